From an optimization exercise on the open Yosys and OpenROAD flow, aimed at small area, a short achievable clock period and few clock cycles per item; shortcuts taken in it are not production practice. Where RTL was checked, it was by simulation tests only, not by an equivalence proof against the original. Order is by start time. A run may have started before the one above it ended, and the first run may already hold edits. Not every run is shown, and edits may drop behaviour that the tests do not exercise. For runs 8, 9, 11 and 12, only the layout was checked, not whether the RTL still works.

==> design.v <==
module vkg_tca (
    input  wire        clk,
    input  wire        rst,           
    input  wire        cmd_valid,
    output wire        cmd_ready,
    input  wire [63:0] cmd,
    output reg         done,
    output reg  [6:0]  t_min,
    output reg  [6:0]  t_sec,
    output reg  [63:0] t_rem,
    output reg  [63:0] t_delta,
    output reg  [63:0] acc,
    output reg         cy,
    output reg         range_rem,
    output reg         range_delta,
    output wire [7:0]  err,
    output reg  [31:0] einfo,
    output wire [15:0] sticky
);
    localparam [7:0] OP_NOP   = 8'h00;
    localparam [7:0] OP_RESET = 8'h01;
    localparam [7:0] OP_CLR   = 8'h40;
    localparam [7:0] OP_FIN   = 8'h41;
    localparam [7:0] OP_LAP   = 8'h42;
    localparam [65:0] NWRAP = 66'h3ffffffffc4653600;
    reg rdy;
    assign cmd_ready = rdy;
    reg err0, err1, err6;
    reg stk0, stk12, stk13;
    assign err    = {1'b0, err6, 4'b0000, err1, err0};
    assign sticky = {2'b00, stk13, stk12, 11'd0, stk0};
    function ge_const66;
        input [65:0] x;
        input [65:0] k;
        integer j;
        reg r;
        begin
            r = 1'b1;
            for (j = 0; j < 66; j = j + 1)
                r = k[j] ? (x[j] & r) : (x[j] | r);
            ge_const66 = r;
        end
    endfunction
    reg        a_v;
    reg [63:0] a_cmd;
    reg        a_hx;       
    reg        a_slow;     
    reg        a_p2;       
    wire       in_op_tc  = (cmd[63:56] == OP_FIN) || (cmd[63:56] == OP_LAP);
    wire       in_fin    = (cmd[63:56] == OP_FIN);
    wire       in_small  = (cmd[30:23] <= 8'd156);
    wire       acc_ok;     
    wire       in_slow   = in_op_tc && !(in_small && (in_fin || acc_ok));
    always @(posedge clk) begin
        if (rst) begin
            a_v    <= 1'b0;
            a_p2   <= 1'b0;
            a_slow <= 1'b0;
            rdy    <= 1'b1;
        end else begin
            a_v    <= (cmd_valid && rdy) || (a_v && a_slow && !a_p2 && !rdy);
            a_p2   <= !rdy;
            if (rdy) a_slow <= in_slow;
            rdy    <= !(cmd_valid && rdy && in_slow);
        end
        if (rdy) begin
            a_cmd <= {cmd[63:23], cmd[22:0] ^ {23{cmd[31]}}};
            a_hx  <= (cmd[30:23] != 8'd0) ^ cmd[31];
        end
    end
    wire [22:0] a_fx    = a_cmd[22:0];
    wire [31:0] a_fbits = {a_cmd[31:23], a_fx ^ {23{a_cmd[31]}}};
    wire [7:0]  a_op    = a_cmd[63:56];
    wire        a_zfmt  = (a_cmd[55:0] == 56'd0);
    wire [7:0]  a_exp   = a_fbits[30:23];
    wire        a_fin   = (a_op == OP_FIN);
    wire        a_lap   = (a_op == OP_LAP);
    wire        a_nop   = (a_op == OP_NOP)   && a_zfmt;
    wire        a_reset = (a_op == OP_RESET) && a_zfmt;
    wire        a_clr   = (a_op == OP_CLR)   && a_zfmt;
    wire        a_ill   = !(a_fin || a_lap || a_nop || a_reset || a_clr);
    wire        a_norm  = (a_exp != 8'd0);
    wire        a_s     = a_fbits[31];
    wire [23:0] a_mm    = {a_hx, a_fx};
    wire [24:0] a_pp    = {~a_s, a_mm};         
    wire [24:0] a_pn    = {a_s, ~a_mm};         
    wire [46:0] a_t0 = {22'd0, a_pp};
    wire [46:0] a_t1 = {20'd0, a_pp, 2'd0};
    wire [46:0] a_t2 = {17'd0, a_pn, 5'd0};
    wire [46:0] a_t3 = {15'd0, a_pn, 7'd0};
    wire [46:0] a_t4 = {13'd0, a_pn, 9'd0};
    wire [46:0] a_t5 = {10'd0, a_pp, 12'd0};
    wire [46:0] a_t6 = {8'd0, a_pn, 14'd0};
    wire [46:0] a_t7 = {5'd0, a_pn, 17'd0};
    wire [46:0] a_t8 = {1'd0, a_pp, 21'd0};
    wire [46:0] a_tc = a_s ? 47'h5dad5b201005 : 47'h5dad5b0242a0;
    wire [46:0] a_s1a, a_c1a, a_s1b, a_c1b, a_s1c, a_c1c;
    csa #(47) ca1 (a_t0, a_t1, a_t2, a_s1a, a_c1a);
    csa #(47) cb1 (a_t3, a_t4, a_t5, a_s1b, a_c1b);
    csa #(47) cc1 (a_t6, a_t7, a_t8, a_s1c, a_c1c);
    wire [46:0] a_s2a, a_c2a, a_s2b, a_c2b;
    csa #(47) ca2 (a_s1a, a_c1a, a_s1b, a_s2a, a_c2a);
    csa #(47) cb2 (a_c1b, a_s1c, a_c1c, a_s2b, a_c2b);
    wire [46:0] a_s3, a_c3;
    csa #(47) ca3 (a_s2a, a_c2a, a_s2b, a_s3, a_c3);
    wire [46:0] a_s4, a_c4;
    csa #(47) ca4 (a_s3, a_c3, a_c2b, a_s4, a_c4);
    wire [46:0] a_s5, a_c5;
    csa #(47) ca5 (a_s4, a_c4, a_tc, a_s5, a_c5);
    wire [46:0] a_p;
    bk_add #(47, 6) pa (.a(a_s5), .b(a_c5), .cin(1'b0), .s(a_p), .cout());
    wire        a_neg   = a_s && (a_norm || (a_fx != 23'h7fffff));
    wire [7:0]  a_eeff  = a_norm ? a_exp : 8'd1;
    wire        a_big   = (a_eeff > 8'd160);            
    wire [7:0]  a_sh    = 8'd160 - a_eeff;              
    wire signed [65:0] a_z  = {a_p, 19'd0};
    wire signed [65:0] a_zs = a_z >>> {a_sh[5:2], 2'b00};
    wire [65:0] a_zq    = (a_sh[7:6] != 2'b00) ? {66{a_neg}} : a_zs;
    wire        a_movf  = a_big || ((a_sh == 8'd0) && (a_p[46:44] != 3'b000) && (a_p[46:44] != 3'b111));
    wire [9:0]  a_ms  = a_cmd[41:32];
    wire [30:0] a_nms = {21'd0, ~a_ms};
    wire [30:0] a_pms = {21'd0, a_ms};
    wire [30:0] a_m0 = a_pms,       a_m1 = a_pms << 2,  a_m2 = a_nms << 5,
                a_m3 = a_nms << 7,  a_m4 = a_nms << 9,  a_m5 = a_pms << 12,
                a_m6 = a_nms << 14, a_m7 = a_nms << 17, a_m8 = a_pms << 21;
    localparam [30:0] A_MC = 31'h76f7c2a0;
    wire [30:0] a_ms1a, a_mc1a, a_ms1b, a_mc1b, a_ms1c, a_mc1c;
    csa #(31) cm1a (a_m0, a_m1, a_m2, a_ms1a, a_mc1a);
    csa #(31) cm1b (a_m3, a_m4, a_m5, a_ms1b, a_mc1b);
    csa #(31) cm1c (a_m6, a_m7, a_m8, a_ms1c, a_mc1c);
    wire [30:0] a_ms2a, a_mc2a, a_ms2b, a_mc2b;
    csa #(31) cm2a (a_ms1a, a_mc1a, a_ms1b, a_ms2a, a_mc2a);
    csa #(31) cm2b (a_mc1b, a_ms1c, a_mc1c, a_ms2b, a_mc2b);
    wire [30:0] a_ms3, a_mc3;
    csa #(31) cm3 (a_ms2a, a_mc2a, a_ms2b, a_ms3, a_mc3);
    wire [30:0] a_ms4, a_mc4;
    csa #(31) cm4 (a_ms3, a_mc3, a_mc2b, a_ms4, a_mc4);
    wire [30:0] a_ms5, a_mc5;
    csa #(31) cm5 (a_ms4, a_mc4, A_MC, a_ms5, a_mc5);
    wire [30:0] a_m;
    bk_add #(31, 5) am (.a(a_ms5), .b(a_mc5), .cin(1'b0), .s(a_m), .cout());
    wire        a_small = (a_exp <= 8'd156);
    reg        b_v;
    reg        b_slow, b_p2, b_small;
    reg        b_fin, b_lap, b_nop, b_reset, b_clr, b_ill;
    reg        b_nonfin, b_movf;
    reg [65:0] b_zq;
    reg [3:0]  b_sel;      
    reg        b_sx;       
    reg [13:0] b_a;        
    reg [30:0] b_m;        
    reg [31:0] b_info;     
    always @(posedge clk) begin
        b_v      <= a_v && !rst;
        b_slow   <= a_slow;
        b_p2     <= a_p2;
        b_small  <= a_small;
        b_fin    <= a_fin;
        b_lap    <= a_lap;
        b_nop    <= a_nop;
        b_reset  <= a_reset;
        b_clr    <= a_clr;
        b_ill    <= a_ill;
        b_nonfin <= (a_exp == 8'hFF);
        b_movf   <= a_movf;
        b_zq     <= a_zq;
        b_sel    <= 4'b0001 << a_sh[1:0];
        b_a      <= a_cmd[55:42];
        b_m      <= a_m;
        b_info   <= a_ill ? a_cmd[63:32] : a_cmd[31:0];
        b_sx     <= !a_ill && a_s;
    end
    wire [66:0] b_zq67 = {b_zq[65], b_zq};
    wire [63:0] b_raw = ({64{b_sel[0]}} & b_zq67[63:0]) | ({64{b_sel[1]}} & b_zq67[64:1])
                      | ({64{b_sel[2]}} & b_zq67[65:2]) | ({64{b_sel[3]}} & b_zq67[66:3]);
    wire [31:0] b_dat = {b_info[31:23], b_info[22:0] ^ {23{b_sx}}};
    wire acc_small = (acc[63:60] == 4'b0000) || (acc[63:60] == 4'b1111);
    wire b_zero    = b_v && (b_clr || b_reset);
    wire b_keep    = !b_v || !(b_fin || b_lap) || b_small;
    wire a_zero    = a_v && (a_clr || a_reset);
    wire a_keep    = !a_v || !(a_fin || a_lap) || a_small;
    wire acc_ok_b  = b_zero || (acc_small && b_keep);
    assign acc_ok  = a_zero || (acc_ok_b && a_keep);
    wire [6:0]  b_min = b_a[13:7];
    wire [6:0]  b_sec = b_a[6:0];
    wire [65:0] x66  = {{2{b_raw[63]}}, b_raw};
    wire [65:0] xo66 = {2'b00, ~b_raw[63], b_raw[62:0]};
    wire [63:0] acc_op = b_lap ? acc : 64'd0;
    wire [65:0] y66  = ~{{2{acc_op[63]}}, acc_op};
    wire [65:0] m66  = {26'd0, b_m, 9'd0};
    wire [65:0] d1o, d1mo, r0o, r1o, tsum;
    bk_add #(66, 7) ad1 (.a(xo66), .b(y66), .cin(1'b1), .s(d1o), .cout());
    wire [65:0] dm_s, dm_c;
    csa #(66) cdm (xo66, y66, NWRAP, dm_s, dm_c);
    bk_add #(66, 7) ad1m (.a(dm_s), .b(dm_c), .cin(1'b1), .s(d1mo), .cout());
    wire [65:0] tr_s, tr_c;
    csa #(66) ctr (x66, y66, NWRAP, tr_s, tr_c);
    bk_add #(66, 7) atr (.a(tr_s), .b(tr_c), .cin(1'b0), .s(tsum), .cout());
    wire trig = b_lap && !tsum[65];
    wire [65:0] r_s, r_c, rm_s, rm_c;
    csa #(66) cr (xo66, y66, m66, r_s, r_c);
    bk_add #(66, 7) ar0 (.a(r_s), .b(r_c), .cin(1'b1), .s(r0o), .cout());
    csa #(66) crm (r_s, r_c, NWRAP, rm_s, rm_c);
    bk_add #(66, 7) ar1 (.a(rm_s), .b(rm_c), .cin(1'b1), .s(r1o), .cout());
    wire [63:0] d   = trig ? {~d1mo[63], d1mo[62:0]} : {~d1o[63], d1o[62:0]};
    wire [63:0] rem = trig ? {~r1o[63], r1o[62:0]} : {~r0o[63], r0o[62:0]};
    wire [65:0] rawm;
    bk_add #(66, 7) araw (.a(x66), .b(NWRAP), .cin(1'b0), .s(rawm), .cout());
    wire [63:0] acc_new = trig ? rawm[63:0] : b_raw;
    wire fit_d1  = (d1o[65:64] == 2'b00);
    wire fit_r0  = (r0o[65:64] == 2'b00);
    wire fit_r1  = (r1o[65:64] == 2'b00);
    wire ovf = b_movf || !fit_d1 || (trig ? !fit_r1 : !fit_r0);
    reg  ovf_q;
    always @(posedge clk) ovf_q <= ovf;
    wire b_go  = b_v && !(b_slow && !b_p2);
    wire b_ovf = b_slow && ovf_q;
    wire rr_0 = !r0o[63] || ge_const66({3'd0, r0o[62:0]}, 66'd1000000000000);
    wire rr_1 = !r1o[63] || ge_const66({3'd0, r1o[62:0]}, 66'd1000000000000);
    wire rr  = trig ? rr_1 : rr_0;
    wire rd_0 = !d1o[63] || ge_const66({3'd0, d1o[62:0]}, 66'd1000000000);
    wire rd_1 = ge_const66({3'd0, d1mo[62:0]}, 66'd1000000000);
    wire rd  = b_lap && (trig ? rd_1 : rd_0);
    always @(posedge clk) begin
        if (rst || (b_go && b_reset)) begin
            done <= !rst;
            t_min <= 7'd0; t_sec <= 7'd0; t_rem <= 64'd0; t_delta <= 64'd0;
            acc <= 64'd0; cy <= 1'b0; range_rem <= 1'b0; range_delta <= 1'b0;
            err0 <= 1'b0; err1 <= 1'b0; err6 <= 1'b0;
            einfo <= 32'd0; stk0 <= 1'b0; stk12 <= 1'b0; stk13 <= 1'b0;
        end else begin
            done <= b_go;
            if (b_go) begin
                if (b_nop) begin
                    err0 <= 1'b0; err1 <= 1'b0; err6 <= 1'b0;
                end else if (b_clr) begin
                    t_min <= 7'd0; t_sec <= 7'd0; t_rem <= 64'd0; t_delta <= 64'd0;
                    acc <= 64'd0; cy <= 1'b0; range_rem <= 1'b0; range_delta <= 1'b0;
                    err0 <= 1'b0; err1 <= 1'b0; err6 <= 1'b0;
                end else if (b_ill) begin
                    err0 <= 1'b1; err1 <= 1'b0; err6 <= 1'b0;
                    einfo <= b_dat; stk0 <= 1'b1;
                end else if (b_nonfin) begin
                    err0 <= 1'b1; err1 <= 1'b0; err6 <= 1'b1;
                    einfo <= b_dat; stk12 <= 1'b1;
                end else if (b_ovf) begin
                    err0 <= 1'b0; err1 <= 1'b1; err6 <= 1'b1;
                    einfo <= b_dat; stk13 <= 1'b1;
                end else begin
                    if (b_lap) begin
                        acc <= acc_new;
                        if (trig) cy <= ~cy;
                    end
                    t_min <= b_min; t_sec <= b_sec;
                    t_delta <= d; t_rem <= rem;
                    range_rem <= rr; range_delta <= rd;
                    err0 <= 1'b0; err1 <= 1'b0; err6 <= 1'b0;
                end
            end
        end
    end
endmodule
module csa #(parameter W = 64) (
    input  wire [W-1:0] a,
    input  wire [W-1:0] b,
    input  wire [W-1:0] c,
    output wire [W-1:0] s,
    output wire [W-1:0] co
);
    wire [W-1:0] maj = (a & b) | (a & c) | (b & c);
    assign s  = a ^ b ^ c;
    assign co = {maj[W-2:0], 1'b0};
endmodule
module bk_add #(parameter N = 64, parameter L = 6) (input [N-1:0] a, input [N-1:0] b, input cin,
                                   output [N-1:0] s, output cout);
    reg [N-1:0] g, p, c;
    reg         co;
    integer j, i;
    always @(*) begin
        p = a ^ b;
        g = a & b;
        g[0] = g[0] | (p[0] & cin);
        for (j = 0; j < L; j = j + 1)
            for (i = 0; i < N; i = i + 1)
                if ((i % (2 << j)) == (2 << j) - 1) begin
                    g[i] = g[i] | (p[i] & g[i - (1 << j)]);
                    p[i] = p[i] & p[i - (1 << j)];
                end
        for (j = L - 1; j >= 1; j = j - 1)
            for (i = 0; i < N; i = i + 1)
                if (i >= (1 << j) && (i % (1 << j)) == (1 << (j - 1)) - 1)
                    g[i] = g[i] | (p[i] & g[i - (1 << (j - 1))]);
        c  = {g[N-2:0], cin};
        co = g[N-1];
    end
    assign s = a ^ b ^ c;
    assign cout = co;
endmodule
==> flow/run.sh <==
#!/bin/bash
# The standard layout (standard.sh, unchanged synthesis and steps),
# with one difference: buffer_ports gives every input and output port a
# sky130_fd_sc_hd__buf_2 instead of the delay buffer it picks by default.
# Each tool's full output stays in orfs/logs; make's own output goes to
# standard.log in the work folder.
set -euo pipefail
cd "$(dirname "$0")/.."
export BUFFER_PORTS_ARGS="-buffer_cell sky130_fd_sc_hd__buf_2"
bash standard.sh > standard.log 2>&1
==> standard.sh <==
#!/bin/bash
# synth_recipe.tcl (not shown) runs the flow's synth.tcl, then flattens the netlist and writes it again
# the make line also repeats each setting of config.mk as NAME=value (left out here)
make -C /OpenROAD-flow-scripts/flow DESIGN_CONFIG=/design/flow/config.mk WORK_HOME=/design/flow/orfs CLKGATE_MAP_FILE= SYNTH_SCRIPT=/design/flow/synth_recipe.tcl "${@:-finish}"
==> config.mk <==
export PLATFORM = sky130hd
export DESIGN_NAME = vkg_tca
export DESIGN_NICKNAME = vkg_tca
export VERILOG_FILES = /design/flow/design.v
export SDC_FILE = /design/flow/constraint.sdc
export NUM_CORES = 4
export LEC_CHECK = 0
export CAP_MARGIN = 50
export CORE_MARGIN = 2
export CORE_UTILIZATION = 40
export PLACE_DENSITY = 0.6
export SLEW_MARGIN = 70
==> constraint.sdc <==
create_clock -name core_clock -period 30.0 [get_ports {clk}]
set_input_delay 6.0000 -clock core_clock [delete_from_list [all_inputs] [get_ports {clk}]]
set_output_delay 6.0000 -clock core_clock [all_outputs]
set_load 0.01 [all_outputs]
==> results by group, run 1 <==
CTS
  • Clock latency on the worst-skew pair: roughly 0.69 ns
  • Num Clock Sinks: about 480
  • Max clock buf depth: 3
  • TritonCTS clock tree: done
  • CTS buffer count: 57
  • Clock root cell: clkbuf_16
  • # hold bufs at CTS: 0
  • Reg clk slew, reported paths: 0.06 ns
  • Setup bufs post-CTS: 0
  • Cts repair resizes: 0
  • Max H-tree Level: 2

Finish
  • Fraction of layout instances using a drive strength above 1: between 10% and 20%
  • Area grow syn2layout: 14.43%
  • FILL cells: 10941
  • # diodes: 0
  • Commonest non-fill, non-tap cells in the layout: inv_1, ha_1, nand2_1
  • Commonest non-fill, non-tap cell in the layout: inv_1
  • Nets: ~6500
  • Final Core Density: 46.24%

Global route
  • GRT Resource Usage Total: about a quarter
  • Antenna violations before repair: 4
  • Global-route wire length before repair: roughly 230 mm
  • Vias in the first global route: 37461
  • Largest net degree at the start of global routing: slightly below 70
  • GRT overflow: 0

Route
  • DRC violations left: 0
  • Vias/cell: around 5.4
  • 1st-pass router iterations: 6
  • DRT Wirelength: approximately 150 mm
  • Routed Antenna Nets: 0
  • Wire length per cell: between 20 and 25 µm
  • Initial detailed-routing violation count: roughly 2600
  • Routed vias: 37864

Floorplanning
  • Num ports: about 330
  • FP Rows: ~120
  • Initial Util: 40.41%
  • Core area: between 100000 and 150000 µm²
  • Die Ht: 341.6 µm
  • Die width: approximately 340 µm
  • Die Area: roughly 120000 µm²

Worst setup path
  • Worst path top cell family by delay: adder cells
  • Setup CP Type: flip-flop to flip-flop
  • Setup crit end kind: flip-flop
  • Critical Path RT: roughly 31 ns
  • Worst path max stage delay: 0.57 ns
  • Slowest library cell on the worst path: fa_1
  • Crit path DAT: between 8 and 9 ns
  • CP startpoint kind: flip-flop
  • CP Buf/Inv Count: 6
  • Crit Path Max Fanout: 10
  • CP most frequent cell: fa_1

Timing
  • Fin Setup TNS: 0 ns
  • Clock skew: around 0.032 ns
  • Fmax: 0.1281 GHz
  • Final period util: a little over a quarter
  • RSZ-0062 raised after global routing: false
  • Final min period: approximately 7.8 ns
  • Max-slew violation count: 0
  • Endpoints failing hold: 0
  • Setup violators final: 0

Logic synthesis
  • Syn. warnings: 4
  • Number of synthesized flops with an enable pin: 65
  • Part of the Yosys area used for sequential elements: between 20 and 25%
  • Cell variety after synth: 102
  • Area contributors post-synth: dfxtp_1, ha_1, fa_1
  • Cell area after synthesis: roughly 46000 µm²
  • Area leader, netlist: dfxtp_1
  • Top-area cell type share of the netlist area: a little under a fifth
  • Ys flop type: dfxtp_1
  • Post-synthesis cell count: about 5200
  • Post-synth ARST share: 0%
  • #FFs+latches synth: ~480
  • Avg Cell Area, Syn: 8.802 µm²

Run
  • Max-cap violations: 0

Worst hold path
  • Worst hold path class: flip-flop to flip-flop

Run status
  • Outcome: timing/DRC/antenna clean

Placed design
  • Post-DP HPWL: 124.3 mm
  • Port Buffers: roughly 320
  • Placer Congestion: 0.9739
-- registers in the layout, summed over array words and instances, names as in the netlist, 7 cells and up --
name / flops
t_delta: 64
einfo: 32
t_sec: 7
t_min: 7
b_zq: 66
a_cmd: 64
acc: 64
b_info: 32
t_rem: 63
b_a: 14
b_m: 31
-- synth_stat cells, types with 29 or more instances --
master and n:
inv_1 762, ha_1 620, nand2_1 566, dfxtp_1 412, fa_1 370, nor2_1 334, a21oi_1 284, o21ai_0 179
a22oi_1 174, clkbuf_1 147, xnor2_1 130, a21o_1 126, xor2_1 109, o211ai_1 91, edfxtp_1 65, nand4_1 56
mux2i_1 54, nand3_1 46, a211oi_1 41, nor3_1 39, buf_2 37, nor4_1 37, o21bai_1 32, mux2_2 29
-- logic make-up after synthesis --
logic type	Yosys count	share of synthesized area, %
XOR/XNOR	239	4.592
other	1	0.008226
multiplexers	83	1.902
AND/OR/NAND/NOR	1219	11.88
buffers and inverters	999	8.747
flip-flops	477	22.37
adder cells (fa/ha/maj)	990	33.26
AO/OA/AOI/OAI	1171	17.23
-- stage by stage --
stage	cells	cell area, µm²	hold slack (ns)	setup WS, ns
6_report	7001	52170	0.3568	22.20
5_1_grt	7001	52170	0.3676	21.63
4_1_cts	6982	51910	0.3556	22.17
3_5_place_dp	6877	49850	0.3481	22.15
3_3_place_gp	6819	48460	0.3423	21.64
2_1_floorplan	5196	45650	0.3317	22.18
-- path summary, 6_finish.rpt --
check | start | to | slack [ns] | cells after the start
min reg2reg | a_p2$_SDFF_PP0_ | b_p2$_DFF_P_ | 0.36 | 0
max reg2reg | a_cmd[5]$_DFFE_PP_ | b_zq[3]$_DFF_P_ | 22.20 | 27
max | a_cmd[5]$_DFFE_PP_ | b_zq[3]$_DFF_P_ | 22.20 | 27
min | a_p2$_SDFF_PP0_ | b_p2$_DFF_P_ | 0.36 | 0
-- layout make-up --
class / count / area (µm²) / area share [%]
Clock inverter: 34 / 444.2 / 0.8515
Clock buffer: 71 / 1615 / 3.096
Tap cell: 1500 / 1877 / 3.598
Inverter: 764 / 2873 / 5.507
Timing Repair Buffer: 435 / 2892 / 5.543
Multi-Input combinational cell: 3720 / 32260 / 61.83
Sequential cell: 477 / 10210 / 19.57
-- per-layer routing --
| layer | global-route usage [%] | vias up | wire (µm) |
|---|---|---|---|
| met1 | 33.48 | 18391 | 65170 |
| met4 | 9.903 | 6 | 6407 |
| li1 | - | 18058 | - |
| met5 | 0 | - | 37 |
| met3 | 3.689 | 267 | 9146 |
| met2 | 42.17 | 1142 | 70150 |
Testbench counts, summed over its fixed seeds: cycles 40,024, items 40,000.
Power of run 1 is not shown: the default activity estimate is doubtful for this run.
==> run 2, diff against run 1 <==
==> run.sh (new file) <==
#!/bin/bash
# synth_recipe.tcl (not shown) runs the flow's synth.tcl, then flattens the netlist and writes it again
# the make line also repeats each setting of config.mk as NAME=value (left out here)
make -C /OpenROAD-flow-scripts/flow DESIGN_CONFIG=/design/flow/config.mk WORK_HOME=/design/flow/orfs CLKGATE_MAP_FILE= SYNTH_SCRIPT=/design/flow/synth_recipe.tcl finish
removed: flow/run.sh
removed: standard.sh
==> run 2 against run 1 <==
  * Maximum frequency shrank 1.6%
  * Non-clock buffer count is 8 lower
  * Global-route usage is 0.078 points higher
  * Cell count hardly changed
  * Critical path depth shrank 26
  * Synthesized cell count unchanged
  * First-iteration DRC count decreased by 0.61%
  * Area after synthesis unchanged
  * Register-to-register slack better by 0.19 ns
  * Still clean
  * Via count down 0.38%
==> results by group, run 2 <==
Timing
  • Slew headroom: ~66%
  • Worst slew pin tran: 0.5047 ns
  • RSZ-0062 raised after global routing: false
  • Max-slew violation count: 0
  • Final min period: slightly below 8 ns
  • Fin Setup TNS: 0 ns
  • Endpoints failing hold: 0
  • Clock skew: roughly 0.024 ns
  • Setup violators final: 0
  • Fmax: roughly 0.13 GHz
  • Final period util: 26.44%

Worst setup path
  • Worst path top cell family by delay: buffers and inverters
  • Worst-path cell chain: clkdlybuf4s50_1
  • FF-to-FF setup slack: 22.39 ns
  • Critical R2R Capture: b_zq[12]$_DFF_P_
  • Stages on worst setup path: 1
  • Crit path DAT: 1.93 ns
  • Crit Path Max Fanout: 29
  • Critical Path End: cmd_ready
  • Setup CP Type: flip-flop to primary output
  • Worst r2r src: a_cmd[8]$_DFFE_PP_
  • Worst path max stage delay: 0.62 ns
  • CP startpoint kind: flip-flop
  • CP Buf/Inv Count: 1
  • Worst Reg-to-Reg Cells: 28
  • Worst Setup SP: rdy$_SDFF_PP1_
  • Critical Path RT: 24.00 ns
  • Slowest library cell on the worst path: clkdlybuf4s50_1
  • Setup crit end kind: primary output

CTS
  • Reg clk slew, reported paths: about 0.060 ns
  • Clock root cell: clkbuf_16
  • Max clock buf depth: 3
  • Setup bufs post-CTS: 0
  • CTS buffer count: slightly below 60
  • Num Clock Sinks: between 400 and 500
  • TritonCTS clock tree: done
  • Clock latency on the worst-skew pair: 0.69 ns
  • Max H-tree Level: 2
  • # hold bufs at CTS: 0
  • Cts repair resizes: 0

Finish
  • Area grow syn2layout: 17.99%
  • Non-filler instance count after layout: 7000
  • Max reg flops: 66
  • Nets: between 6000 and 7000
  • Fraction of layout instances using a drive strength above 1: 7.912%
  • Largest Register: b_zq
  • Commonest non-fill, non-tap cell in the layout: inv_1
  • Commonest non-fill, non-tap cells in the layout: inv_1, ha_1, nand2_1

Placed design
  • Placer Congestion: between 0.9 and 1
  • Cell total after placement: about 6900
  • Post-DP HPWL: 124.8 mm
  • Port Buffers: around 320

Logic synthesis
  • Top-area cell type share of the netlist area: 18.09%
  • Post-synth ARST share: 0%
  • Count leader, synth: inv_1
  • Post-synthesis cell count: just over 5000
  • Area contributors post-synth: dfxtp_1, ha_1, fa_1
  • Part of the Yosys area used for sequential elements: approximately 22%
  • #FFs+latches synth: 477
  • Ys flop type: dfxtp_1
  • Top cells by count, synth: inv_1, ha_1, nand2_1
  • Cell variety after synth: about 100
  • Cell area after synthesis: roughly 46000 µm²
  • Syn. warnings: 4
  • Area leader, netlist: dfxtp_1
  • Number of synthesized flops with an enable pin: 65
  • Avg Cell Area, Syn: between 8 and 9 µm²

Route
  • Routed vias: between 30000 and 40000
  • Wire length per cell: around 22 µm
  • 1st-pass router iterations: 5
  • Routed Antenna Nets: 0
  • DRT Wirelength: ~150 mm
  • DRC violations left: 0
  • Initial detailed-routing violation count: around 2600
  • Vias/cell: 5.389

Floorplanning
  • Initial Util: around two fifths
  • Die Ht: 341.6 µm
  • Num ports: 334
  • Die width: approximately 340 µm
  • Core area: about 110000 µm²
  • Die Area: 116700 µm²
  • FP Rows: approximately 120

Worst hold path
  • Worst hold stages: 0
  • Worst hold path class: flip-flop to flip-flop

Global route
  • GRT overflow: 0
  • Global-route wire length before repair: 229.2 mm
  • GRT Resource Usage Total: approximately a quarter
  • Vias in the first global route: between 30000 and 40000
  • Antenna violations before repair: 0
  • Largest net degree at the start of global routing: between 60 and 70

Run status
  • Outcome: timing/DRC/antenna clean

Run
  • Max-cap violations: 0
-- run 2: kinds of logic after synthesis --
| group | share of synthesized area, % |
|---|---|
| and+or+nand+nor | 11.88 |
| adders and majority gates | 33.26 |
| AOI/OAI and AO/OA | 17.23 |
| DFF | 22.37 |
| muxes | 1.902 |
| buffers and inverters | 8.747 |
| other | 0.008226 |
| xor gates and xnor gates | 4.592 |
-- run 2: per-layer routing --
layer / track usage [%] / share of wire, % / up-vias
met2: 42.71 / 47 / 1060
met3: 3.478 / 5.6 / 218
li1: - / - / 18091
met5: 0 / 0 / -
met1: 33.76 / 44 / 18352
met4: 8.930 / 3.9 / 0
-- run 2: worst min path at each step --
| stage | endpoint | slack, ns | start |
|---|---|---|---|
| 6_report | b_p2$_DFF_P_ | 0.35 | a_p2$_SDFF_PP0_ |
| 5_1_grt | b_p2$_DFF_P_ | 0.37 | a_p2$_SDFF_PP0_ |
| 2_1_floorplan | b_p2$_DFF_P_ | 0.33 | a_p2$_SDFF_PP0_ |
| 4_1_cts | b_p2$_DFF_P_ | 0.36 | a_p2$_SDFF_PP0_ |
| 3_3_place_gp | b_p2$_DFF_P_ | 0.34 | a_p2$_SDFF_PP0_ |
| 3_5_place_dp | b_p2$_DFF_P_ | 0.34 | a_p2$_SDFF_PP0_ |
-- run 2: through the flow --
stage	instance area (µm²)	utilization (%)	setup slack [ns]	hold WS, ns
floorplan	45650	-	22.18	0.3317
global placement	50030	44.35	21.30	0.3421
detailed placement	51380	45.55	21.89	0.3440
CTS	53490	47.42	22.01	0.3559
global route	53790	47.68	21.97	0.3693
finish	53790	47.68	22.07	0.3534
-- run 2: area by class of cell --
class                   instances  area, µm²
inverters                     764       2873
well taps                    1500       1877
flip-flops and latches        477      10210
clock buffers                  72       1574
multi-input cells            3720      32340
clock inverters                38      534.3
fillers                     10959      59020
repair buffers                427       4378
diodes                          2      5.005
Power of run 2 is not shown: the default activity estimate is doubtful for this run.
==> run 3, diff against run 2 <==
--- a/design.v
+++ b/design.v
@@ -24,5 +24,6 @@
     localparam [7:0] OP_LAP   = 8'h42;
     localparam [65:0] NWRAP = 66'h3ffffffffc4653600;
-    reg rdy;
+    reg rdy;               
+    reg stl;               
     assign cmd_ready = rdy;
     reg err0, err1, err6;
@@ -58,11 +59,13 @@
             a_slow <= 1'b0;
             rdy    <= 1'b1;
+            stl    <= 1'b0;
         end else begin
-            a_v    <= (cmd_valid && rdy) || (a_v && a_slow && !a_p2 && !rdy);
-            a_p2   <= !rdy;
-            if (rdy) a_slow <= in_slow;
-            rdy    <= !(cmd_valid && rdy && in_slow);
-        end
-        if (rdy) begin
+            a_v    <= (cmd_valid && !stl) || (a_v && a_slow && !a_p2 && stl);
+            a_p2   <= stl;
+            if (!stl) a_slow <= in_slow;
+            rdy    <= !(cmd_valid && !stl && in_slow);
+            stl    <= cmd_valid && !stl && in_slow;
+        end
+        if (!stl) begin
             a_cmd <= {cmd[63:23], cmd[22:0] ^ {23{cmd[31]}}};
             a_hx  <= (cmd[30:23] != 8'd0) ^ cmd[31];
@@ -85,5 +88,5 @@
     wire [24:0] a_pp    = {~a_s, a_mm};         
     wire [24:0] a_pn    = {a_s, ~a_mm};         
-    wire [46:0] a_t0 = {22'd0, a_pp};
+    wire [46:0] a_t0 = {a_s ? 23'h5dad5b : 23'h5dad5c, a_mm};
     wire [46:0] a_t1 = {20'd0, a_pp, 2'd0};
     wire [46:0] a_t2 = {17'd0, a_pn, 5'd0};
@@ -92,7 +95,6 @@
     wire [46:0] a_t5 = {10'd0, a_pp, 12'd0};
     wire [46:0] a_t6 = {8'd0, a_pn, 14'd0};
-    wire [46:0] a_t7 = {5'd0, a_pn, 17'd0};
-    wire [46:0] a_t8 = {1'd0, a_pp, 21'd0};
-    wire [46:0] a_tc = a_s ? 47'h5dad5b201005 : 47'h5dad5b0242a0;
+    wire [46:0] a_t7 = {5'd0, a_pn, a_s ? 17'h01006 : 17'h00000};
+    wire [46:0] a_t8 = {1'd0, a_pp, a_s ? 21'h1fffff : 21'h0242a0};
     wire [46:0] a_s1a, a_c1a, a_s1b, a_c1b, a_s1c, a_c1c;
     csa #(47) ca1 (a_t0, a_t1, a_t2, a_s1a, a_c1a);
@@ -104,8 +106,6 @@
     wire [46:0] a_s3, a_c3;
     csa #(47) ca3 (a_s2a, a_c2a, a_s2b, a_s3, a_c3);
-    wire [46:0] a_s4, a_c4;
-    csa #(47) ca4 (a_s3, a_c3, a_c2b, a_s4, a_c4);
     wire [46:0] a_s5, a_c5;
-    csa #(47) ca5 (a_s4, a_c4, a_tc, a_s5, a_c5);
+    csa #(47) ca4 (a_s3, a_c3, a_c2b, a_s5, a_c5);
     wire [46:0] a_p;
     bk_add #(47, 6) pa (.a(a_s5), .b(a_c5), .cin(1'b0), .s(a_p), .cout());
==> flow/run.sh (new file) <==
#!/bin/bash
# The standard layout (standard.sh, unchanged synthesis and steps),
# with one difference: buffer_ports gives every input and output port a
# sky130_fd_sc_hd__buf_2 instead of the delay buffer it picks by default.
# Each tool's full output stays in orfs/logs; make's own output goes to
# standard.log in the work folder.
set -euo pipefail
cd "$(dirname "$0")/.."
export BUFFER_PORTS_ARGS="-buffer_cell sky130_fd_sc_hd__buf_2"
bash standard.sh > standard.log 2>&1
==> standard.sh (new file) <==
#!/bin/bash
# synth_recipe.tcl (not shown) runs the flow's synth.tcl, then flattens the netlist and writes it again
# the make line also repeats each setting of config.mk as NAME=value (left out here)
make -C /OpenROAD-flow-scripts/flow DESIGN_CONFIG=/design/flow/config.mk WORK_HOME=/design/flow/orfs CLKGATE_MAP_FILE= SYNTH_SCRIPT=/design/flow/synth_recipe.tcl "${@:-finish}"
removed: run.sh
==> run 3 against run 2 <==
  * Clock skew rose by 0.021 ns
  * Cell count fell by 0.39%
  * Maximum frequency rose by 6.9%
  * Via count fell by 1.5%
  * Worst hold slack improved by 0.012 ns
  * Routed wire length fell by 2.4%
  * Synthesized cell count fell by 0.71%
  * Critical path type unchanged
==> results by group, run 3 <==
Run status
  • Outcome: timing/DRC/antenna clean

Floorplanning
  • FP Rows: 123
  • Num ports: approximately 330
  • Die width: approximately 340 µm
  • Die Ht: 341.3 µm
  • Initial Util: roughly two fifths
  • Core area: 112700 µm²
  • Die Area: roughly 120000 µm²

Worst setup path
  • Setup CP Type: flip-flop to primary output
  • Worst-path cell chain: buf_2
  • Slowest library cell on the worst path: dfxtp_1
  • Worst path top cell family by delay: flip-flops
  • CP Buf/Inv Count: 1
  • Crit path DAT: 1.42 ns
  • CP startpoint kind: flip-flop
  • Crit Path Max Fanout: 3
  • Critical Path RT: about 24 ns
  • Setup crit end kind: primary output
  • Worst path max stage delay: about 0.52 ns

CTS
  • Reg clk slew, reported paths: 0.06 ns
  • Cts repair resizes: 0
  • Clock latency on the worst-skew pair: 0.70 ns
  • # hold bufs at CTS: 0
  • TritonCTS clock tree: done
  • Clock root cell: clkbuf_16
  • Max clock buf depth: 3
  • Max H-tree Level: 2
  • Setup bufs post-CTS: 0
  • CTS buffer count: just under 60
  • Num Clock Sinks: 478

Finish
  • Commonest non-fill, non-tap cell in the layout: inv_1
  • Area grow syn2layout: 14.47%
  • Largest Register: b_zq
  • Nets: 6453
  • Max reg flops: between 60 and 70
  • Commonest non-fill, non-tap cells in the layout: inv_1, nand2_1, ha_1
  • FILL cells: ~11000
  • # diodes: 0
  • Fraction of layout instances using a drive strength above 1: 13.27%

Global route
  • Vias in the first global route: ~37000
  • Global-route wire length before repair: approximately 220 mm
  • GRT Resource Usage Total: between 20% and 30%
  • GRT overflow: 0
  • Antenna violations before repair: 2
  • Largest net degree at the start of global routing: 67

Timing
  • Final period util: 24.73%
  • Fmax: 0.1348 GHz
  • Clock skew: approximately 0.045 ns
  • Setup violators final: 0
  • Fin Setup TNS: 0 ns
  • Max-slew violation count: 0
  • Final min period: 7.420 ns
  • Endpoints failing hold: 0
  • RSZ-0062 raised after global routing: false

Logic synthesis
  • Syn. warnings: 4
  • Ys flop type: dfxtp_1
  • Cell area after synthesis: 45510 µm²
  • Number of synthesized flops with an enable pin: 65
  • Count leader, synth: inv_1
  • Area contributors post-synth: dfxtp_1, fa_1, ha_1
  • Avg Cell Area, Syn: roughly 9 µm²
  • Top cells by count, synth: inv_1, nand2_1, ha_1
  • #FFs+latches synth: 478
  • Top-area cell type share of the netlist area: between 10% and 20%
  • Part of the Yosys area used for sequential elements: between 20% and 30%
  • Cell variety after synth: 97
  • Post-synth ARST share: 0%
  • Area leader, netlist: dfxtp_1
  • Post-synthesis cell count: 5142

Worst hold path
  • Worst hold path class: flip-flop to flip-flop

Route
  • Initial detailed-routing violation count: 2604
  • Vias/cell: 5.331
  • Routed Antenna Nets: 0
  • 1st-pass router iterations: 6
  • DRT Wirelength: 147.7 mm
  • DRC violations left: 0
  • Routed vias: around 37000
  • Wire length per cell: ~21 µm

Placed design
  • Post-DP HPWL: approximately 120 mm
  • Port Buffers: 315
  • Placer Congestion: a little under 1

Run
  • Max-cap violations: 0
## run 3: cell count changes after synthesis, sizes merged, moves of 22 or more
| cell | delta |
|---|---|
| ha | -43 |
| a22oi | -40 |
| a21oi | -43 |
| a21o | -23 |
| inv | +22 |
| a32oi | +32 |
## run 3: path summary, 6_finish.rpt
path / start / end / cells after the start / slack, ns
setup reg to reg: a_cmd[6]$_DFFE_PN_ / b_zq[36]$_DFF_P_ / 25 / 22.79
setup / recovery: acc[32]$_SDFFE_PP0P_ / acc[32] / 1 / 22.58
hold reg to reg: a_p2$_SDFF_PP0_ / b_p2$_DFF_P_ / 0 / 0.37
hold / removal: a_p2$_SDFF_PP0_ / b_p2$_DFF_P_ / 0 / 0.37
## run 3: worst register-to-register path, stage by stage (launching register included)
cell and delay [ns]:
edfxtp_1 0.58, inv_1 0.24, fa_1 0.65, inv_1 0.07, fa_1 0.47, inv_1 0.05, fa_1 0.50, fa_1 0.42
ha_1 0.35, nand2_1 0.06, o21ai_0 0.26, o2111ai_2 0.23, o311a_1 0.47, o31ai_2 0.41, a21bo_2 0.22, a21o_1 0.11
nand2_1 0.06, a21oi_1 0.20, fa_1 0.23, xor2_1 0.39, o21ai_1 0.22, o21ai_1 0.40, nor2_1 0.09, a21oi_1 0.19
mux2i_1 0.10, o21ai_0 0.15
## run 3: cell families (layout without fill, tap and decap cells)
kind of cell	after synthesis	count (layout)	share of synthesized area, %
AND/OR/NAND/NOR	1229	1229	11.94
AO/OA/AOI/OAI	1114	1114	16.78
buffers and inverters	1020	1334	8.933
adder cells (fa/ha/maj)	962	962	32.80
flip-flops	478	478	22.46
XOR/XNOR	247	247	4.820
multiplexers	91	91	2.265
other	1	18	0.008240
## run 3: per-layer routing
layer | global-route usage (%) | vias to the layer above | part of all wire, %
li1 | - | 17927 | -
met1 | 34.39 | 17986 | 46
met2 | 40.26 | 1040 | 45
met3 | 3.528 | 213 | 5.6
met4 | 7.801 | 4 | 3.3
met5 | 0 | - | 0.018
## run 3: cell type report
type	count	area, µm²	area share [%]
inverter	786	2953	5.668
timing repair buffer	438	2863	5.496
tap	1500	1877	3.603
clock buffer	81	1684	3.233
clock inverter	29	340.3	0.6533
sequential	478	10230	19.63
multi-input combinational	3661	32150	61.71
## run 3: per-stage QoR
step	hold slack, ns	cell area, µm²	utilization, %	setup slack (ns)	instances
after floorplan	0.3224	45570	-	22.78	5159
after global placement	0.3498	48400	42.97	22.02	6791
after detailed placement	0.3520	49710	44.13	22.54	6847
after CTS	0.3626	51730	45.92	22.57	6957
after global routing	0.3756	52090	46.24	22.38	6973
final	0.3657	52090	46.24	22.58	6973
Testbench counts for the RTL of run 3, summed over its fixed seeds: cycles 40,024, items 40,000.
Power of run 3 is not shown: the default activity estimate is doubtful for this run.
==> run 4, diff against run 3 <==
--- a/design.v
+++ b/design.v
@@ -25,4 +25,5 @@
     localparam [65:0] NWRAP = 66'h3ffffffffc4653600;
     reg rdy;               
+    reg nrdy;              
     reg stl;               
     assign cmd_ready = rdy;
@@ -52,5 +53,9 @@
     wire       in_small  = (cmd[30:23] <= 8'd156);
     wire       acc_ok;     
-    wire       in_slow   = in_op_tc && !(in_small && (in_fin || acc_ok));
+    wire       in_zf     = (cmd[55:0] == 56'd0);
+    wire       in_sys    = in_zf && ((cmd[63:56] == OP_NOP) || (cmd[63:56] == OP_RESET)
+                                     || (cmd[63:56] == OP_CLR));
+    wire       in_slow   = !(in_sys || (in_op_tc && in_small && (in_fin || acc_ok)));
+    wire       accept    = cmd_valid && !nrdy;
     always @(posedge clk) begin
         if (rst) begin
@@ -59,13 +64,15 @@
             a_slow <= 1'b0;
             rdy    <= 1'b1;
+            nrdy   <= 1'b0;
             stl    <= 1'b0;
         end else begin
-            a_v    <= (cmd_valid && !stl) || (a_v && a_slow && !a_p2 && stl);
+            a_v    <= accept || stl;
             a_p2   <= stl;
-            if (!stl) a_slow <= in_slow;
-            rdy    <= !(cmd_valid && !stl && in_slow);
-            stl    <= cmd_valid && !stl && in_slow;
+            if (accept) a_slow <= in_slow;
+            stl    <= accept && in_slow;
+            nrdy   <= (accept && in_slow) || stl;
+            rdy    <= !((accept && in_slow) || stl);
         end
-        if (!stl) begin
+        if (!nrdy) begin
             a_cmd <= {cmd[63:23], cmd[22:0] ^ {23{cmd[31]}}};
             a_hx  <= (cmd[30:23] != 8'd0) ^ cmd[31];
@@ -147,8 +154,6 @@
     reg [65:0] b_zq;
     reg [3:0]  b_sel;      
-    reg        b_sx;       
     reg [13:0] b_a;        
     reg [30:0] b_m;        
-    reg [31:0] b_info;     
     always @(posedge clk) begin
         b_v      <= a_v && !rst;
@@ -168,11 +173,9 @@
         b_a      <= a_cmd[55:42];
         b_m      <= a_m;
-        b_info   <= a_ill ? a_cmd[63:32] : a_cmd[31:0];
-        b_sx     <= !a_ill && a_s;
     end
     wire [66:0] b_zq67 = {b_zq[65], b_zq};
     wire [63:0] b_raw = ({64{b_sel[0]}} & b_zq67[63:0]) | ({64{b_sel[1]}} & b_zq67[64:1])
                       | ({64{b_sel[2]}} & b_zq67[65:2]) | ({64{b_sel[3]}} & b_zq67[66:3]);
-    wire [31:0] b_dat = {b_info[31:23], b_info[22:0] ^ {23{b_sx}}};
+    wire [31:0] b_dat = a_ill ? a_cmd[63:32] : a_fbits;
     wire acc_small = (acc[63:60] == 4'b0000) || (acc[63:60] == 4'b1111);
     wire b_zero    = b_v && (b_clr || b_reset);
--- a/config.mk
+++ b/config.mk
@@ -9,4 +9,6 @@
 export CORE_MARGIN = 2
 export CORE_UTILIZATION = 40
+export CTS_CLUSTER_DIAMETER = 100
+export CTS_CLUSTER_SIZE = 22
 export PLACE_DENSITY = 0.6
 export SLEW_MARGIN = 70
==> run 4 against run 3 <==
  * Still clean on timing, DRC and antenna
  * Area after synthesis decreased by 2.9%
  * Clock-buffer cell count down 46
  * Worst setup slack worse by 0.089 ns
  * Critical path type is now flip-flop to flip-flop
==> results by group, run 4 <==
Floorplanning
  • Die Ht: 336.4 µm
  • Die Area: 113200 µm²
  • Core area: approximately 110000 µm²
  • Initial Util: 40.44%
  • Num ports: approximately 330
  • FP Rows: about 120
  • Die width: ~340 µm

Finish
  • Post-route cell area: around 50000 µm²
  • Largest Register: b_zq
  • Nets: ~6300
  • Max reg flops: 66
  • Commonest non-fill, non-tap cells in the layout: inv_1, ha_1, nand2_1
  • Commonest non-fill, non-tap cell in the layout: inv_1
  • Final Core Density: ~46%
  • Area grow syn2layout: 13.01%
  • Fraction of layout instances using a drive strength above 1: 12.81%
  • # diodes: 0

CTS
  • Max H-tree Level: 1
  • Num Clock Sinks: roughly 450
  • Setup bufs post-CTS: 0
  • Cts repair resizes: 0
  • Reg clk slew, reported paths: ~0.090 ns
  • Max clock buf depth: 3
  • TritonCTS clock tree: done
  • # hold bufs at CTS: 0
  • Clock root cell: clkbuf_16
  • Clock latency on the worst-skew pair: just under 0.7 ns
  • CTS buffer count: 30

Logic synthesis
  • Post-synthesis cell count: 4988
  • Cell area after synthesis: around 44000 µm²
  • Part of the Yosys area used for sequential elements: about 22%
  • Area contributors post-synth: fa_1, dfxtp_1, ha_1
  • Ys flop type: dfxtp_1
  • Syn. warnings: 4
  • Number of synthesized flops with an enable pin: 65
  • Post-synth ARST share: 0%
  • Count leader, synth: inv_1
  • Cell variety after synth: 94
  • Top-area cell type share of the netlist area: between 10% and 20%
  • Area leader, netlist: fa_1
  • Top cells by count, synth: inv_1, ha_1, nand2_1
  • #FFs+latches synth: 446
  • Avg Cell Area, Syn: around 9 µm²

Worst setup path
  • CP startpoint kind: flip-flop
  • Crit Path Max Fanout: 30
  • Worst-path cell chain: buf_4, buf_4, nand2_1, fa_1, ha_1, fa_1, a21o_1, a21o_1, a221o_1, and2_1, o21ai_1, nand3_1, a31o_2, a31oi_1, a21oi_1, fa_1, nor4_1, buf_4, nand4_1, or3_1, a31oi_1, mux2i_1, a22o_1
  • Setup CP Type: flip-flop to flip-flop
  • Worst path top cell family by delay: compound AO/OA/AOI/OAI gates
  • FF-to-FF setup slack: 22.49 ns
  • Slowest library cell on the worst path: dfxtp_2
  • Setup crit end kind: flip-flop
  • Crit path DAT: around 8.1 ns
  • Worst path max stage delay: slightly below 0.6 ns
  • CP Buf/Inv Count: 3
  • Critical Path RT: just over 30 ns

Route
  • Routed vias: roughly 37000
  • DR WL met3: between 8 and 9 mm
  • Vias/cell: 5.393
  • Wire length per cell: approximately 22 µm
  • Initial detailed-routing violation count: about 2700
  • Routed Antenna Nets: 0
  • DRT Wirelength: 146.2 mm
  • Met1 WL: around 66 mm
  • 1st-pass router iterations: 6
  • Met2 Wirelength: between 60 and 70 mm
  • Top sig layer: met4
  • DRC violations left: 0

Global route
  • Global-route wire length before repair: roughly 220 mm
  • Vias in the first global route: approximately 37000
  • GRT overflow: 0
  • GRT Resource Usage Total: between 20% and 30%
  • Antenna violations before repair: 1
  • Largest net degree at the start of global routing: 72

Timing
  • Final period util: between 20 and 30%
  • Setup violators final: 0
  • Fin Setup TNS: 0 ns
  • Max-slew violation count: 0
  • Fin Hold WS: approximately 0.33 ns
  • Clock skew: 0.05054 ns
  • Endpoints failing hold: 0
  • Fmax: between 0.1 and 0.15 GHz
  • RSZ-0062 raised after global routing: false
  • Final min period: 7.509 ns

Run status
  • Outcome: timing/DRC/antenna clean

Placed design
  • Placer Congestion: between 0.9 and 1
  • Post-DP HPWL: 123.8 mm
  • Cell Area, Placed: approximately 49000 µm²
  • Port Buffers: between 300 and 400

Worst hold path
  • Worst hold path class: flip-flop to flip-flop

Run
  • Max-cap violations: 0
[run 4: cell count changes after synthesis, sizes merged, moves of 24 or more]
cell and delta:
a22o +51, a22oi -32, a32o +49, a32oi -55, dfxtp -32, mux2 -24
nand2 -49, nor2 -51, o211ai -33, o21ai +38
[run 4: final timing paths]
kind / from / endpoint / cells after the start
setup / recovery: b_lap$_DFF_P_ / range_rem$_SDFFE_PP0P_ / 23
hold / removal: a_p2$_SDFF_PP0_ / b_p2$_DFF_P_ / 0
hold reg to reg: a_p2$_SDFF_PP0_ / b_p2$_DFF_P_ / 0
setup reg to reg: b_lap$_DFF_P_ / range_rem$_SDFFE_PP0P_ / 23
[run 4: cell type report]
class | instances | area [µm²]
Timing Repair Buffer | 453 | 2848
Tap cell | 1476 | 1847
Fill cell | 10764 | 59350
Sequential cell | 446 | 9585
Clock buffer | 35 | 769.5
Multi-Input combinational cell | 3568 | 31780
Clock inverter | 16 | 196.4
Inverter | 781 | 2933
[run 4: metrics by stage]
stage / setup WS, ns / instances
finish: 22.49 / 6775
global route: 22.17 / 6775
CTS: 22.47 / 6757
detailed placement: 22.14 / 6706
global placement: 21.52 / 6646
floorplan: 22.44 / 5005
[run 4: cells by family after synthesis]
kind of cell / Yosys count / synth area share [%]
simple gates: 1147 / 11.65
compound gates: 1113 / 17.26
buf+inv: 991 / 8.825
fa+ha+maj: 969 / 33.96
flops: 446 / 21.67
xor+xnor: 235 / 4.673
mux: 86 / 1.953
other cells: 1 / 0.008483
[run 4: layer usage]
metal  vias up  track usage, %
li1      17444               -
met1     17786           34.95
met4         0           7.466
met3       203           3.365
met5         -               0
met2      1104           41.93
Testbench counts for the RTL of run 4, summed over its fixed seeds: cycles 40,024, items 40,000.
Power of run 4 is not shown: default switching activity piles up to over one toggle a cycle in this logic, so the estimate is an artifact.
==> run 5, diff against run 4 <==
==> design.v: back to that of run 3 <==
--- a/config.mk
+++ b/config.mk
@@ -6,5 +6,5 @@
 export NUM_CORES = 4
 export LEC_CHECK = 0
-export CAP_MARGIN = 50
+export CAP_MARGIN = 40
 export CORE_MARGIN = 2
 export CORE_UTILIZATION = 40
@@ -12,3 +12,3 @@
 export CTS_CLUSTER_SIZE = 22
 export PLACE_DENSITY = 0.6
-export SLEW_MARGIN = 70
+export SLEW_MARGIN = 60
==> run 5 against run 4 <==
  * Critical path depth decreased by 22
  * Non-clock buffer count decreased by 67
  * Flip-flop and latch count increased by 32
  * Sequential share of layout area increased by 1.3 points
  * Critical path type is now flip-flop to primary output
  * Critical endpoint is now acc[41]
==> results by group, run 5 <==
Run status
  • Outcome: timing/DRC/antenna clean

Worst setup path
  • Setup crit end kind: primary output
  • Crit path DAT: about 1.4 ns
  • CP Buf/Inv Count: 1
  • Worst-path cell chain: buf_2
  • Worst path top cell family by delay: flip-flops
  • Slowest library cell on the worst path: dfxtp_1
  • Critical Path RT: about 24 ns
  • Worst path max stage delay: ~0.54 ns
  • CP startpoint kind: flip-flop
  • Crit Path Max Fanout: 3
  • Setup CP Type: flip-flop to primary output

CTS
  • # hold bufs at CTS: 0
  • CTS buffer count: 31
  • Num Clock Sinks: between 400 and 500
  • Max clock buf depth: 3
  • Cts repair resizes: 0
  • Clock latency on the worst-skew pair: slightly below 0.7 ns
  • Setup bufs post-CTS: 0
  • Clock root cell: clkbuf_16
  • TritonCTS clock tree: done
  • Reg clk slew, reported paths: about 0.09 ns
  • Max H-tree Level: 1

Logic synthesis
  • Syn. warnings: 4
  • Part of the Yosys area used for sequential elements: roughly 22%
  • Post-synthesis cell count: between 5000 and 6000
  • Number of synthesized flops with an enable pin: 65
  • Top-area cell type share of the netlist area: between 10% and 20%
  • #FFs+latches synth: between 400 and 500
  • Cell area after synthesis: approximately 46000 µm²
  • Cell variety after synth: 97
  • Count leader, synth: inv_1
  • Area leader, netlist: dfxtp_1
  • Post-synth ARST share: 0%
  • Avg Cell Area, Syn: 8.850 µm²
  • Ys flop type: dfxtp_1
  • Top cells by count, synth: inv_1, nand2_1, ha_1
  • Area contributors post-synth: dfxtp_1, fa_1, ha_1

Route
  • DRC violations left: 0
  • 1st-pass router iterations: 6
  • Initial detailed-routing violation count: roughly 2600
  • Vias/cell: between 5 and 6
  • DRT Wirelength: between 100 and 150 mm
  • Routed vias: ~37000
  • Wire length per cell: around 21 µm
  • Routed Antenna Nets: 0

Timing
  • Fmax: 0.1346 GHz
  • Clock skew: around 0.028 ns
  • Max-slew violation count: 0
  • Final min period: between 7 and 8 ns
  • RSZ-0062 raised after global routing: false
  • Worst slew pin tran: around 0.63 ns
  • Slew headroom: 57.86%
  • Setup violators final: 0
  • Endpoints failing hold: 0
  • Fin Hold WS: 0.3672 ns
  • Fin Setup TNS: 0 ns
  • Final period util: between 20 and 25%

Placed design
  • Post-DP HPWL: ~120 mm
  • Port Buffers: roughly 320
  • Placer Congestion: approximately 1

Worst hold path
  • Worst hold path class: flip-flop to flip-flop

Global route
  • Vias in the first global route: between 30000 and 40000
  • Global-route wire length before repair: 221.7 mm
  • GRT Resource Usage Total: approximately a quarter
  • Largest net degree at the start of global routing: 76
  • GRT overflow: 0
  • Antenna violations before repair: 1

Finish
  • Nets: about 6400
  • Commonest non-fill, non-tap cell in the layout: inv_1
  • Largest Register: b_zq
  • Commonest non-fill, non-tap cells in the layout: inv_1, nand2_1, ha_1
  • Max reg flops: 66
  • Area grow syn2layout: 9.637%
  • Fraction of layout instances using a drive strength above 1: a little over a tenth

Floorplanning
  • FP Rows: 123
  • Core area: ~110000 µm²
  • Die width: roughly 340 µm
  • Num ports: around 330
  • Initial Util: 40.40%
  • Die Ht: between 300 and 400 µm
  • Die Area: between 100000 and 150000 µm²

Run
  • Max-cap violations: 0
==> run 5: cell count changes after synthesis, moves of 49 or more <==
cell,change
a32oi_1,+55
nor2_1,+51
a22o_1,-50
o21ai_0,+63
a32o_1,-49
o21ai_1,-103
nand2_1,+50
==> run 5: area by class of cell <==
cell class | count | area (µm²)
antenna | 1 | 2.502
clock buffer | 40 | 809.5
clock inverter | 15 | 185.2
fill | 11193 | 62760
inverter | 786 | 2950
multi-input combinational | 3661 | 31590
sequential | 478 | 10230
tap | 1500 | 1877
timing repair buffer | 386 | 2248
==> run 5: final timing paths <==
check / from / end / slack [ns] / cells past startpoint
hold reg to reg: a_p2$_SDFF_PP0_ / b_p2$_DFF_P_ / 0.37 / 0
setup reg to reg: a_cmd[16]$_DFFE_PN_ / b_zq[4]$_DFF_P_ / 22.63 / 28
setup / recovery: acc[41]$_SDFFE_PP0P_ / acc[41] / 22.57 / 1
hold / removal: a_p2$_SDFF_PP0_ / b_p2$_DFF_P_ / 0.37 / 0
==> run 5: cells by family (layout without fill, tap and decap cells) <==
kind of cell	Yosys count	in the layout	synth area share, %
fa+ha+maj	962	962	32.80
xor+xnor	247	247	4.820
flops	478	478	22.46
other cells	1	19	0.008240
buf+inv	1020	1227	8.933
simple gates	1229	1229	11.94
mux	91	91	2.265
compound gates	1114	1114	16.78
==> run 5: per-stage QoR <==
step           utilization, %  std cells  setup WS, ns  cell area (µm²)
4_1_cts                 44.20       6862         22.57            49800
2_1_floorplan               -       5159         22.78            45570
5_1_grt                 44.29       6866         22.17            49890
6_report                44.29       6867         22.57            49890
3_5_place_dp            43.32       6807         22.46            48800
3_3_place_gp            42.97       6791         22.02            48400
==> run 5: layer usage <==
metal	global-route usage [%]	share of wire [%]	vias up
met5	0	0	-
met4	6.920	3.2	0
met3	2.744	5.4	172
met2	39.76	46	1082
met1	34.55	46	17939
li1	-	-	17726
Testbench counts for the RTL of run 5, summed over its fixed seeds: cycles 40,024, items 40,000.
Power of run 5 is not shown: the default activity estimate is doubtful for this run.
==> run 6, diff against run 5 <==
--- a/config.mk
+++ b/config.mk
@@ -6,5 +6,5 @@
 export NUM_CORES = 4
 export LEC_CHECK = 0
-export CAP_MARGIN = 40
+export CAP_MARGIN = 50
 export CORE_MARGIN = 2
 export CORE_UTILIZATION = 40
@@ -12,3 +12,3 @@
 export CTS_CLUSTER_SIZE = 22
 export PLACE_DENSITY = 0.6
-export SLEW_MARGIN = 60
+export SLEW_MARGIN = 70
==> run 6 against run 5 <==
  * Still clean
  * Die area unchanged
  * Cell area rose by 2.3%
  * Clock-buffer cell count did not move
  * Non-clock buffer count up 52
  * Cell count is 0.76% higher
  * Worst hold slack got worse by 0.00078 ns
  * Flip-flop and latch count stayed put
  * Highest routed layer is now met5
==> results by group, run 6 <==
Logic synthesis
  • Number of synthesized flops with an enable pin: 65
  • Syn. warnings: 4
  • Top cells by count, synth: inv_1, nand2_1, ha_1
  • Post-synthesis cell count: slightly above 5000
  • Cell area after synthesis: 45510 µm²
  • Ys flop type: dfxtp_1
  • Count leader, synth: inv_1
  • Part of the Yosys area used for sequential elements: 22.46%
  • Top-area cell type share of the netlist area: around 18%
  • Area contributors post-synth: dfxtp_1, fa_1, ha_1
  • Area leader, netlist: dfxtp_1
  • Avg Cell Area, Syn: a little under 9 µm²
  • Post-synth ARST share: 0%
  • #FFs+latches synth: between 400 and 500
  • Cell variety after synth: between 90 and 100

Floorplanning
  • Die width: 341.3 µm
  • FP Rows: around 120
  • Die Area: about 120000 µm²
  • Num ports: 334
  • Initial Util: slightly above 40%
  • Core area: approximately 110000 µm²
  • Die Ht: around 340 µm

Timing
  • Endpoints failing hold: 0
  • Fmax: 0.1346 GHz
  • Setup violators final: 0
  • Fin Setup TNS: 0 ns
  • Final min period: between 7 and 8 ns
  • Max-slew violation count: 0
  • RSZ-0062 raised after global routing: false
  • Final period util: 24.76%
  • Clock skew: between 0.03 and 0.04 ns

Route
  • Initial detailed-routing violation count: around 2600
  • DRT Wirelength: roughly 150 mm
  • 1st-pass router iterations: 6
  • Wire length per cell: around 21 µm
  • Routed Antenna Nets: 0
  • Vias/cell: between 5 and 6
  • DRC violations left: 0
  • Routed vias: around 37000

Global route
  • GRT Resource Usage Total: between 20% and 30%
  • GRT overflow: 0
  • Vias in the first global route: around 36000
  • Largest net degree at the start of global routing: 67
  • Antenna violations before repair: 2
  • Global-route wire length before repair: 222.8 mm

Finish
  • Area grow syn2layout: 12.17%
  • Largest Register: b_zq
  • Fraction of layout instances using a drive strength above 1: between 10% and 20%
  • Max reg flops: 66
  • Commonest non-fill, non-tap cell in the layout: inv_1
  • Commonest non-fill, non-tap cells in the layout: inv_1, nand2_1, ha_1
  • FILL cells: roughly 11000
  • Nets: between 6000 and 7000

CTS
  • Max H-tree Level: 1
  • Max clock buf depth: 3
  • CTS buffer count: 31
  • # hold bufs at CTS: 0
  • Clock root cell: clkbuf_16
  • TritonCTS clock tree: done
  • Clock latency on the worst-skew pair: between 0.7 and 0.8 ns
  • Setup bufs post-CTS: 0
  • Reg clk slew, reported paths: ~0.090 ns
  • Num Clock Sinks: around 480
  • Cts repair resizes: 0

Worst setup path
  • Worst Reg-to-Reg Cells: 29
  • FF-to-FF setup slack: 22.81 ns
  • Setup CP Type: flip-flop to primary output
  • Critical Path RT: 24.00 ns
  • Critical R2R Capture: range_rem$_SDFFE_PP0P_
  • Crit path DAT: ~1.4 ns
  • Worst Setup SP: acc[32]$_SDFFE_PP0P_
  • Worst path top cell family by delay: flip-flops
  • Worst-path cell chain: buf_2
  • Critical Path End: acc[32]
  • Worst r2r src: b_sel[3]$_SDFF_PN0_
  • Worst path max stage delay: 0.54 ns
  • CP startpoint kind: flip-flop
  • Slowest library cell on the worst path: dfxtp_1
  • Stages on worst setup path: 1
  • CP Buf/Inv Count: 1
  • Setup crit end kind: primary output
  • Crit Path Max Fanout: 3

Placed design
  • Port Buffers: 315
  • Placer Congestion: between 0.9 and 1
  • Post-DP HPWL: about 120 mm

Run
  • Max-cap violations: 0

Worst hold path
  • Worst hold path class: flip-flop to flip-flop

Run status
  • Outcome: timing/DRC/antenna clean
## run 6: worst min-delay path by stage
stage | to | cells past startpoint | from
4_1_cts | b_p2$_DFF_P_ | 0 | a_p2$_SDFF_PP0_
2_1_floorplan | b_p2$_DFF_P_ | 0 | a_p2$_SDFF_PP0_
6_report | b_p2$_DFF_P_ | 0 | a_p2$_SDFF_PP0_
5_1_grt | b_p2$_DFF_P_ | 0 | a_p2$_SDFF_PP0_
3_5_place_dp | b_p2$_DFF_P_ | 0 | a_p2$_SDFF_PP0_
3_3_place_gp | b_p2$_DFF_P_ | 0 | a_p2$_SDFF_PP0_
## run 6: layout make-up
| cell class | count | area [µm²] | area share [%] |
|---|---|---|---|
| Multi-Input combinational cell | 3661 | 32140 | 62.96 |
| Sequential cell | 478 | 10230 | 20.03 |
| Inverter | 786 | 2953 | 5.784 |
| Timing Repair Buffer | 438 | 2844 | 5.571 |
| Tap cell | 1500 | 1877 | 3.677 |
| Clock buffer | 40 | 819.5 | 1.605 |
| Clock inverter | 15 | 182.7 | 0.3579 |
| Antenna cell | 1 | 2.502 | 0.004902 |
## run 6: logic make-up (layout without fill, tap and decap cells)
logic type,count (synthesis),count (layout),synth area share (%)
AND/OR/NAND/NOR,1229,1229,11.94
AO/OA/AOI/OAI,1114,1114,16.78
buffers and inverters,1020,1279,8.933
adder cells (fa/ha/maj),962,962,32.80
flip-flops,478,478,22.46
XOR/XNOR,247,247,4.820
multiplexers,91,91,2.265
other,1,19,0.008240
## run 6: per-stage QoR
step / util (%) / area, µm² / hold slack (ns) / worst slack, ns / std cells
6_report: 45.31 / 51050 / 0.3664 / 22.57 / 6919
5_1_grt: 45.31 / 51050 / 0.3795 / 22.39 / 6918
2_1_floorplan: - / 45570 / 0.3224 / 22.78 / 5159
3_5_place_dp: 44.13 / 49710 / 0.3520 / 22.54 / 6847
4_1_cts: 45.02 / 50710 / 0.3626 / 22.57 / 6902
3_3_place_gp: 42.97 / 48400 / 0.3498 / 22.02 / 6791
## run 6: routing by layer
metal / track usage, % / vias to the layer above / wire length [µm]
li1: - / 17851 / -
met1: 34.49 / 18034 / 67310
met3: 3.006 / 192 / 7710
met4: 6.902 / 4 / 4877
met5: 0 / - / 27
met2: 39.98 / 1021 / 66760
Power of run 6 is not shown: the default activity estimate is doubtful for this run.
==> run 7, diff against run 6 <==
==> design.v: back to that of run 4 <==
--- a/config.mk
+++ b/config.mk
@@ -6,5 +6,5 @@
 export NUM_CORES = 4
 export LEC_CHECK = 0
-export CAP_MARGIN = 50
+export CAP_MARGIN = 40
 export CORE_MARGIN = 2
 export CORE_UTILIZATION = 40
@@ -12,3 +12,3 @@
 export CTS_CLUSTER_SIZE = 22
 export PLACE_DENSITY = 0.6
-export SLEW_MARGIN = 70
+export SLEW_MARGIN = 60
==> run 7 against run 6 <==
  * Cell area decreased by 4.1%
  * Clock skew increased by 0.0019 ns
  * Synthesized cell count decreased by 3.0%
  * Critical path depth increased by 22
  * Die area decreased by 2.8%
  * Critical endpoint is now range_rem$_SDFFE_PP0P_
  * Largest cell class unchanged
  * Highest routed layer is now met4
==> results by group, run 7 <==
Worst hold path
  • Worst hold stages: 0
  • WHS Endpoint: b_p2$_DFF_P_
  • Hold path startpoint: a_p2$_SDFF_PP0_
  • Worst hold path class: flip-flop to flip-flop

Finish
  • Area grow syn2layout: 10.74%
  • Fraction of layout instances using a drive strength above 1: a little over a tenth
  • Largest Register: b_zq
  • Commonest non-fill, non-tap cell in the layout: inv_1
  • Nets: roughly 6300
  • Post-route cell area: a little under 50000 µm²
  • Commonest non-fill, non-tap cells in the layout: inv_1, ha_1, nand2_1
  • FILL cells: about 11000
  • Max reg flops: 66

Logic synthesis
  • Ys flop type: dfxtp_1
  • #FFs+latches synth: about 450
  • Syn. warnings: 4
  • Cell area after synthesis: approximately 44000 µm²
  • Post-synthesis cell count: ~5000
  • Count leader, synth: inv_1
  • Avg Cell Area, Syn: between 8 and 9 µm²
  • Part of the Yosys area used for sequential elements: about 22%
  • Cell variety after synth: between 90 and 100
  • Top-area cell type share of the netlist area: 17.43%
  • Number of synthesized flops with an enable pin: 65
  • Top cells by count, synth: inv_1, ha_1, nand2_1
  • Post-synth ARST share: 0%
  • Area contributors post-synth: fa_1, dfxtp_1, ha_1
  • Area leader, netlist: fa_1

Timing
  • Final min period: between 7 and 8 ns
  • Final period util: around a quarter
  • Fin Setup TNS: 0 ns
  • Worst slew pin tran: ~0.62 ns
  • Slew headroom: about three fifths
  • RSZ-0062 raised after global routing: false
  • Setup violators final: 0
  • Fmax: 0.1314 GHz
  • Clock skew: ~0.041 ns
  • Endpoints failing hold: 0
  • Max-slew violation count: 0

CTS
  • Reg clk slew, reported paths: ~0.09 ns
  • TritonCTS clock tree: done
  • # hold bufs at CTS: 0
  • Num Clock Sinks: between 400 and 500
  • Cts repair resizes: 0
  • Clock root cell: clkbuf_16
  • CTS buffer count: 30
  • Max H-tree Level: 1
  • Setup bufs post-CTS: 0
  • Max clock buf depth: 3
  • Clock latency on the worst-skew pair: a little under 0.7 ns

Worst setup path
  • Critical R2R Capture: range_rem$_SDFFE_PP0P_
  • FF-to-FF setup slack: ~22 ns
  • Crit Path Max Fanout: 30
  • Worst r2r src: b_lap$_DFF_P_
  • Critical Path RT: between 30 and 40 ns
  • Setup CP Type: flip-flop to flip-flop
  • Worst Reg-to-Reg Cells: 23
  • Worst-path cell chain: buf_4, buf_4, nand2_1, fa_1, ha_1, fa_1, a21o_1, a21o_1, a221o_1, and2_1, o21ai_1, nand3_1, a31o_2, a31oi_1, nand2b_1, fa_1, xor2_2, nor4_1, nand4_1, or3_1, a31oi_1, mux2i_1, a22o_1
  • Worst path max stage delay: 0.60 ns
  • Crit path DAT: 8.17 ns
  • Slowest library cell on the worst path: dfxtp_2
  • CP startpoint kind: flip-flop
  • Setup crit end kind: flip-flop
  • CP most frequent cell: fa_1

Global route
  • Global-route wire length before repair: ~220 mm
  • Vias in the first global route: approximately 36000
  • GRT Resource Usage Total: 25.42%
  • GRT overflow: 0
  • Antenna violations before repair: 1
  • Largest net degree at the start of global routing: 77

Placed design
  • Port Buffers: around 320
  • Cell Area, Placed: ~48000 µm²
  • Post-DP HPWL: about 120 mm
  • Placer Congestion: 0.9678

Route
  • DRC violations left: 0
  • Wire length per cell: 21.69 µm
  • Vias/cell: roughly 5.4
  • DRT Wirelength: between 100 and 150 mm
  • Routed vias: between 30000 and 40000
  • Initial detailed-routing violation count: roughly 2800
  • Routed Antenna Nets: 0
  • 1st-pass router iterations: 5

Floorplanning
  • Die width: 336.4 µm
  • FP Rows: roughly 120
  • Die Area: 113200 µm²
  • Die Ht: around 340 µm
  • Initial Util: 40.44%
  • Num ports: approximately 330
  • Core area: between 100000 and 150000 µm²

Run
  • Max-cap violations: 0

Run status
  • Outcome: timing/DRC/antenna clean
==> run 7: worst max-delay path by stage <==
stage                                   start                        to  slack (ns)  cells past startpoint
final                           b_lap$_DFF_P_    range_rem$_SDFFE_PP0P_       22.39                     23
after global routing      b_sel[0]$_SDFF_PP0_    range_rem$_SDFFE_PP0P_       22.16                     27
after CTS                 b_sel[0]$_SDFF_PP0_    range_rem$_SDFFE_PP0P_       22.43                     27
after detailed placement                  rst    t_rem[13]$_SDFFE_PP0P_       22.08                      6
after global placement                    rst    t_rem[11]$_SDFFE_PP0P_       21.52                      5
after floorplan                           rst  t_delta[22]$_SDFFE_PP0P_       22.44                      6
==> run 7: area by class of cell <==
| type | instances | area [µm²] | share of cell area, % |
|---|---|---|---|
| Antenna cell | 1 | 2.502 | 0.005112 |
| Inverter | 781 | 2933 | 5.991 |
| Clock buffer | 36 | 783.3 | 1.600 |
| Sequential cell | 446 | 9585 | 19.58 |
| Multi-Input combinational cell | 3568 | 31290 | 63.91 |
| Clock inverter | 15 | 212.7 | 0.4345 |
| Timing Repair Buffer | 394 | 2305 | 4.708 |
| Tap cell | 1476 | 1847 | 3.772 |
==> run 7: layer usage <==
metal	global-route usage [%]	routed length [µm]	up-vias
li1	-	-	17328
met1	35.07	66450	17579
met2	41.63	65910	1125
met3	3.284	8429	208
met4	7.361	4930	0
met5	0	0	-
==> run 7: kinds of logic after synthesis <==
kind of cell    after synthesis  share of synthesized area (%)
simple gates               1147                          11.65
fa+ha+maj                   969                          33.96
xor+xnor                    235                          4.673
buf+inv                     991                          8.825
flops                       446                          21.67
other cells                   1                       0.008483
mux                          86                          1.953
compound gates             1113                          17.26
==> run 7: through the flow <==
stage	hold WS, ns	utilization, %	cells	worst slack (ns)
after global placement	0.3114	43.27	6646	21.52
after detailed placement	0.3144	43.76	6662	22.08
after global routing	0.3420	44.78	6716	22.16
after floorplan	0.3096	-	5005	22.44
final	0.3333	44.79	6717	22.39
after CTS	0.3358	44.67	6713	22.43
==> run 7: critical path, delay by kind of cell (launching register included) <==
family | cells | cell delay, ns
buffers and inverters | 2 | 0.88
AND/OR/NAND/NOR | 7 | 1.73
adder cells (fa/ha/maj) | 4 | 1.83
XOR/XNOR | 1 | 0.28
multiplexers | 1 | 0.12
AO/OA/AOI/OAI | 8 | 2.03
flip-flops | 1 | 0.60
Testbench counts for the RTL of run 7, summed over its fixed seeds: cycles 40,024, items 40,000.
Power of run 7 is left out: the tool's default activity adds up to more than one toggle a clock period on the data nets, which glitch-free logic cannot reach.
==> run 8, diff against run 7 <==
--- a/design.v
+++ b/design.v
@@ -151,4 +151,5 @@
     reg        b_slow, b_p2, b_small;
     reg        b_fin, b_lap, b_nop, b_reset, b_clr, b_ill;
+    reg        b_accg;     
     reg        b_nonfin, b_movf;
     reg [65:0] b_zq;
@@ -163,4 +164,5 @@
         b_fin    <= a_fin;
         b_lap    <= a_lap;
+        b_accg   <= a_v && a_lap;
         b_nop    <= a_nop;
         b_reset  <= a_reset;
@@ -189,5 +191,5 @@
     wire [65:0] x66  = {{2{b_raw[63]}}, b_raw};
     wire [65:0] xo66 = {2'b00, ~b_raw[63], b_raw[62:0]};
-    wire [63:0] acc_op = b_lap ? acc : 64'd0;
+    wire [63:0] acc_op = b_accg ? acc : 64'd0;
     wire [65:0] y66  = ~{{2{acc_op[63]}}, acc_op};
     wire [65:0] m66  = {26'd0, b_m, 9'd0};
==> run 8 against run 7 <==
  * Non-clock buffer count shrank 9
  * Clock skew decreased by 0.0071 ns
  * Sequential share of layout area down 0.064 points
  * Area after synthesis is 0.79% higher
  * Still clean
  * Synthesized cell count rose by 2.3%
  * Largest cell class unchanged
  * Critical path type unchanged
  * Routed wire length is 1.3% higher
  * Global-route usage decreased by 0.053 points
==> results by group, run 8 <==
Timing
  • Fin Hold WS: 0.3431 ns
  • Slew headroom: about three fifths
  • Fmax: 0.1289 GHz
  • RSZ-0062 raised after global routing: false
  • Fin Setup TNS: 0 ns
  • Clock skew: 0.03340 ns
  • Final min period: between 7 and 8 ns
  • Worst slew pin tran: 0.6214 ns
  • Final period util: 25.86%
  • Setup violators final: 0
  • Max-slew violation count: 0
  • Endpoints failing hold: 0

Worst hold path
  • Worst hold stages: 0
  • Worst hold path class: flip-flop to flip-flop
  • WHS Endpoint: b_p2$_DFF_P_
  • Hold path startpoint: a_p2$_SDFF_PP0_

Worst setup path
  • Worst path max stage delay: between 0.6 and 0.7 ns
  • FF-to-FF setup slack: ~22 ns
  • Critical R2R Capture: range_rem$_SDFFE_PP0P_
  • CP startpoint kind: flip-flop
  • Crit path DAT: 8.28 ns
  • Worst r2r src: b_sel[1]$_SDFF_PP0_
  • Worst-path cell chain: buf_6, a22o_1, a221oi_1, clkbuf_1, inv_1, fa_1, ha_1, fa_1, a21o_1, a21o_1, a21oi_1, o221ai_1, a2111oi_4, nand4_1, nand3_1, o21a_1, a21oi_1, o41a_1, fa_1, nor4_2, nand4_1, or4_1, o311ai_0, a21oi_1
  • CP Buf/Inv Count: 3
  • Setup CP Type: flip-flop to flip-flop
  • Critical Path RT: 30.52 ns
  • Worst Reg-to-Reg Cells: 24
  • Setup crit end kind: flip-flop
  • Slowest library cell on the worst path: a2111oi_4
  • Crit Path Max Fanout: 64
  • Worst path top cell family by delay: compound AO/OA/AOI/OAI gates

Global route
  • Antenna violations before repair: 2
  • GRT overflow: 0
  • Largest net degree at the start of global routing: 79
  • Vias in the first global route: 35988
  • Global-route wire length before repair: 223.1 mm
  • GRT Resource Usage Total: approximately 25%

CTS
  • Max clock buf depth: 3
  • Clock root cell: clkbuf_16
  • Cts repair resizes: 0
  • Setup bufs post-CTS: 0
  • Clock latency on the worst-skew pair: between 0.6 and 0.7 ns
  • Reg clk slew, reported paths: about 0.090 ns
  • TritonCTS clock tree: done
  • # hold bufs at CTS: 0
  • Num Clock Sinks: 447
  • Max H-tree Level: 1
  • CTS buffer count: 30

Finish
  • Commonest non-fill, non-tap cell in the layout: inv_1
  • Footprint of the multi-input gates: 31540 µm²
  • Largest Register: b_zq
  • Nets: approximately 6300
  • FF+latch area: 9605 µm²
  • Commonest non-fill, non-tap cells in the layout: inv_1, ha_1, nand2_1
  • Area grow syn2layout: 10.46%
  • Fraction of layout instances using a drive strength above 1: approximately a tenth
  • FILL cells: around 11000
  • Max reg flops: 66

Logic synthesis
  • Part of the Yosys area used for sequential elements: roughly 22%
  • Avg Cell Area, Syn: roughly 8.7 µm²
  • Ys flop type: dfxtp_1
  • Area contributors post-synth: fa_1, dfxtp_1, ha_1
  • #FFs+latches synth: 447
  • Cell variety after synth: 85
  • Top-area cell type share of the netlist area: around 17%
  • Syn. warnings: 4
  • Post-synthesis cell count: 5103
  • Cell area after synthesis: between 40000 and 50000 µm²
  • Count leader, synth: inv_1
  • Number of synthesized flops with an enable pin: between 60 and 70
  • Area leader, netlist: fa_1
  • Top cells by count, synth: inv_1, ha_1, nand2_1
  • Post-synth ARST share: 0%

Route
  • Wire length per cell: roughly 22 µm
  • DRT Wirelength: roughly 150 mm
  • Routed vias: about 37000
  • DRC violations left: 0
  • Routed Antenna Nets: 0
  • Vias/cell: 5.452
  • Initial detailed-routing violation count: about 3100
  • 1st-pass router iterations: 6

Run
  • Max-cap violations: 0

Run status
  • Outcome: timing/DRC/antenna clean

Floorplanning
  • Initial Util: approximately 40%
  • Die width: between 300 and 400 µm
  • Core area: 110500 µm²
  • Die Ht: approximately 340 µm
  • Num ports: 334
  • Die Area: approximately 110000 µm²
  • FP Rows: between 100 and 150

Placed design
  • Port Buffers: around 320
  • Post-DP HPWL: between 100 and 150 mm
  • Placer Congestion: between 0.9 and 1
==> run 8: cell types whose count changed in the layout (fill, tap and decap cells not counted), moves of 34 or more <==
cell and delta:
a21oi_1 +63, o211ai_1 +78, a32oi_1 +34, a22oi_1 +49
o21ai_1 -89, a22o_1 -62, a32o_1 -49
==> run 8: layout make-up <==
type / count / area share [%]
Multi-Input combinational cell: 3659 / 64.09
Sequential cell: 447 / 19.52
Inverter: 783 / 5.972
Timing Repair Buffer: 385 / 4.594
Tap cell: 1488 / 3.783
Clock buffer: 38 / 1.630
Clock inverter: 15 / 0.4144
Antenna cell: 1 / 0.005084
==> run 8: stage by stage <==
step                      setup WS [ns]  cells  area (µm²)  util [%]
final                             22.24   6816       49220     44.53
after global routing              21.95   6816       49220     44.53
after CTS                         22.03   6810       49080     44.41
after detailed placement          22.04   6757       48080     43.50
after global placement            21.76   6742       47620     43.09
after floorplan                   22.31   5120       44620         -
==> run 8: worst register-to-register path, delay by kind of cell, from the launching register on <==
family / cells / cell delay [ns]
flops: 1 / 0.33
simple gates: 5 / 1.55
fa+ha+maj: 4 / 1.84
compound gates: 12 / 3.40
buf+inv: 3 / 0.53
==> run 8: kinds of logic (layout without fill, tap and decap cells) <==
kind of cell,count (synthesis),count (layout),synth area share [%]
and+or+nand+nor,1209,1209,12.20
AOI/OAI and AO/OA,1133,1133,16.88
buffers and inverters,1014,1221,8.823
adders and majority gates,969,969,33.70
DFF,447,447,21.54
xor gates and xnor gates,236,236,4.639
muxes,94,94,2.210
other,1,19,0.008416
==> run 8: metal layers <==
| metal | wire length [µm] | vias to the layer above | GRT usage, % | part of all wire (%) |
|---|---|---|---|---|
| li1 | - | 17592 | - | - |
| met2 | 67350 | 1291 | 41.18 | 46 |
| met3 | 9627 | 191 | 2.799 | 6.5 |
| met4 | 4905 | 0 | 7.508 | 3.3 |
| met5 | 0 | - | 0 | 0 |
| met1 | 65680 | 18086 | 35.47 | 45 |
==> run 8: worst max path at each step <==
stage          cells after the start                 from                     end
6_report                          24  b_sel[1]$_SDFF_PP0_  range_rem$_SDFFE_PP0P_
5_1_grt                           26       a_hx$_DFFE_PN_         b_zq[4]$_DFF_P_
4_1_cts                           23  b_sel[1]$_SDFF_PP0_  range_rem$_SDFFE_PP0P_
3_5_place_dp                       5                  rst   t_rem[7]$_SDFFE_PP0P_
3_3_place_gp                       6               cmd[6]     a_slow$_SDFFE_PP0P_
2_1_floorplan                     28  a_cmd[31]$_DFFE_PN_         b_zq[4]$_DFF_P_
Power of run 8 is left out for the same reason.
==> run 9, diff against run 8 <==
--- a/config.mk
+++ b/config.mk
@@ -6,5 +6,5 @@
 export NUM_CORES = 4
 export LEC_CHECK = 0
-export CAP_MARGIN = 40
+export CAP_MARGIN = 30
 export CORE_MARGIN = 2
 export CORE_UTILIZATION = 40
@@ -12,3 +12,3 @@
 export CTS_CLUSTER_SIZE = 22
 export PLACE_DENSITY = 0.6
-export SLEW_MARGIN = 60
+export SLEW_MARGIN = 50
==> run 9 against run 8 <==
  * Critical path type unchanged
  * Clock-buffer cell count grew 3
  * Worst hold slack lost 0.013 ns
  * Flip-flop and latch count is the same
  * Area after synthesis is the same
  * Synthesized cell count is the same
  * Maximum frequency shrank 3.2%
  * Critical path depth shrank 1
  * Non-clock buffer count shrank 10
  * Cell count shrank 0.13%
  * Largest cell class unchanged
  * Via count grew 0.81%
  * Highest routed layer unchanged
  * Global-route usage is essentially flat
  * Clock skew grew 0.013 ns
==> results by group, run 9 <==
Floorplanning
  • Initial Util: about two fifths
  • Core area: 110500 µm²
  • Num ports: between 300 and 400
  • Die Area: 114100 µm²
  • FP Rows: ~120
  • Die Ht: 337.8 µm
  • Die width: about 340 µm

Worst hold path
  • WHS Endpoint: b_p2$_DFF_P_
  • Hold path startpoint: a_p2$_SDFF_PP0_
  • Worst hold path class: flip-flop to flip-flop
  • Worst hold stages: 0

Finish
  • Commonest non-fill, non-tap cells in the layout: inv_1, ha_1, nand2_1
  • Nets: roughly 6300
  • Max reg flops: 66
  • Largest Register: b_zq
  • Fraction of layout instances using a drive strength above 1: roughly a tenth
  • Area grow syn2layout: 9.707%
  • Commonest non-fill, non-tap cell in the layout: inv_1

CTS
  • Setup bufs post-CTS: 0
  • Clock latency on the worst-skew pair: just under 0.7 ns
  • TritonCTS clock tree: done
  • Max clock buf depth: 3
  • CTS buffer count: 30
  • Cts repair resizes: 0
  • Reg clk slew, reported paths: approximately 0.090 ns
  • Num Clock Sinks: about 450
  • Clock root cell: clkbuf_16
  • Max H-tree Level: 1
  • # hold bufs at CTS: 0

Global route
  • GRT overflow: 0
  • GRT Resource Usage Total: 25.33%
  • Global-route wire length before repair: between 200 and 250 mm
  • Antenna violations before repair: 3
  • Largest net degree at the start of global routing: between 100 and 150
  • Vias in the first global route: 35941

Logic synthesis
  • Number of synthesized flops with an enable pin: 65
  • Area leader, netlist: fa_1
  • Cell variety after synth: 85
  • Synthesized-area fraction occupied by adder cells: 33.70%
  • Area contributors post-synth: fa_1, dfxtp_1, ha_1
  • Part of the Yosys area used for sequential elements: 21.54%
  • Count leader, synth: inv_1
  • Simple-Gate Fraction of Synth Area: about an eighth
  • Top-area cell type share of the netlist area: between 10% and 20%
  • Syn. warnings: 4
  • Post-synthesis cell count: a little over 5000
  • Post-synthesis mux area share: between 2 and 2.5%
  • Ys flop type: dfxtp_1
  • Compound-cell area share of the yosys netlist: ~17%
  • Xor/xnor cell area share of the yosys netlist: around 4.6%
  • Main combinational cell family by area after synthesis: adder cells
  • Top cells by count, synth: inv_1, ha_1, nand2_1
  • Avg Cell Area, Syn: between 8 and 9 µm²
  • Cell area after synthesis: between 40000 and 50000 µm²
  • #FFs+latches synth: approximately 450
  • Post-synth ARST share: 0%

Run status
  • Outcome: timing/DRC/antenna clean

Worst setup path
  • Worst Reg-to-Reg Cells: 23
  • Worst path top cell family by delay: compound AO/OA/AOI/OAI gates
  • FF-to-FF setup slack: 21.98 ns
  • Crit Path Max Fanout: 64
  • Worst-path cell chain: buf_4, a22o_1, a221oi_1, inv_1, fa_1, ha_1, fa_1, a21o_1, a21o_1, a21oi_1, o221ai_1, a2111oi_4, nand4_1, nand3_1, o21a_1, a21oi_1, o41a_1, fa_1, nor4_1, nand4_1, or4_1, o311ai_0, a21oi_1
  • Setup crit end kind: flip-flop
  • Crit path DAT: approximately 8.6 ns
  • Critical R2R Capture: range_rem$_SDFFE_PP0P_
  • Slowest library cell on the worst path: a2111oi_4
  • CP Buf/Inv Count: 2
  • Worst path max stage delay: approximately 0.64 ns
  • Worst r2r src: b_sel[1]$_SDFF_PP0_
  • CP startpoint kind: flip-flop
  • Critical Path RT: 30.55 ns
  • Setup CP Type: flip-flop to flip-flop

Route
  • Routed vias: 37460
  • DRT Wirelength: around 150 mm
  • Met1 WL: 66.20 mm
  • Initial detailed-routing violation count: approximately 3400
  • Routed Antenna Nets: 0
  • Wire length per cell: approximately 22 µm
  • Vias/cell: approximately 5.5
  • Top sig layer: met4
  • 1st-pass router iterations: 6
  • Met2 Wirelength: 66.69 mm
  • DRC violations left: 0
  • DR WL met3: between 9 and 10 mm

Timing
  • Slew headroom: a little under half
  • Worst slew pin tran: about 0.77 ns
  • RSZ-0062 raised after global routing: false
  • Fin Setup TNS: 0 ns
  • Final min period: about 8.0 ns
  • Max-slew violation count: 0
  • Setup violators final: 0
  • Final period util: between 20% and 30%
  • Clock skew: roughly 0.046 ns
  • Endpoints failing hold: 0
  • Fmax: roughly 0.12 GHz

Run
  • Max-cap violations: 0

Placed design
  • Port Buffers: around 320
  • Post-DP HPWL: 120.6 mm
  • Placer Congestion: 0.9782
-- run 9: worst max path at each step --
stage,start,to,slack (ns),cells past startpoint
6_report,b_sel[1]$_SDFF_PP0_,range_rem$_SDFFE_PP0P_,21.98,23
5_1_grt,b_sel[1]$_SDFF_PP0_,range_rem$_SDFFE_PP0P_,21.62,23
4_1_cts,b_sel[1]$_SDFF_PP0_,range_rem$_SDFFE_PP0P_,22.03,23
3_5_place_dp,rst,t_rem[31]$_SDFFE_PP0P_,21.82,5
3_3_place_gp,cmd[6],a_slow$_SDFFE_PP0P_,21.76,6
2_1_floorplan,a_cmd[31]$_DFFE_PN_,b_zq[4]$_DFF_P_,22.31,28
-- run 9: cells by family (layout without fill, tap and decap cells) --
family	count (synthesis)	count (layout)
XOR/XNOR	236	236
multiplexers	94	94
AO/OA/AOI/OAI	1133	1133
adder cells (fa/ha/maj)	969	969
other	1	19
buffers and inverters	1014	1212
AND/OR/NAND/NOR	1209	1209
flip-flops	447	447
-- run 9: cell type report --
class / count / area, µm²
sequential: 447 / 9605
tap: 1488 / 1862
clock buffer: 41 / 864.6
antenna: 1 / 2.502
fill: 11039 / 61630
timing repair buffer: 375 / 2103
multi-input combinational: 3659 / 31340
inverter: 783 / 2939
clock inverter: 13 / 165.2
-- run 9: metrics by stage --
| step | util (%) | cell area (µm²) | setup WS (ns) | hold slack [ns] | std cells |
|---|---|---|---|---|---|
| after global placement | 43.09 | 47620 | 21.76 | 0.3138 | 6742 |
| after detailed placement | 43.21 | 47760 | 21.82 | 0.3164 | 6747 |
| after global routing | 44.23 | 48880 | 21.62 | 0.3384 | 6807 |
| final | 44.23 | 48880 | 21.98 | 0.3304 | 6807 |
| after CTS | 44.14 | 48790 | 22.03 | 0.3407 | 6801 |
| after floorplan | - | 44620 | 22.31 | 0.3096 | 5120 |
-- run 9: per-layer routing --
metal | vias up | GRT usage [%]
met2 | 1309 | 41.05
met1 | 18346 | 35.62
met5 | - | 0
li1 | 17590 | -
met3 | 215 | 2.770
met4 | 0 | 7.083
Power of run 9 is left out for the same reason.
==> run 10, diff against run 9 <==
--- a/design.v
+++ b/design.v
@@ -151,5 +151,4 @@
     reg        b_slow, b_p2, b_small;
     reg        b_fin, b_lap, b_nop, b_reset, b_clr, b_ill;
-    reg        b_accg;     
     reg        b_nonfin, b_movf;
     reg [65:0] b_zq;
@@ -164,5 +163,4 @@
         b_fin    <= a_fin;
         b_lap    <= a_lap;
-        b_accg   <= a_v && a_lap;
         b_nop    <= a_nop;
         b_reset  <= a_reset;
@@ -191,5 +189,5 @@
     wire [65:0] x66  = {{2{b_raw[63]}}, b_raw};
     wire [65:0] xo66 = {2'b00, ~b_raw[63], b_raw[62:0]};
-    wire [63:0] acc_op = b_accg ? acc : 64'd0;
+    wire [63:0] acc_op = b_lap ? acc : 64'd0;
     wire [65:0] y66  = ~{{2{acc_op[63]}}, acc_op};
     wire [65:0] m66  = {26'd0, b_m, 9'd0};
==> run 10 against run 9 <==
  * First-iteration DRC count down 21%
  * Still clean on timing, DRC and antenna
  * Core utilization up 0.22 points
  * Area after synthesis down 0.78%
  * Cell area down 0.59%
  * Worst setup slack better by 0.44 ns
  * Global-route usage up 0.065 points
  * Maximum frequency up 5.8%
  * Routed wire length down 0.76%
==> results by group, run 10 <==
Run status
  • Outcome: timing/DRC/antenna clean

Finish
  • Max reg flops: between 60 and 70
  • # diodes: 0
  • Area grow syn2layout: 9.917%
  • Fraction of layout instances using a drive strength above 1: around a tenth
  • Largest Register: b_zq
  • Nets: between 6000 and 7000
  • Commonest non-fill, non-tap cells in the layout: inv_1, ha_1, nand2_1
  • FILL cells: ~11000
  • Commonest non-fill, non-tap cell in the layout: inv_1

Floorplanning
  • Num ports: ~330
  • FP Rows: ~120
  • Die Ht: roughly 340 µm
  • Die width: approximately 340 µm
  • Die Area: 113200 µm²
  • Initial Util: about two fifths
  • Core area: around 110000 µm²

Logic synthesis
  • Avg Cell Area, Syn: roughly 9 µm²
  • Post-synthesis cell count: approximately 5000
  • Area contributors post-synth: fa_1, dfxtp_1, ha_1
  • Cell area after synthesis: approximately 44000 µm²
  • Top cells by count, synth: inv_1, ha_1, nand2_1
  • Count leader, synth: inv_1
  • Post-synth ARST share: 0%
  • #FFs+latches synth: approximately 450
  • Number of synthesized flops with an enable pin: between 60 and 70
  • Part of the Yosys area used for sequential elements: between 20% and 30%
  • Area leader, netlist: fa_1
  • Top-area cell type share of the netlist area: between 15 and 20%
  • Syn. warnings: 4
  • Cell variety after synth: 94
  • Ys flop type: dfxtp_1

Route
  • Vias/cell: approximately 5.4
  • DRC violations left: 0
  • Routed vias: between 30000 and 40000
  • Routed Antenna Nets: 0
  • 1st-pass router iterations: 6
  • Initial detailed-routing violation count: 2656
  • DRT Wirelength: between 100 and 150 mm
  • Wire length per cell: 21.77 µm

Worst setup path
  • Critical R2R Capture: range_rem$_SDFFE_PP0P_
  • FF-to-FF setup slack: about 22 ns
  • Critical Path RT: 30.57 ns
  • Crit Path Max Fanout: 30
  • CP startpoint kind: flip-flop
  • Setup CP Type: flip-flop to flip-flop
  • Setup crit end kind: flip-flop
  • Worst Reg-to-Reg Cells: 23
  • Crit path DAT: between 8 and 9 ns
  • Worst r2r src: b_lap$_DFF_P_

Timing
  • Clock skew: approximately 0.030 ns
  • RSZ-0062 raised after global routing: false
  • Final min period: 7.578 ns
  • Setup violators final: 0
  • Max-slew violation count: 0
  • Fin Hold WS: roughly 0.34 ns
  • Fin Setup TNS: 0 ns
  • Endpoints failing hold: 0
  • Worst slew pin tran: about 0.76 ns
  • Final period util: approximately a quarter
  • Slew headroom: 49.46%
  • Fmax: between 0.1 and 0.15 GHz

CTS
  • Setup bufs post-CTS: 0
  • # hold bufs at CTS: 0
  • Num Clock Sinks: between 400 and 500
  • Clock root cell: clkbuf_16
  • Reg clk slew, reported paths: roughly 0.09 ns
  • TritonCTS clock tree: done
  • Cts repair resizes: 0
  • CTS buffer count: 30
  • Max H-tree Level: 1
  • Clock latency on the worst-skew pair: about 0.67 ns
  • Max clock buf depth: 3

Worst hold path
  • Worst hold stages: 0
  • WHS Endpoint: b_p2$_DFF_P_
  • Hold path startpoint: a_p2$_SDFF_PP0_
  • Worst hold path class: flip-flop to flip-flop

Placed design
  • Port Buffers: 315
  • Post-DP HPWL: approximately 120 mm
  • Placer Congestion: approximately 0.97

Global route
  • Global-route wire length before repair: approximately 220 mm
  • GRT Resource Usage Total: 25.39%
  • Largest net degree at the start of global routing: 89
  • Antenna violations before repair: 3
  • Vias in the first global route: approximately 36000
  • GRT overflow: 0

Run
  • Max-cap violations: 0
## run 10: cell types whose count changed after synthesis, moves of 19 or more
cell      change
a32o_1       +49
a21oi_1      -65
o211ai_1     -78
buf_2        +26
a211oi_1     +21
o21ai_0      -19
o21ai_1      +89
a22o_1       +62
nand2_1      -32
clkbuf_1     -50
a32oi_1      -34
a22oi_1      -49
nor2_1       -20
## run 10: layer usage
| metal | GRT usage (%) | wire length [µm] | vias up | part of all wire (%) |
|---|---|---|---|---|
| met4 | 6.373 | 4003 | 0 | 2.7 |
| li1 | - | - | 17322 | - |
| met2 | 42.07 | 67030 | 1180 | 46 |
| met3 | 3.037 | 8463 | 190 | 5.8 |
| met5 | 0 | 0 | - | 0 |
| met1 | 35.14 | 66520 | 17655 | 46 |
## run 10: layout make-up
class,count,area [µm²],share of cell area (%)
clock buffer,37,777.0,1.599
tap,1476,1847,3.800
clock inverter,14,227.7,0.4686
multi-input combinational,3568,31090,63.98
sequential,446,9585,19.73
timing repair buffer,384,2133,4.390
inverter,781,2933,6.035
## run 10: cell families after synthesis
family,Yosys count,synth area share (%)
buf+inv,991,8.825
fa+ha+maj,969,33.96
xor+xnor,235,4.673
mux,86,1.953
flops,446,21.67
simple gates,1147,11.65
compound gates,1113,17.26
other cells,1,0.008483
## run 10: worst max-delay path, stage by stage (launching register included)
cell and delay, ns:
dfxtp_2 0.59, buf_4 0.45, buf_4 0.45, nand2_1 0.19, fa_1 0.54, ha_1 0.25
fa_1 0.56, a21o_1 0.23, a21o_1 0.18, a221o_1 0.35, and2_1 0.18, o21ai_1 0.11
nand3_1 0.23, a31o_2 0.40, a31oi_1 0.24, nand2b_1 0.11, fa_1 0.47, xor2_2 0.27
nor4_1 0.52, nand4_1 0.13, or3_1 0.38, a31oi_1 0.27, mux2i_1 0.12, a22o_1 0.21
## run 10: stage by stage
stage | instance area, µm² | utilization, % | worst slack (ns) | instances
floorplan | 44270 | - | 22.44 | 5005
global placement | 47300 | 43.27 | 21.52 | 6646
detailed placement | 47490 | 43.44 | 21.78 | 6649
CTS | 48490 | 44.36 | 22.21 | 6700
global route | 48590 | 44.46 | 22.15 | 6706
finish | 48590 | 44.46 | 22.42 | 6706
## run 10: worst max path at each step
stage                          endpoint  cells past startpoint                start
2_1_floorplan  t_delta[22]$_SDFFE_PP0P_                      6                  rst
3_3_place_gp     t_rem[11]$_SDFFE_PP0P_                      5                  rst
5_1_grt                 b_zq[2]$_DFF_P_                     24   a_cmd[6]$_DFFE_PN_
6_report         range_rem$_SDFFE_PP0P_                     23        b_lap$_DFF_P_
4_1_cts          range_rem$_SDFFE_PP0P_                     26  b_sel[1]$_SDFF_PP0_
3_5_place_dp   t_delta[10]$_SDFFE_PP0P_                      6                  rst
Testbench counts for the RTL of run 10, summed over its fixed seeds: cycles 40,024, items 40,000.
Power of run 10 is left out for the same reason.
==> run 11, diff against run 10 <==
--- a/design.v
+++ b/design.v
@@ -219,6 +219,9 @@
     wire b_go  = b_v && !(b_slow && !b_p2);
     wire b_ovf = b_slow && ovf_q;
-    wire rr_0 = !r0o[63] || ge_const66({3'd0, r0o[62:0]}, 66'd1000000000000);
-    wire rr_1 = !r1o[63] || ge_const66({3'd0, r1o[62:0]}, 66'd1000000000000);
+    wire ge0, ge1;
+    ge_tree40 #(40'd1000000000000) cg0 (.x(r0o[39:0]), .ge(ge0));
+    ge_tree40 #(40'd1000000000000) cg1 (.x(r1o[39:0]), .ge(ge1));
+    wire rr_0 = !r0o[63] || (r0o[62:40] != 23'd0) || ge0;
+    wire rr_1 = !r1o[63] || (r1o[62:40] != 23'd0) || ge1;
     wire rr  = trig ? rr_1 : rr_0;
     wire rd_0 = !d1o[63] || ge_const66({3'd0, d1o[62:0]}, 66'd1000000000);
@@ -264,4 +267,25 @@
     end
 endmodule
+module ge_tree40 #(parameter [39:0] K = 40'd0) (
+    input  wire [39:0] x,
+    output wire        ge
+);
+    reg [63:0] gt, eq;
+    integer l, i;
+    always @(*) begin
+        gt = 64'd0;
+        eq = {64{1'b1}};
+        for (i = 0; i < 40; i = i + 1) begin
+            gt[i] = x[i] & !K[i];
+            eq[i] = !(x[i] ^ K[i]);
+        end
+        for (l = 0; l < 6; l = l + 1)
+            for (i = 0; i < 32; i = i + 1) begin
+                gt[i] = gt[2*i+1] | (eq[2*i+1] & gt[2*i]);
+                eq[i] = eq[2*i+1] & eq[2*i];
+            end
+    end
+    assign ge = gt[0] | eq[0];
+endmodule
 module csa #(parameter W = 64) (
     input  wire [W-1:0] a,
==> run 11 against run 10 <==
  * Global-route usage shrank 0.70 points
  * Critical path depth rose by 4
  * Sequential share of layout area is 0.21 points lower
  * Largest cell class unchanged
  * Non-clock buffer count increased by 4
  * Clock-buffer cell count down 2
  * Via count rose by 0.16%
  * Critical endpoint is now b_zq[12]$_DFF_P_
  * Area after synthesis up 0.84%
  * Clock skew grew 0.018 ns
  * Synthesized cell count is 1.2% higher
  * Flip-flop and latch count stayed put
==> results by group, run 11 <==
Run status
  • Outcome: timing/DRC/antenna clean

CTS
  • Setup bufs post-CTS: 0
  • Clock latency on the worst-skew pair: around 0.7 ns
  • Reg clk slew, reported paths: 0.09 ns
  • Cts repair resizes: 0
  • TritonCTS clock tree: done
  • Clock root cell: clkbuf_16
  • CTS buffer count: 31
  • Max H-tree Level: 1
  • Max clock buf depth: 3
  • # hold bufs at CTS: 0
  • Num Clock Sinks: between 400 and 500

Floorplanning
  • Core area: approximately 110000 µm²
  • FP Rows: 122
  • Die Ht: about 340 µm
  • Num ports: ~330
  • Die Area: roughly 110000 µm²
  • Initial Util: between 40% and 50%
  • Die width: approximately 340 µm

Worst setup path
  • Crit path DAT: approximately 8.4 ns
  • Critical Path RT: slightly above 30 ns
  • Slowest library cell on the worst path: fa_1
  • Worst path max stage delay: about 0.67 ns
  • FF-to-FF setup slack: about 22 ns
  • Worst path top cell family by delay: adder cells
  • Worst r2r src: a_cmd[31]$_DFFE_PN_
  • CP Buf/Inv Count: 5
  • Setup CP Type: flip-flop to flip-flop
  • Worst Reg-to-Reg Cells: 27
  • Critical R2R Capture: b_zq[12]$_DFF_P_
  • Crit Path Max Fanout: a little over 40
  • CP startpoint kind: flip-flop
  • Setup crit end kind: flip-flop
  • CP most frequent cell: fa_1

Timing
  • RSZ-0062 raised after global routing: false
  • Fin Setup TNS: 0 ns
  • Slew headroom: a little under half
  • Setup violators final: 0
  • Final min period: between 7 and 8 ns
  • Final period util: a little over a quarter
  • Fmax: ~0.13 GHz
  • Max-slew violation count: 0
  • Min setup slack post-route: 22.16 ns
  • Endpoints failing hold: 0
  • Worst slew pin tran: roughly 0.76 ns
  • Clock skew: between 0.04 and 0.05 ns

Global route
  • GRT overflow: 0
  • Antenna violations before repair: 4
  • Largest net degree at the start of global routing: roughly 110
  • Vias in the first global route: between 30000 and 40000
  • GRT Resource Usage Total: roughly a quarter
  • Global-route wire length before repair: 217.1 mm

Route
  • DRT Wirelength: about 140 mm
  • DRC violations left: 0
  • Wire length per cell: around 21 µm
  • Routed Antenna Nets: 0
  • Initial detailed-routing violation count: between 2000 and 3000
  • Vias/cell: 5.366
  • 1st-pass router iterations: 6
  • Routed vias: approximately 36000

Logic synthesis
  • Part of the Yosys area used for sequential elements: 21.49%
  • Post-synthesis mux area share: about 1.9%
  • Syn. warnings: 5
  • Count leader, synth: inv_1
  • Ys flop type: dfxtp_1
  • #FFs+latches synth: around 450
  • Xor/xnor cell area share of the yosys netlist: 4.597%
  • Main combinational cell family by area after synthesis: adder cells
  • Top cells by count, synth: inv_1, ha_1, nand2_1
  • Area contributors post-synth: fa_1, dfxtp_1, ha_1
  • Cell area after synthesis: between 40000 and 50000 µm²
  • Cell variety after synth: 87
  • Post-synth ARST share: 0%
  • Compound-cell area share of the yosys netlist: between 10% and 20%
  • Post-synthesis cell count: 5049
  • Simple-Gate Fraction of Synth Area: between 10% and 20%
  • Number of synthesized flops with an enable pin: 65
  • Area leader, netlist: fa_1
  • Synthesized-area fraction occupied by adder cells: between 30 and 40%
  • Avg Cell Area, Syn: 8.830 µm²
  • Top-area cell type share of the netlist area: roughly 17%

Worst hold path
  • Hold path startpoint: a_p2$_SDFF_PP0_
  • Worst hold path class: flip-flop to flip-flop
  • Worst hold stages: 0
  • WHS Endpoint: b_p2$_DFF_P_

Finish
  • Fraction of layout instances using a drive strength above 1: between 9 and 10%
  • Area grow syn2layout: 10.18%
  • Nets: approximately 6300
  • Commonest non-fill, non-tap cell in the layout: inv_1
  • Commonest non-fill, non-tap cells in the layout: inv_1, ha_1, nand2_1
  • Largest Register: b_zq
  • Max reg flops: 66
  • FILL cells: about 11000
  • Non-filler instance count after layout: ~6800
  • # diodes: 0

Placed design
  • Placer Congestion: slightly below 1
  • Port Buffers: between 300 and 400
  • Pre-CTS WS: 21.71 ns
  • Cell total after placement: about 6700
  • Post-DP HPWL: around 120 mm

Run
  • Max-cap violations: 0
run 11: worst max-delay path by stage:
stage / start / cells after the start / slack, ns / endpoint
floorplan: rst / 5 / 22.43 / t_delta[10]$_SDFFE_PP0P_
global placement: rst / 5 / 21.72 / t_delta[18]$_SDFFE_PP0P_
detailed placement: rst / 7 / 21.71 / range_rem$_SDFFE_PP0P_
CTS: a_cmd[31]$_DFFE_PN_ / 27 / 22.16 / b_zq[12]$_DFF_P_
global route: a_cmd[31]$_DFFE_PN_ / 27 / 21.76 / b_zq[12]$_DFF_P_
finish: a_cmd[31]$_DFFE_PN_ / 27 / 22.16 / b_zq[12]$_DFF_P_
run 11: final cells by class:
class                           instances  area (µm²)  share of cell area [%]
Clock buffer                           35       800.8                   1.630
Clock inverter                         19       229.0                  0.4662
Inverter                              796        2988                   6.083
Multi-Input combinational cell       3613       31420                   63.97
Sequential cell                       446        9585                   19.51
Tap cell                             1488        1862                   3.790
Timing Repair Buffer                  388        2232                   4.544
run 11: cells by family (layout without fill, tap and decap cells):
| group | after synthesis | count (layout) |
|---|---|---|
| multiplexers | 84 | 84 |
| XOR/XNOR | 234 | 234 |
| other | 1 | 18 |
| buffers and inverters | 1007 | 1238 |
| adder cells (fa/ha/maj) | 972 | 972 |
| flip-flops | 446 | 446 |
| AO/OA/AOI/OAI | 1120 | 1120 |
| AND/OR/NAND/NOR | 1185 | 1185 |
run 11: per-layer routing:
metal | track usage (%) | vias to the layer above | wire (µm)
li1 | - | 17561 | -
met1 | 33.98 | 17615 | 65630
met2 | 40.73 | 1028 | 65600
met3 | 2.832 | 196 | 7496
met4 | 7.206 | 6 | 4497
met5 | 0 | - | 35
run 11: worst reg2reg max path: stages, from the launching register on:
cell and delay [ns]:
edfxtp_1 0.36, buf_4 0.54, inv_1 0.56, fa_1 0.67, fa_1 0.52, inv_1 0.05, fa_1 0.47, inv_1 0.05
fa_1 0.47, inv_1 0.06, ha_1 0.29, nand4_1 0.12, or2_2 0.13, nor3_1 0.05, a2bb2oi_1 0.31, nand2_1 0.22
a21o_1 0.21, a21o_1 0.20, a21o_1 0.18, a21o_1 0.19, fa_1 0.43, xor2_1 0.21, o21ai_0 0.21, or2_2 0.14
a21boi_0 0.23, nor2_1 0.09, a311oi_1 0.56, o31ai_1 0.14
run 11: metrics by stage:
stage	hold WS [ns]	cell area, µm²	util (%)
3_5_place_dp	0.3136	47990	43.36
3_3_place_gp	0.3113	47810	43.20
5_1_grt	0.3438	49120	44.38
2_1_floorplan	0.3096	44650	-
6_report	0.3362	49120	44.38
4_1_cts	0.3350	49020	44.30
Power of run 11 is left out for the same reason.
==> run 12, diff against run 11 <==
--- a/design.v
+++ b/design.v
@@ -116,5 +116,5 @@
     csa #(47) ca4 (a_s3, a_c3, a_c2b, a_s5, a_c5);
     wire [46:0] a_p;
-    bk_add #(47, 6) pa (.a(a_s5), .b(a_c5), .cin(1'b0), .s(a_p), .cout());
+    ks_add #(47, 6) pa (.a(a_s5), .b(a_c5), .cin(1'b0), .s(a_p), .cout());
     wire        a_neg   = a_s && (a_norm || (a_fx != 23'h7fffff));
     wire [7:0]  a_eeff  = a_norm ? a_exp : 8'd1;
@@ -288,4 +288,25 @@
     assign ge = gt[0] | eq[0];
 endmodule
+module ks_add #(parameter N = 64, parameter L = 6) (input [N-1:0] a, input [N-1:0] b, input cin,
+                                   output [N-1:0] s, output cout);
+    reg [N-1:0] g, p, gn, pn;
+    integer j, i;
+    always @(*) begin
+        p = a ^ b;
+        g = a & b;
+        g[0] = g[0] | (p[0] & cin);
+        for (j = 0; j < L; j = j + 1) begin
+            gn = g; pn = p;
+            for (i = 0; i < N; i = i + 1)
+                if (i >= (1 << j)) begin
+                    gn[i] = g[i] | (p[i] & g[i - (1 << j)]);
+                    pn[i] = p[i] & p[i - (1 << j)];
+                end
+            g = gn; p = pn;
+        end
+    end
+    assign s = a ^ b ^ {g[N-2:0], cin};
+    assign cout = g[N-1];
+endmodule
 module csa #(parameter W = 64) (
     input  wire [W-1:0] a,
==> run 12 against run 11 <==
  * Still clean
  * Routed wire length increased by 6.6%
  * Non-clock buffer count fell by 15
  * Core utilization fell by 0.15 points
  * Cell area is essentially flat
  * Critical path depth decreased by 18
  * Maximum frequency rose by 2.2%
  * Global-route usage increased by 1.1 points
  * Clock skew fell by 0.014 ns
  * Cell count rose by 1.3%
  * Worst setup slack gained 0.17 ns
  * Worst hold slack about the same
  * Largest cell class unchanged
==> results by group, run 12 <==
Route
  • Wire length per cell: around 22 µm
  • Initial detailed-routing violation count: slightly above 3000
  • Vias/cell: about 5.5
  • DRT Wirelength: between 150 and 200 mm
  • Routed vias: 38032
  • 1st-pass router iterations: 6
  • DRC violations left: 0
  • Routed Antenna Nets: 0

Finish
  • Commonest non-fill, non-tap cell in the layout: inv_1
  • Fraction of layout instances using a drive strength above 1: roughly a tenth
  • Nets: between 6000 and 7000
  • Final Core Density: 44.23%
  • Commonest non-fill, non-tap cells in the layout: inv_1, ha_1, nand2_1
  • Largest Register: b_zq
  • Non-filler instance count after layout: 6876
  • Max reg flops: 66
  • Area grow syn2layout: 9.307%

Placed design
  • Cell total after placement: about 6800
  • Port Buffers: approximately 320
  • Post-DP HPWL: approximately 130 mm
  • Placer Congestion: between 0.9 and 1

Timing
  • Clock skew: around 0.034 ns
  • Setup violators final: 0
  • RSZ-0062 raised after global routing: false
  • Final min period: 7.668 ns
  • Max-slew violation count: 0
  • Endpoints failing hold: 0
  • Fmax: 0.1304 GHz
  • Worst slew pin tran: 0.7977 ns
  • Slew headroom: 46.36%
  • Final period util: roughly 26%
  • Fin Setup TNS: 0 ns

Worst setup path
  • Worst r2r src: b_sel[1]$_SDFF_PP0_
  • Setup crit end kind: flip-flop
  • Critical R2R Capture: range_rem$_SDFFE_PP0P_
  • Critical Path RT: about 30 ns
  • Worst-path cell chain: buf_2, nor4_1, nand4_1, nor2_1, nand4_1, nor4_1, nor3b_1, o21ai_0, o21ai_0
  • CP startpoint kind: input port
  • FF-to-FF setup slack: 22.49 ns
  • Crit Path Max Fanout: 26
  • Setup CP Type: input port to flip-flop
  • Crit path DAT: ~8 ns
  • Slowest library cell on the worst path: nor4_1
  • Worst path max stage delay: roughly 0.63 ns
  • Worst Reg-to-Reg Cells: 25

Global route
  • Global-route wire length before repair: between 200 and 250 mm
  • GRT Resource Usage Total: 25.83%
  • GRT overflow: 0
  • Antenna violations before repair: 1
  • Vias in the first global route: 36962
  • Largest net degree at the start of global routing: between 90 and 100

Logic synthesis
  • Avg Cell Area, Syn: between 8 and 9 µm²
  • Syn. warnings: 5
  • Count leader, synth: inv_1
  • #FFs+latches synth: roughly 450
  • Ys flop type: dfxtp_1
  • Part of the Yosys area used for sequential elements: 21.33%
  • Post-synthesis cell count: around 5200
  • Number of synthesized flops with an enable pin: 65
  • Area leader, netlist: dfxtp_1
  • Cell area after synthesis: around 45000 µm²
  • Top-area cell type share of the netlist area: roughly 17%
  • Area contributors post-synth: dfxtp_1, fa_1, ha_1
  • Post-synth ARST share: 0%
  • Cell variety after synth: 87
  • Top cells by count, synth: inv_1, ha_1, nand2_1

CTS
  • CTS buffer count: 29
  • Clock root cell: clkbuf_16
  • # hold bufs at CTS: 0
  • TritonCTS clock tree: done
  • Max clock buf depth: 3
  • Max H-tree Level: 1
  • Setup bufs post-CTS: 0
  • Cts repair resizes: 0
  • Num Clock Sinks: around 450
  • Reg clk slew, reported paths: roughly 0.10 ns
  • Clock latency on the worst-skew pair: about 0.65 ns

Floorplanning
  • Die Area: 115000 µm²
  • Die width: approximately 340 µm
  • Core area: 111000 µm²
  • Num ports: 334
  • FP Rows: about 120
  • Die Ht: roughly 340 µm
  • Initial Util: about two fifths

Worst hold path
  • Worst hold path class: flip-flop to flip-flop
  • Worst hold stages: 0
  • WHS Endpoint: b_p2$_DFF_P_
  • Hold path startpoint: a_p2$_SDFF_PP0_

Run status
  • Outcome: timing/DRC/antenna clean

Run
  • Max-cap violations: 0
[run 12: layout make-up]
cell class,instances,area (µm²)
multi-input combinational,3725,31680
timing repair buffer,373,2044
sequential,446,9585
clock buffer,35,779.5
tap,1488,1862
clock inverter,12,143.9
fill,11121,61890
antenna,2,5.005
inverter,795,2984
[run 12: cell families (layout without fill, tap and decap cells)]
kind of cell               Yosys count  after routing  share of synthesized area, %
and+or+nand+nor                   1232           1232                         12.64
AOI/OAI and AO/OA                 1208           1208                         18.15
other                                1             20                      0.008351
adders and majority gates          950            950                         32.61
DFF                                446            446                         21.33
buffers and inverters             1018           1215                         8.763
muxes                               69             69                         1.669
xor gates and xnor gates           248            248                         4.837
[run 12: worst max-delay path, delay by kind of cell]
kind	cells	cell delay (ns)
AOI/OAI and AO/OA	2	0.31
buffers and inverters	1	0.32
and+or+nand+nor	6	1.52
[run 12: how the worst max path moves through the flow]
stage | startpoint | to | depth (start not counted)
final | cmd[31] | a_slow$_SDFFE_PP0P_ | 9
after global routing | b_sel[0]$_SDFF_PP0_ | range_rem$_SDFFE_PP0P_ | 25
after CTS | b_sel[0]$_SDFF_PP0_ | range_rem$_SDFFE_PP0P_ | 24
after detailed placement | cmd[31] | a_slow$_SDFFE_PP0P_ | 9
after global placement | rst | range_rem$_SDFFE_PP0P_ | 7
after floorplan | cmd[31] | a_slow$_SDFFE_PP0P_ | 9
[run 12: metrics by stage]
step                      cell area [µm²]  hold WS, ns  setup slack [ns]
after global routing                49080       0.3423             21.98
after floorplan                     44970       0.3096             22.61
after CTS                           49020       0.3348             22.33
after global placement              47970       0.3178             21.59
final                               49080       0.3361             22.33
after detailed placement            48090       0.3121             21.68
[run 12: layer usage]
layer / wire [µm] / global-route usage (%)
met4: 5134 / 7.630
met5: 7 / 0
met1: 69720 / 36.42
met2: 67590 / 41.03
met3: 10220 / 3.505
Power of run 12 is left out for the same reason.

afterwards: timing with drivers on the ports:
How much do the figures lean on ideal ports? The routed layouts below were timed once more, with nothing changed but the port constraints. Step 1: set_driving_cell puts a clkbuf_16 on clk and a buf_2 on each other input, an assumption about the parent block. Step 2 also shifts input and output timing later by t, the mid clock arrival at the registers, as if the neighbouring blocks saw the same clock. Three values: ideal ports, drivers, drivers and shift; two values: the first two.
| run | t, ns | slack for setup (ns) | worst setup path at the end | latest minus earliest clock arrival (ns) | worst register clock-pin slew, ns |
|---|---|---|---|---|---|
| run 1 | 0.743 | 22.196 / 22.196 / 22.196 | register to register | 0.034 / 0.034 | 0.07 / 0.07 |
| run 2 | 0.756 | 22.069 / 21.996 / 22.394 | register to register | 0.024 / 0.024 | 0.07 / 0.07 |
| run 3 | 0.754 | 22.580 / 22.507 / 22.514 | input to register | 0.044 / 0.045 | 0.07 / 0.07 |
| run 4 | 0.724 | 22.491 / 22.491 / 22.148 | input to register | 0.055 / 0.055 | 0.10 / 0.10 |
| run 5 | 0.754 | 22.570 / 22.495 / 22.438 | input to register | 0.035 / 0.035 | 0.10 / 0.10 |
| run 6 | 0.754 | 22.571 / 22.502 / 22.513 | input to register | 0.038 / 0.038 | 0.10 / 0.10 |
| run 7 | 0.730 | 22.390 / 22.390 / 22.043 | input to register | 0.043 / 0.043 | 0.11 / 0.11 |
| run 8 | 0.718 | 22.241 / 22.241 / 22.023 | input to register | 0.035 / 0.034 | 0.10 / 0.10 |
| run 9 | 0.729 | 21.983 / 21.983 / 21.844 | input to register | 0.049 / 0.050 | 0.10 / 0.10 |
| run 10 | 0.736 | 22.422 / 22.422 / 22.033 | input to register | 0.033 / 0.032 | 0.10 / 0.10 |
| run 11 | 0.750 | 22.163 / 22.163 / 21.818 | input to register | 0.049 / 0.049 | 0.10 / 0.10 |
| run 12 | 0.701 | 22.332 / 22.385 / 21.684 | input to register | 0.034 / 0.034 | 0.10 / 0.10 |
After both steps setup and hold are still met in every run listed. For run 12, which loses most, drivers alone change the setup slack by +0.053 ns; drivers and shift together by -0.648 ns.
